This design comes from an exercise in tuning for small area and few clock cycles on the open sky130 flow, not from production work.
In this exercise RTL edits were held to simulation tests only and were not proved equivalent to the original.
Order is by start time. A run may have started before the one above it ended, and the first run may already hold edits.
Some runs may be left out. An edit can pass the tests and still lose a function that they never use.

**run.sh**
```bash
#!/bin/bash
# synth_recipe.tcl (not shown) runs the flow's synth.tcl, then flattens the netlist and writes it again
# the make line also repeats each setting of config.mk as NAME=value (left out here)
make -C /OpenROAD-flow-scripts/flow DESIGN_CONFIG=/design/flow/config.mk WORK_HOME=/design/flow/orfs CLKGATE_MAP_FILE= SYNTH_SCRIPT=/design/flow/synth_recipe.tcl finish
```
**config.mk**
```make
export PLATFORM = sky130hd
export DESIGN_NAME = n2k_rx
export DESIGN_NICKNAME = n2k_rx
export VERILOG_FILES = /design/flow/design.v
export SDC_FILE = /design/flow/constraint.sdc
export NUM_CORES = 4
export LEC_CHECK = 0
export CAP_MARGIN = 20
export CORE_MARGIN = 2
export CORE_UTILIZATION = 40
export SLEW_MARGIN = 20
export SYNTH_MEMORY_MAX_BITS = 8192
```
**constraint.sdc**
```tcl
create_clock -name core_clock -period 14.0 [get_ports {clk}]
set_input_delay 2.8000 -clock core_clock [delete_from_list [all_inputs] [get_ports {clk}]]
set_output_delay 2.8000 -clock core_clock [all_outputs]
set_load 0.01 [all_outputs]
```
**design.v**
```verilog
module n2k_rx (
    input  wire        clk,
    input  wire        rst,
    input  wire        cfg_mode,           
    input  wire [3:0]  cfg_inc_valid,
    input  wire [71:0] cfg_inc_pgn,
    input  wire [3:0]  cfg_exc_valid,
    input  wire [71:0] cfg_exc_pgn,
    input  wire [1:0]  cfg_fast_valid,
    input  wire [35:0] cfg_fast_pgn,
    input  wire [31:0] cfg_min_interval,
    input  wire        rx_valid,
    output wire        rx_ready,
    input  wire [7:0]  rx_byte,
    input  wire [31:0] rx_now,
    output reg         out_valid,
    output reg         out_last,
    output wire [17:0] out_pgn,
    output wire [7:0]  out_src,
    output reg  [7:0]  out_len,
    output reg  [7:0]  out_data,
    output reg         diag_valid,
    output reg  [4:0]  diag_code,
    output reg  [17:0] diag_pgn
);
    localparam [4:0] X_RUNT       = 5'd1,
                     X_SHORT      = 5'd2,
                     X_DLEN       = 5'd3,
                     X_FP_NOSTART = 5'd4,
                     X_FP_SEQ     = 5'd5,
                     X_FP_DUP     = 5'd6,
                     X_FP_EMPTY   = 5'd7,
                     X_FP_NOLEN   = 5'd8,
                     N_FILTERED   = 5'd16,
                     N_THROTTLED  = 5'd17;
    localparam [1:0] S_RX   = 2'd0,    
                     S_PROC = 2'd1,    
                     S_SF   = 2'd2,    
                     S_FP   = 2'd3;    
    reg [1:0] state;
    assign rx_ready = (state == S_RX);
    wire rx_fire = rx_valid && rx_ready;
    reg  [7:0] body [0:12];    
    reg  [3:0] cnt;            
    reg        in_frame;       
    reg        skip;           
    reg  [4:0] frm_code;       
    reg [31:0] frm_now;        
    wire [3:0] cur_n = body[0][3:0];
    always @(posedge clk) begin
        if (rst) begin
            cnt      <= 4'd0;
            in_frame <= 1'b0;
            skip     <= 1'b0;
            frm_code <= 5'd0;
        end else if (rx_fire) begin
            if (!cfg_mode) begin
                if (!in_frame) begin
                    if (rx_byte == 8'hAA) begin
                        in_frame <= 1'b1;
                        cnt      <= 4'd0;
                    end
                end else if (rx_byte == 8'h55) begin
                    in_frame <= 1'b0;
                    frm_now  <= rx_now;
                    if (cnt == 4'd0)
                        frm_code <= X_RUNT;
                    else if (cnt < 4'd5)
                        frm_code <= X_SHORT;
                    else if (cur_n > 4'd8)
                        frm_code <= X_DLEN;
                    else if (cnt < 4'd5 + cur_n)
                        frm_code <= X_SHORT;
                    else
                        frm_code <= 5'd0;
                end else begin
                    if (cnt < 4'd13)
                        body[cnt] <= rx_byte;
                    if (cnt != 4'd15)
                        cnt <= cnt + 4'd1;
                end
            end else begin
                if (skip) begin
                    skip <= 1'b0;
                end else begin
                    body[cnt] <= rx_byte;
                    if (cnt == 4'd12) begin
                        cnt      <= 4'd0;
                        skip     <= 1'b1;
                        frm_now  <= rx_now;
                        frm_code <= 5'd0;
                    end else begin
                        cnt <= cnt + 4'd1;
                    end
                end
            end
        end
    end
    wire frame_done = rx_fire && (cfg_mode ? (!skip && cnt == 4'd12)
                                           : (in_frame && rx_byte == 8'h55));
    wire [3:0]  n   = body[0][3:0];
    wire [7:0]  src = body[1];
    wire [17:0] pgn = {body[4][1:0], body[3], body[2]};
    wire [63:0] wdata = {body[12], body[11], body[10], body[9],
                         body[8], body[7], body[6], body[5]};
    reg [63:0] cfdata;
    reg [3:0]  ridx;
    integer    j;
    always @(*) begin
        for (j = 0; j < 8; j = j + 1) begin
            ridx = n - 4'd1 - j[3:0];
            cfdata[8*j +: 8] = wdata[8*ridx[2:0] +: 8];
        end
    end
    integer i;
    reg inc_hit, exc_hit, allowed;
    reg fast_hit;
    reg fast_slot;
    always @(*) begin
        inc_hit = 1'b0;
        exc_hit = 1'b0;
        for (i = 0; i < 4; i = i + 1) begin
            if (cfg_inc_valid[i] && cfg_inc_pgn[18*i +: 18] == pgn) inc_hit = 1'b1;
            if (cfg_exc_valid[i] && cfg_exc_pgn[18*i +: 18] == pgn) exc_hit = 1'b1;
        end
        if (|cfg_inc_valid)      allowed = inc_hit;
        else if (|cfg_exc_valid) allowed = !exc_hit;
        else                     allowed = 1'b1;
        fast_hit  = 1'b0;
        fast_slot = 1'b0;
        for (i = 1; i >= 0; i = i - 1) begin
            if (cfg_fast_valid[i] && cfg_fast_pgn[18*i +: 18] == pgn) begin
                fast_hit  = 1'b1;
                fast_slot = i[0];
            end
        end
    end
    reg        thr_valid [0:1];
    reg [31:0] thr_time  [0:1];
    reg        fp_valid  [0:1];
    reg [2:0]  fp_seq    [0:1];
    reg [7:0]  fp_plen   [0:1];
    reg [7:0]  fp_stored [0:1];
    reg [31:0] fp_pres   [0:1];
    reg [55:0] chunk     [0:63];
    reg [2:0]  chunk_len [0:63];
    wire [7:0] ctl = wdata[7:0];
    wire [2:0] seq = ctl[7:5];
    wire [4:0] fc  = ctl[4:0];
    wire [32:0] thr_diff = {1'b0, frm_now} - {1'b0, thr_time[fast_slot]};
    wire thr_ok = !thr_valid[fast_slot] ||
                  (!thr_diff[32] && thr_diff[31:0] >= cfg_min_interval);
    wire [55:0] new_chunk = cfdata[55:0];
    reg [3:0] sf_idx;         
    reg       em_slot;        
    reg [4:0] em_k;
    reg [2:0] em_j;
    reg [7:0] em_cnt;
    reg [7:0] em_src;
    assign out_pgn = pgn;
    assign out_src = src;
    wire [55:0] em_chunk = chunk[{em_slot, em_k}];
    wire [2:0]  em_clen  = chunk_len[{em_slot, em_k}];
    wire        em_have  = fp_pres[em_slot][em_k] && (em_j < em_clen);
    always @(*) begin
        out_valid = 1'b0;
        out_last  = 1'b0;
        out_len   = 8'd0;
        out_data  = 8'd0;
        if (state == S_SF) begin
            out_valid = 1'b1;
            out_len   = {4'd0, n};
            out_data  = cfdata[8*sf_idx[2:0] +: 8];
            out_last  = (n == 4'd0) || (sf_idx == n - 4'd1);
        end else if (state == S_FP) begin
            out_len   = fp_plen[em_slot];
            out_data  = em_chunk[8*em_j +: 8];
            if (fp_plen[em_slot] == 8'd0) begin
                out_valid = 1'b1;
                out_last  = 1'b1;
            end else if (em_have) begin
                out_valid = 1'b1;
                out_last  = (em_cnt + 8'd1 == fp_plen[em_slot]);
            end
        end
    end
    always @(posedge clk) begin
        diag_valid <= 1'b0;
        if (rst) begin
            state        <= S_RX;
            thr_valid[0] <= 1'b0;
            thr_valid[1] <= 1'b0;
            fp_valid[0]  <= 1'b0;
            fp_valid[1]  <= 1'b0;
            diag_code    <= 5'd0;
            diag_pgn     <= 18'd0;
        end else begin
            case (state)
            S_RX: begin
                if (frame_done)
                    state <= S_PROC;
            end
            S_PROC: begin
                state <= S_RX;
                if (frm_code != 5'd0) begin
                    diag_valid <= 1'b1;
                    diag_code  <= frm_code;
                    diag_pgn   <= 18'd0;
                end else if (n > 4'd8) begin
                    diag_valid <= 1'b1;
                    diag_code  <= X_DLEN;
                    diag_pgn   <= 18'd0;
                end else if (!allowed) begin
                    diag_valid <= 1'b1;
                    diag_code  <= N_FILTERED;
                    diag_pgn   <= pgn;
                end else if (!fast_hit) begin
                    sf_idx <= 4'd0;
                    state  <= S_SF;
                end else if (n == 4'd0) begin
                    diag_valid <= 1'b1;
                    diag_code  <= X_FP_EMPTY;
                    diag_pgn   <= pgn;
                end else if (fc == 5'd0) begin
                    if (n < 4'd2) begin
                        diag_valid <= 1'b1;
                        diag_code  <= X_FP_NOLEN;
                        diag_pgn   <= pgn;
                    end else if (!thr_ok) begin
                        diag_valid <= 1'b1;
                        diag_code  <= N_THROTTLED;
                        diag_pgn   <= pgn;
                    end else begin
                        thr_valid[fast_slot] <= 1'b1;
                        thr_time[fast_slot]  <= frm_now;
                        fp_valid[fast_slot]  <= 1'b1;
                        fp_seq[fast_slot]    <= seq;
                        fp_plen[fast_slot]   <= wdata[15:8];
                        fp_stored[fast_slot] <= {4'd0, n} - 8'd2;
                        fp_pres[fast_slot]   <= 32'd1;
                        chunk[{fast_slot, 5'd0}]     <= new_chunk;
                        chunk_len[{fast_slot, 5'd0}] <= n[2:0] - 3'd2;
                        if ({4'd0, n} - 8'd2 >= wdata[15:8]) begin
                            em_slot <= fast_slot;
                            em_k    <= 5'd0;
                            em_j    <= 3'd0;
                            em_cnt  <= 8'd0;
                            state   <= S_FP;
                        end
                    end
                end else begin
                    if (!fp_valid[fast_slot]) begin
                        diag_valid <= 1'b1;
                        diag_code  <= X_FP_NOSTART;
                        diag_pgn   <= pgn;
                    end else if (seq != fp_seq[fast_slot]) begin
                        diag_valid <= 1'b1;
                        diag_code  <= X_FP_SEQ;
                        diag_pgn   <= pgn;
                    end else if (fp_pres[fast_slot][fc]) begin
                        diag_valid <= 1'b1;
                        diag_code  <= X_FP_DUP;
                        diag_pgn   <= pgn;
                    end else begin
                        fp_pres[fast_slot][fc] <= 1'b1;
                        fp_stored[fast_slot]   <= fp_stored[fast_slot] + {4'd0, n} - 8'd1;
                        chunk[{fast_slot, fc}]     <= new_chunk;
                        chunk_len[{fast_slot, fc}] <= n[2:0] - 3'd1;
                        if (fp_stored[fast_slot] + {4'd0, n} - 8'd1 >= fp_plen[fast_slot]) begin
                            em_slot <= fast_slot;
                            em_k    <= 5'd0;
                            em_j    <= 3'd0;
                            em_cnt  <= 8'd0;
                            state   <= S_FP;
                        end
                    end
                end
            end
            S_SF: begin
                sf_idx <= sf_idx + 4'd1;
                if (out_last)
                    state <= S_RX;
            end
            S_FP: begin
                if (out_valid) begin
                    em_cnt <= em_cnt + 8'd1;
                    em_j   <= em_j + 3'd1;
                    if (out_last) begin
                        fp_valid[em_slot] <= 1'b0;
                        state             <= S_RX;
                    end
                end else begin
                    em_k <= em_k + 5'd1;
                    em_j <= 3'd0;
                end
            end
            endcase
        end
    end
endmodule
```
==> results of run 1 <==
==> final cells by class <==
class / count / area, um2
Timing Repair Buffer: 650 / 6340
Sequential cell: 4128 / 124000
Clock inverter: 229 / 2150
Inverter: 87 / 337
Fill cell: 34400 / 224000
Tap cell: 5497 / 6880
Antenna cell: 8 / 20.0
Multi-Input combinational cell: 3508 / 42000
Clock buffer: 531 / 11100
==> synth_stat cells, types with 17 or more instances <==
cell                       instances  area [um2]
sky130_fd_sc_hd__or3b_2           19         166
sky130_fd_sc_hd__dfxtp_1          37         741
sky130_fd_sc_hd__buf_4            30         225
sky130_fd_sc_hd__o21a_1           46         345
sky130_fd_sc_hd__mux4_2         1005       22600
sky130_fd_sc_hd__buf_1            93         349
sky130_fd_sc_hd__buf_2            95         475
sky130_fd_sc_hd__o21ai_0         173         866
sky130_fd_sc_hd__a21oi_1         201        1010
sky130_fd_sc_hd__nand2b_1         17         106
sky130_fd_sc_hd__mux2_2           59         664
sky130_fd_sc_hd__o221ai_1        144        1260
sky130_fd_sc_hd__and2_1           21         131
sky130_fd_sc_hd__inv_1            83         312
sky130_fd_sc_hd__xor2_1           52         455
sky130_fd_sc_hd__a21o_1           41         308
sky130_fd_sc_hd__ha_1            110        1380
sky130_fd_sc_hd__nand4_1          53         332
sky130_fd_sc_hd__nor3_1           48         240
sky130_fd_sc_hd__nor4_1           30         188
sky130_fd_sc_hd__nand3_1          31         155
sky130_fd_sc_hd__xnor2_1         188        1650
sky130_fd_sc_hd__mux2i_1         471        4710
sky130_fd_sc_hd__clkbuf_1        252         946
sky130_fd_sc_hd__edfxtp_1       4091      123000
sky130_fd_sc_hd__nor2_1          233         875
sky130_fd_sc_hd__nand2_1         180         676
sky130_fd_sc_hd__a211oi_1         64         480
sky130_fd_sc_hd__nor2b_1          17         106
sky130_fd_sc_hd__o22ai_1         116         726
==> cell families after synthesis <==
group,after synthesis
adder cells (fa/ha/maj),112
AND/OR/NAND/NOR,726
other,1
XOR/XNOR,240
buffers and inverters,562
AO/OA/AOI/OAI,893
flip-flops,4128
multiplexers,1535
==> per-stage QoR <==
stage	setup TNS (ns)	cells	worst slack [ns]	area, um2	utilization
6_report	0	14600	2.30	192000	0.463
3_3_place_gp	0	13900	1.13	179000	0.430
2_1_floorplan	-130.02	8198	-1.10	167000	-
5_1_grt	0	14600	1.81	192000	0.463
4_1_cts	0	14600	2.19	192000	0.462
3_5_place_dp	0	13900	1.23	179000	0.431
==> final timing paths <==
kind	startpoint	endpoint	slack, ns	depth (start not counted)
worst max-delay path	cfg_fast_pgn[0]	chunk[56][49]	2.30	29
worst min-delay path	thr_valid[1]	thr_valid[1]	0.45	1
worst max register to register	body[2][3]	chunk[56][49]	3.71	28
worst min register to register	thr_valid[1]	thr_valid[1]	0.45	1
==> layer usage <==
metal	wire (um)	track usage	part of all wire	vias to the layer above
met2	246000	0.389	0.48	4875
met4	16800	0.0704	0.033	10
li1	-	-	-	35500
met1	203000	0.332	0.39	48000
met3	48500	0.0424	0.094	849
met5	66	0	0.00013	-
==> sequential cells by signal, indices dropped and copies added (netlist names), 8 cells and up, named ones only <==
name       count
fp_pres       64
thr_time      64
chunk       3584
fp_stored     16
diag_pgn      18
frm_now       32
body          94
fp_plen       16
em_cnt         8
chunk_len    192
==> cells in the final DEF, fill, tap and decap left out, drive strengths merged, types with 48 or more instances in the layout <==
cell type / count
a21oi: 202
xnor2: 188
a211oi: 64
nand2: 180
nand4: 53
mux2i: 471
o221ai: 144
mux4: 1005
clkdlybuf4s50: 334
nor3: 48
edfxtp: 4091
xor2: 52
nor2: 239
clkinv: 176
ha: 110
mux2: 59
clkbuf: 531
o21ai: 173
inv: 95
buf: 316
o22ai: 117
==> flow_summary.rst, run 1 <==
.. list-table::
   :header-rows: 1

   * - Metric
     - Value
   * - Portion of the post-synthesis area used by sequential elements
     - 0.740
   * - Number of placed I/O pins
     - 335
   * - Crit path arrival time
     - between 10 and 15 ns
   * - Max-cap check violation count
     - 0
   * - Synth async-reset ratio
     - 0
   * - Crit path capture type
     - flip-flop
   * - Total clock buffers created by CTS
     - 420
   * - Clock tree from TritonCTS
     - built
   * - Clock Path Buffers
     - 4
   * - #FFs+latches synth
     - 4,128
   * - Number of vias per cell after detailed routing
     - 6.09
   * - Largest family of logic cells by synthesized area
     - multiplexers
   * - Hold_buf cts
     - 0
   * - Hold Violations, Final
     - 0
   * - Normalized max-slew margin
     - 0.0916
   * - WL final
     - ~510,000 um
   * - Total of cells resized after clock tree synthesis
     - 0
   * - Max-slew violation total from the final report
     - 0
   * - Worst hold slack
     - 0.453 ns
   * - Number of input and output port buffers inserted
     - between 300 and 400
   * - Std-Cell Core Area
     - 0.416 mm2
   * - Multiplexer share of the synthesized area
     - 0.168
   * - Number of flops mapped to enable cells by yosys
     - 4,091
   * - Adder and majority gate portion of the synthesized area
     - 0.00848
   * - Fraction of final layout cells with drive strength greater than 1
     - 0.230
   * - H-tree depth reported by CTS
     - 5
   * - Number of buffers inserted to repair setup after CTS
     - 0
   * - Yosys synthesis warning count
     - 1
   * - RePlAce Congestion
     - 0.844
   * - HP Class
     - reg -> reg
   * - Initial DRC count
     - 12,800
   * - Crit path buf inv count
     - 5
   * - Max Clock Freq
     - 0.0854 GHz
   * - Antenna violations before repair
     - 27
   * - Min Tclk post-route
     - 11.70 ns
   * - Sum of overflow across all layers after global routing
     - 0
   * - Xor/xnor share of the synthesized area
     - 0.0126
   * - Post-Synthesis Cells
     - 8,197
   * - Fin crit share
     - 0.836
   * - DR DRC count
     - 0
   * - Slowest cell on the critical path
     - sky130_fd_sc_hd__nor3_4
   * - Final HPWL from detailed placement
     - between 200,000 and 300,000 um
   * - Kind of cell adding the most delay to the critical path
     - simple AND/OR/NAND/NOR gates
   * - Number of distinct standard cells referenced by the synthesized netlist
     - a little under 80
   * - Chip width
     - roughly 650 um
   * - RSZ-0062 raised after global routing
     - false
   * - Final antenna-violating net count
     - 0
   * - Launching element type of the critical path
     - input port
   * - Clk slew on worst S/H paths
     - approximately 0.06 ns
   * - GRT Overall Usage
     - 0.239
   * - Die Ht
     - 650 um
   * - Clock latency reported for the late side of the worst-skew pair
     - 0.98 ns
   * - Crit path largest cell delay
     - approximately 0.91 ns
   * - Setup Crit Path Kind
     - in -> reg
   * - Initial core utilization
     - 0.401
   * - Count of TritonRoute iterations in the first routing pass
     - 6
   * - Wire per inst
     - 35.1 um
   * - Clock sink total
     - 4,128
   * - Row cnt
     - 237
   * - Worst clock skew
     - 0.0723 ns
   * - Synthesized-area fraction occupied by ao, oa, aoi and oai cells
     - 0.0355
   * - Post-synthesis area per instance
     - a little over 20 um2
   * - Final nets
     - 9,173
   * - Wire length of the first global-routing pass
     - 714,000 um
   * - Critical Path Fanout Max
     - 25
   * - Pin count of the biggest net entering global routing
     - 128
   * - Pin slew with the least headroom to its limit
     - 1.35 ns
   * - Synthesized area
     - about 0.17 mm2
   * - Required time at the worst-slack endpoint
     - around 15 ns
   * - Die area
     - approximately 0.42 mm2
   * - Clock Root Buffer
     - sky130_fd_sc_hd__clkbuf_16
   * - Number of failing setup endpoints in the final timing report
     - 0
   * - Fraction of the mapped netlist area in simple logic gates
     - 0.0213
   * - Signed area change from the synthesized netlist to the final layout
     - 15.3%
   * - Via count of the first global-routing pass
     - 89,100
   * - Flip-flop cell with the highest count after synthesis
     - sky130_fd_sc_hd__edfxtp_1
   * - Vias after detailed routing
     - 89,200
   * - Result of the run
     - finished clean
Testbench counts, summed over its fixed seeds: cycles 137,020.
Power of run 1 is not shown: the default activity estimate is doubtful for this run.
==> run 2: changes to the inputs <==
==> design.v (replaced) <==
module n2k_rx (
    input  wire        clk,
    input  wire        rst,
    input  wire        cfg_mode,           
    input  wire [3:0]  cfg_inc_valid,
    input  wire [71:0] cfg_inc_pgn,
    input  wire [3:0]  cfg_exc_valid,
    input  wire [71:0] cfg_exc_pgn,
    input  wire [1:0]  cfg_fast_valid,
    input  wire [35:0] cfg_fast_pgn,
    input  wire [31:0] cfg_min_interval,
    input  wire        rx_valid,
    output wire        rx_ready,
    input  wire [7:0]  rx_byte,
    input  wire [31:0] rx_now,
    output reg         out_valid,
    output reg         out_last,
    output reg  [17:0] out_pgn,
    output reg  [7:0]  out_src,
    output reg  [7:0]  out_len,
    output reg  [7:0]  out_data,
    output reg         diag_valid,
    output reg  [4:0]  diag_code,
    output reg  [17:0] diag_pgn
);
    localparam [4:0] X_RUNT       = 5'd1,
                     X_SHORT      = 5'd2,
                     X_DLEN       = 5'd3,
                     X_FP_NOSTART = 5'd4,
                     X_FP_SEQ     = 5'd5,
                     X_FP_DUP     = 5'd6,
                     X_FP_EMPTY   = 5'd7,
                     X_FP_NOLEN   = 5'd8,
                     N_FILTERED   = 5'd16,
                     N_THROTTLED  = 5'd17;
    localparam SFD = 2;               
    localparam TKD = SFD + 2;         
    localparam RW  = 59;              
    integer i;
    reg  [3:0]  cnt;           
    reg         in_frame;      
    reg         skip;          
    reg  [3:0]  h_n;           
    reg  [7:0]  h_src;
    reg  [17:0] h_pgn;
    reg  [7:0]  h_ctl;         
    reg  [7:0]  h_plb;         
    reg  [63:0] sh;            
    wire body_byte = cfg_mode ? !skip : in_frame;
    wire is_end    = cfg_mode ? (!skip && cnt == 4'd12) : (in_frame && rx_byte == 8'h55);
    wire cnt_data  = (cnt >= 4'd5) && ((cnt - 4'd5) < h_n);
    wire shifts    = body_byte && cnt_data && (cfg_mode || rx_byte != 8'h55);
    wire [4:0] fc  = h_ctl[4:0];
    wire [2:0] seq = h_ctl[7:5];
    reg inc_hit, exc_hit, allowed, fast_hit, s;
    always @(*) begin
        inc_hit = 1'b0;
        exc_hit = 1'b0;
        for (i = 0; i < 4; i = i + 1) begin
            if (cfg_inc_valid[i] && cfg_inc_pgn[18*i +: 18] == h_pgn) inc_hit = 1'b1;
            if (cfg_exc_valid[i] && cfg_exc_pgn[18*i +: 18] == h_pgn) exc_hit = 1'b1;
        end
        if (|cfg_inc_valid)      allowed = inc_hit;
        else if (|cfg_exc_valid) allowed = !exc_hit;
        else                     allowed = 1'b1;
        fast_hit = 1'b0;
        s        = 1'b0;
        if (cfg_fast_valid[1] && cfg_fast_pgn[35:18] == h_pgn) begin fast_hit = 1'b1; s = 1'b1; end
        if (cfg_fast_valid[0] && cfg_fast_pgn[17:0]  == h_pgn) begin fast_hit = 1'b1; s = 1'b0; end
    end
    reg        thr_valid [0:1];
    reg [31:0] thr_time  [0:1];
    reg        fp_valid  [0:1];
    reg [2:0]  fp_seq    [0:1];
    reg [7:0]  fp_plen   [0:1];
    reg [7:0]  fp_stored [0:1];
    reg [31:0] fp_pres   [0:1];
    reg [4:0]  fp_base   [0:1];   
    reg [4:0]  fp_hi     [0:1];   
    reg        em_busy   [0:1];
    reg [4:0]  em_base   [0:1];
    reg [4:0]  em_hi     [0:1];
    reg [31:0] em_pres   [0:1];
    reg [7:0]  em_plen   [0:1];
    reg [7:0]  em_src    [0:1];
    reg        wr_pend;
    reg        wr_slot;
    reg [4:0]  wr_blk;
    reg [2:0]  wr_len;
    reg [4:0]  ph;                
    localparam [2:0] E_IDLE = 3'd0, E_SF = 3'd1, E_FPW = 3'd2, E_FP = 3'd3, E_FP0 = 3'd4;
    reg [2:0]  est;
    reg        e_slot;
    reg [2:0]  e_j;
    reg [4:0]  e_c;
    reg [7:0]  e_cnt;
    reg [17:0] sf_pgn  [0:SFD-1];
    reg [7:0]  sf_src  [0:SFD-1];
    reg [3:0]  sf_n    [0:SFD-1];
    reg [63:0] sf_dat  [0:SFD-1];
    reg        sf_wp, sf_rp, sf_cpi;
    reg [1:0]  sf_cnt;
    reg        sf_cp;             
    reg [1:0]  tk      [0:TKD-1];
    reg [1:0]  tk_wp, tk_rp;
    reg [2:0]  tk_cnt;
    reg [4:0] fcode;
    always @(*) begin
        fcode = 5'd0;
        if (!cfg_mode) begin
            if (cnt == 4'd0)               fcode = X_RUNT;
            else if (cnt < 4'd5)           fcode = X_SHORT;
            else if (h_n > 4'd8)           fcode = X_DLEN;
            else if (cnt < 4'd5 + h_n)     fcode = X_SHORT;
        end else if (h_n > 4'd8)           fcode = X_DLEN;
    end
    wire [32:0] thr_diff = {1'b0, rx_now} - {1'b0, thr_time[s]};
    wire thr_ok = !thr_valid[s] || (!thr_diff[32] && thr_diff[31:0] >= cfg_min_interval);
    reg        d_diag, d_pgn0, d_sf, d_acc, d_store;
    reg [4:0]  d_code;
    always @(*) begin
        d_diag = 1'b0; d_pgn0 = 1'b0; d_sf = 1'b0; d_acc = 1'b0; d_store = 1'b0;
        d_code = 5'd0;
        if (fcode != 5'd0) begin
            d_diag = 1'b1; d_code = fcode; d_pgn0 = 1'b1;
        end else if (!allowed) begin
            d_diag = 1'b1; d_code = N_FILTERED;
        end else if (!fast_hit) begin
            d_sf = 1'b1;
        end else if (h_n == 4'd0) begin
            d_diag = 1'b1; d_code = X_FP_EMPTY;
        end else if (fc == 5'd0) begin
            if (h_n < 4'd2) begin
                d_diag = 1'b1; d_code = X_FP_NOLEN;
            end else if (!thr_ok) begin
                d_diag = 1'b1; d_code = N_THROTTLED;
            end else
                d_acc = 1'b1;
        end else begin
            if (!fp_valid[s]) begin
                d_diag = 1'b1; d_code = X_FP_NOSTART;
            end else if (seq != fp_seq[s]) begin
                d_diag = 1'b1; d_code = X_FP_SEQ;
            end else if (fp_pres[s][fc]) begin
                d_diag = 1'b1; d_code = X_FP_DUP;
            end else
                d_store = 1'b1;
        end
    end
    wire [4:0] new_base   = em_busy[s] ? (em_base[s] + em_hi[s] + 5'd1) : fp_base[s];
    wire [4:0] d_blk      = d_acc ? new_base : (fp_base[s] + fc);
    wire [2:0] d_len      = d_acc ? (h_n[2:0] - 3'd2) : (h_n[2:0] - 3'd1);
    wire [7:0] d_stored   = d_acc ? ({4'd0, h_n} - 8'd2) : (fp_stored[s] + {4'd0, h_n} - 8'd1);
    wire [7:0] d_plen     = d_acc ? h_plb : fp_plen[s];
    wire       d_write    = d_acc || d_store;
    wire       d_complete = d_write && (d_stored >= d_plen);
    wire [4:0] d_hi       = d_acc ? 5'd0 : ((fc > fp_hi[s]) ? fc : fp_hi[s]);
    wire [31:0] d_pres    = d_acc ? 32'd1 : (fp_pres[s] | (32'd1 << fc));
    wire [4:0] e_cur      = (est == E_FP && e_slot == s) ? e_c : 5'd0;
    wire [4:0] cf_d       = d_blk - em_base[s];
    wire       conflict   = em_busy[s] && (cf_d >= e_cur) && (cf_d <= em_hi[s]);
    wire blocked = (d_sf && (sf_cnt == SFD)) ||
                   (d_write && (conflict || wr_pend)) ||
                   (d_complete && em_busy[s]);
    wire [4:0] wpos    = ph + 5'd1 - (wr_blk * 5'd7);
    wire       wr_fire = wr_pend && (wpos[2:0] == 3'd0);
    assign rx_ready = !(is_end && blocked) && !(wr_pend && !wr_fire && shifts);
    wire rx_fire = rx_valid && rx_ready;
    wire proc    = rx_fire && is_end;
    always @(posedge clk) begin
        if (rst) begin
            cnt      <= 4'd0;
            in_frame <= 1'b0;
            skip     <= 1'b0;
        end else if (rx_fire) begin
            if (!cfg_mode) begin
                if (!in_frame) begin
                    if (rx_byte == 8'hAA) begin
                        in_frame <= 1'b1;
                        cnt      <= 4'd0;
                    end
                end else if (rx_byte == 8'h55) begin
                    in_frame <= 1'b0;
                end else begin
                    if (cnt != 4'd15)
                        cnt <= cnt + 4'd1;
                end
            end else begin
                if (skip) begin
                    skip <= 1'b0;
                end else if (cnt == 4'd12) begin
                    cnt  <= 4'd0;
                    skip <= 1'b1;
                end else begin
                    cnt <= cnt + 4'd1;
                end
            end
        end
    end
    wire cap = rx_fire && body_byte && !(!cfg_mode && rx_byte == 8'h55);
    always @(posedge clk) begin
        if (cap) begin
            case (cnt)
                4'd0: h_n          <= rx_byte[3:0];
                4'd1: h_src        <= rx_byte;
                4'd2: h_pgn[7:0]   <= rx_byte;
                4'd3: h_pgn[15:8]  <= rx_byte;
                4'd4: h_pgn[17:16] <= rx_byte[1:0];
                4'd5: h_ctl        <= rx_byte;
                4'd6: h_plb        <= rx_byte;
                default: ;
            endcase
        end
        if (rx_fire && shifts)
            sh <= {sh[55:0], rx_byte};
    end
    reg [32*RW-1:0] ring0, ring1;
    wire [RW-1:0] wdat = {wr_len, sh[55:0]};
    integer k;
    always @(posedge clk) begin
        ring0 <= {ring0[31*RW-1:0], ring0[32*RW-1 -: RW]};
        ring1 <= {ring1[31*RW-1:0], ring1[32*RW-1 -: RW]};
        for (k = 0; k < 4; k = k + 1) begin
            if (wr_fire && !wr_slot && wpos[4:3] == k) ring0[8*k*RW +: RW] <= wdat;
            if (wr_fire &&  wr_slot && wpos[4:3] == k) ring1[8*k*RW +: RW] <= wdat;
        end
    end
    reg [7:0] tap_byte;
    reg [2:0] tap_len;
    always @(*) begin
        tap_byte = 8'd0;
        tap_len  = 3'd0;
        for (k = 0; k < 7; k = k + 1) begin
            if (e_j == k) begin
                tap_byte = e_slot ? ring1[k*RW + 8*k +: 8] : ring0[k*RW + 8*k +: 8];
                tap_len  = e_slot ? ring1[k*RW + 56 +: 3]  : ring0[k*RW + 56 +: 3];
            end
        end
    end
    wire [17:0] sfh_pgn = sf_pgn[sf_rp];
    wire [7:0]  sfh_src = sf_src[sf_rp];
    wire [3:0]  sfh_n   = sf_n[sf_rp];
    wire [63:0] sfh_dat = sf_dat[sf_rp];
    wire        sf_last = (sfh_n == 4'd0) || ({1'b0, e_j} == sfh_n - 4'd1);
    wire        fp_beat = em_pres[e_slot][e_c] && (e_j < tap_len);
    wire        fp_last = fp_beat && (e_cnt + 8'd1 == em_plen[e_slot]);
    always @(*) begin
        out_valid = 1'b0;
        out_last  = 1'b0;
        out_pgn   = cfg_fast_pgn[18*e_slot +: 18];
        out_src   = em_src[e_slot];
        out_len   = em_plen[e_slot];
        out_data  = tap_byte;
        case (est)
            E_SF: begin
                out_valid = 1'b1;
                out_last  = sf_last;
                out_pgn   = sfh_pgn;
                out_src   = sfh_src;
                out_len   = {4'd0, sfh_n};
                out_data  = sfh_dat[8*e_j +: 8];
            end
            E_FP0: begin
                out_valid = 1'b1;
                out_last  = 1'b1;
            end
            E_FP: begin
                out_valid = fp_beat;
                out_last  = fp_last;
            end
            default: ;
        endcase
    end
    wire rec_end  = (est == E_SF && sf_last) || (est == E_FP && fp_last) || (est == E_FP0);
    wire can_load = (est == E_IDLE) || rec_end;
    wire [1:0] tkh = tk[tk_rp];
    wire tk_pop   = can_load && (tk_cnt != 0);
    wire tk_push  = proc && (d_sf || d_complete);
    wire [4:0] e_base  = em_base[e_slot];
    wire       aligned = (ph + 5'd1) == (e_base * 5'd7);
    wire       c0_wait = wr_pend && (wr_slot == e_slot) && (wr_blk == e_base);
    always @(posedge clk) begin
        if (rst) begin
            est <= E_IDLE;
        end else begin
            if (tk_pop) begin
                e_slot <= tkh[0];
                e_j    <= 3'd0;
                if (!tkh[1])
                    est <= E_SF;
                else if (em_plen[tkh[0]] == 8'd0)
                    est <= E_FP0;
                else
                    est <= E_FPW;
            end else if (rec_end) begin
                est <= E_IDLE;
            end else if (est == E_SF) begin
                e_j <= e_j + 3'd1;
            end else if (est == E_FPW) begin
                if (aligned && !c0_wait) begin
                    est   <= E_FP;
                    e_j   <= 3'd0;
                    e_c   <= 5'd0;
                    e_cnt <= 8'd0;
                end
            end else if (est == E_FP) begin
                if (fp_beat) e_cnt <= e_cnt + 8'd1;
                if (e_j == 3'd6) begin
                    e_j <= 3'd0;
                    e_c <= e_c + 5'd1;
                end else
                    e_j <= e_j + 3'd1;
            end
        end
    end
    wire sf_free = (est == E_SF) && sf_last;
    always @(posedge clk) begin
        if (rst) begin
            sf_wp  <= 0;
            sf_rp  <= 0;
            sf_cnt <= 0;
            sf_cp  <= 1'b0;
            tk_wp  <= 0;
            tk_rp  <= 0;
            tk_cnt <= 0;
        end else begin
            sf_cp <= proc && d_sf;
            if (proc && d_sf) begin
                sf_cpi <= sf_wp;
                sf_wp  <= (sf_wp == SFD - 1) ? 0 : sf_wp + 1;
            end
            if (sf_free)
                sf_rp <= (sf_rp == SFD - 1) ? 0 : sf_rp + 1;
            sf_cnt <= sf_cnt + (proc && d_sf) - sf_free;
            if (tk_push) begin
                tk[tk_wp] <= {d_complete, s};
                tk_wp     <= (tk_wp == TKD - 1) ? 0 : tk_wp + 1;
            end
            if (tk_pop)
                tk_rp <= (tk_rp == TKD - 1) ? 0 : tk_rp + 1;
            tk_cnt <= tk_cnt + tk_push - tk_pop;
        end
        if (sf_cp) begin
            sf_pgn[sf_cpi] <= h_pgn;
            sf_src[sf_cpi] <= h_src;
            sf_n[sf_cpi]   <= h_n;
            sf_dat[sf_cpi] <= sh;
        end
    end
    always @(posedge clk) begin
        diag_valid <= 1'b0;
        if (rst) begin
            ph           <= 5'd0;
            wr_pend      <= 1'b0;
            thr_valid[0] <= 1'b0;
            thr_valid[1] <= 1'b0;
            fp_valid[0]  <= 1'b0;
            fp_valid[1]  <= 1'b0;
            fp_base[0]   <= 5'd0;
            fp_base[1]   <= 5'd0;
            em_busy[0]   <= 1'b0;
            em_busy[1]   <= 1'b0;
        end else begin
            ph <= ph + 5'd1;
            if (wr_fire)
                wr_pend <= 1'b0;
            if (rec_end && est != E_SF)
                em_busy[e_slot] <= 1'b0;
            if (proc) begin
                if (d_diag) begin
                    diag_valid <= 1'b1;
                    diag_code  <= d_code;
                    diag_pgn   <= d_pgn0 ? 18'd0 : h_pgn;
                end
                if (d_write) begin
                    wr_pend <= 1'b1;
                    wr_slot <= s;
                    wr_blk  <= d_blk;
                    wr_len  <= d_len;
                    fp_valid[s]  <= !d_complete;
                    fp_stored[s] <= d_stored;
                    fp_pres[s]   <= d_pres;
                    fp_hi[s]     <= d_hi;
                end
                if (d_acc) begin
                    thr_valid[s] <= 1'b1;
                    thr_time[s]  <= rx_now;
                    fp_seq[s]    <= seq;
                    fp_plen[s]   <= h_plb;
                    fp_base[s]   <= new_base;
                end
                if (d_complete) begin
                    em_busy[s] <= 1'b1;
                    em_base[s] <= d_acc ? new_base : fp_base[s];
                    em_hi[s]   <= d_hi;
                    em_pres[s] <= d_pres;
                    em_plen[s] <= d_plen;
                    em_src[s]  <= h_src;
                end
            end
        end
    end
endmodule
==> run 2 against run 1 <==
Net effect: now fails the layout checks on setup timing; design area fell by 26%; clock skew rose by 0.021 ns; area after synthesis fell by 30%; register-to-register slack got worse by 0.16 ns; cell count fell by 16%; worst hold slack got worse by 0.20 ns; wire length fell by 53%; non-clock buffer count rose by 12; clock-buffer cell count rose by 65.
==> flow_summary.rst, run 2 <==
.. list-table::
   :header-rows: 1

   * - Metric
     - Value
   * - Crit path largest cell delay
     - 0.48 ns (-0.43 ns)
   * - RePlAce Congestion
     - 0.915 (+8.4%)
   * - Pin slew with the least headroom to its limit
     - 1.12 ns (-0.235 ns)
   * - Min Tclk post-route
     - 14.20 ns (+2.49 ns)
   * - Setup Crit Path Kind
     - in -> out
   * - Max-slew violation total from the final report
     - 0 (unchanged)
   * - Initial DRC count
     - 2,760 (-78%)
   * - H-tree depth reported by CTS
     - 5 (unchanged)
   * - Clock sink total
     - 4,472 (+8.3%)
   * - Number of flops mapped to enable cells by yosys
     - 660 (-84%)
   * - Number of failing setup endpoints in the final timing report
     - 1 (+1)
   * - Ranking of synthesized cells by instance count
     - sky130_fd_sc_hd__dfxtp_1, sky130_fd_sc_hd__edfxtp_1, sky130_fd_sc_hd__mux2_2
   * - Critical Path Fanout Max
     - 5 (-80%)
   * - Synthesized area
     - 0.118 mm2 (-30%)
   * - Most common cell after layout, fill and taps aside
     - sky130_fd_sc_hd__dfxtp_1
   * - Count of TritonRoute iterations in the first routing pass
     - 5 (-1)
   * - Result of the run
     - complete, but fails checks
   * - Post-synthesis area per instance
     - 16.6 um2 (-19%)
   * - Clock latency reported for the late side of the worst-skew pair
     - 0.94 ns (-0.04 ns)
   * - Synth area leaders
     - sky130_fd_sc_hd__dfxtp_1, sky130_fd_sc_hd__edfxtp_1, sky130_fd_sc_hd__mux2_2
   * - Vias after detailed routing
     - 54,000 (-39%)
   * - Path depth of the worst reg2reg path
     - 57 (+100%)
   * - Hold_buf cts
     - 0 (unchanged)
   * - Clock tree from TritonCTS
     - built
   * - Total area of multi-input combinational cells
     - 0.0208 mm2 (-51%)
   * - Hold Path Stages
     - 0 (-1)
   * - Post-Synthesis Cells
     - 7,084 (-14%)
   * - Area of placed instances
     - 0.127 mm2 (-29%)
   * - Fraction of final layout cells with drive strength greater than 1
     - 0.204 (-0.0259)
   * - Setup WS post-layout
     - -0.196 ns (-2.49 ns)
   * - Die Ht
     - 546 um (-16%)
   * - Launching element type of the critical path
     - input port
   * - Synth async-reset ratio
     - 0 (unchanged)
   * - Commonest cells after routing, fill and taps aside
     - sky130_fd_sc_hd__dfxtp_1, sky130_fd_sc_hd__edfxtp_1, sky130_fd_sc_hd__mux2_2
   * - Hold Violations, Final
     - 0 (unchanged)
   * - Clk slew on worst S/H paths
     - 0.06 ns (about the same)
   * - Number of distinct standard cells referenced by the synthesized netlist
     - 86 (+10%)
   * - #FFs+latches synth
     - 4,472 (+8.3%)
   * - Total clock buffers created by CTS
     - 404 (-3.8%)
   * - Max-cap check violation count
     - 0 (unchanged)
   * - Total negative slack
     - -0.196 ns (-0.196 ns)
   * - Combined flip-flop and latch cell area
     - 0.0961 mm2 (-22%)
   * - Clock Root Buffer
     - sky130_fd_sc_hd__clkbuf_16
   * - Initial core utilization
     - 0.401 (-0.000413)
   * - Kind of cell adding the most delay to the critical path
     - compound AO/OA/AOI/OAI gates
   * - Sum of overflow across all layers after global routing
     - 0 (unchanged)
   * - Number of placed cells counting well taps
     - 11,400 (-17%)
   * - Std-Cell Core Area
     - 0.293 mm2 (-30%)
   * - Dpl ws
     - -2.46 ns (-3.69 ns)
   * - Worst R2R End
     - tk_cnt[2]
   * - Final cell count without fillers
     - 12,200 (-16%)
   * - Final antenna-violating net count
     - 0 (unchanged)
   * - WL final
     - 244,000 um (-53%)
   * - Flip-flop cell with the highest count after synthesis
     - sky130_fd_sc_hd__dfxtp_1
   * - Layout check faults
     - setup timing
   * - Normalized max-slew margin
     - 0.251 (+0.159)
   * - Slowest cell on the critical path
     - sky130_fd_sc_hd__or4b_4
   * - Final nets
     - 8,411 (-8.3%)
   * - Top Registers
     - ring0: 1888 flops, ring1: 1888 flops, sf_dat: 128 flops
   * - Crit path buf inv count
     - 10 (+5)
   * - Wire length of the first global-routing pass
     - 365,000 um (-49%)
   * - Number of input and output port buffers inserted
     - 334 (unchanged)
   * - HP Class
     - reg -> reg
   * - GRT Overall Usage
     - 0.161 (-0.0785)
   * - Synth area leader
     - sky130_fd_sc_hd__dfxtp_1
   * - Crit path capture type
     - primary output
   * - Die area
     - 0.298 mm2 (-29%)
   * - Wire per inst
     - 19.9 um (-43%)
   * - Via count of the first global-routing pass
     - 56,300 (-37%)
   * - Number of placed I/O pins
     - 335 (unchanged)
   * - Pin count of the biggest net entering global routing
     - 75 (-41%)
   * - Yosys synthesis warning count
     - 1 (unchanged)
   * - Area of all placed cells without fillers
     - 0.142 mm2 (-26%)
   * - Origin of the worst min-delay path
     - ring0[1708]
   * - Row cnt
     - 199 (-16%)
   * - Crit path arrival time
     - 11.40 ns (-0.91 ns)
   * - CP most frequent cell
     - sky130_fd_sc_hd__buf_6
   * - Final HPWL from detailed placement
     - 149,000 um (-48%)
   * - Signed area change from the synthesized netlist to the final layout
     - 21.0%
   * - Destination of the worst hold path
     - ring0[1767]
   * - Worst clock skew
     - 0.0930 ns (+0.0207 ns)
   * - Fin crit share
     - 1.01 (+0.178)
   * - RSZ-0062 raised after global routing
     - true
   * - Chip width
     - 546 um (-16%)
   * - Max Clock Freq
     - 0.0704 GHz (-18%)
   * - Share of the synthesized area in the top cell type
     - 0.649 (-0.0862)
   * - Antenna violations before repair
     - 14 (-48%)
   * - Required time at the worst-slack endpoint
     - 11.20 ns (-3.41 ns)
   * - Origin of the critical flop-to-flop path
     - h_pgn[4]
   * - DR DRC count
     - 0 (unchanged)
   * - Most common cell in the synthesized netlist
     - sky130_fd_sc_hd__dfxtp_1
   * - Clock Path Buffers
     - 4 (unchanged)
   * - Number of fillers in the final layout
     - 24,600 (-28%)
   * - Number of vias per cell after detailed routing
     - 4.41 (-28%)
   * - Reg2reg setup slack
     - 3.55 ns (-0.16 ns)
   * - Portion of the post-synthesis area used by sequential elements
     - 0.818 (+0.0780)
==> run 2: worst register-to-register path, delay by kind of cell, from the launching register on <==
kind | cells | cell delay [ns]
adder cells (fa/ha/maj) | 8 | 1.97
multiplexers | 1 | 0.25
flip-flops | 1 | 0.61
buffers and inverters | 13 | 1.56
AND/OR/NAND/NOR | 11 | 1.80
AO/OA/AOI/OAI | 18 | 3.20
XOR/XNOR | 6 | 1.01
==> run 2: through the flow <==
step / hold WS, ns / util
after detailed placement: 0.312 / 0.435
after floorplan: 0.310 / -
after global routing: 0.235 / 0.485
after CTS: 0.221 / 0.484
final: 0.252 / 0.485
after global placement: 0.310 / 0.435
==> run 2: logic make-up after synthesis <==
kind of cell | synth area share
buf+inv | 0.0107
fa+ha+maj | 0.0184
xor+xnor | 0.0221
compound gates | 0.0233
flops | 0.818
simple gates | 0.0284
mux | 0.0790
==> run 2: worst max-delay path by stage <==
stage / cells past startpoint / to / slack (ns) / startpoint
floorplan: 50 / rx_ready / 0.08 / cfg_fast_pgn[29]
global placement: 48 / rx_ready / -2.52 / cfg_fast_pgn[1]
detailed placement: 48 / rx_ready / -2.46 / cfg_fast_pgn[1]
CTS: 50 / rx_ready / -0.66 / cfg_fast_pgn[16]
global route: 50 / rx_ready / -0.58 / cfg_fast_pgn[35]
finish: 50 / rx_ready / -0.20 / cfg_fast_pgn[6]
==> run 2: cell type report <==
class / instances / share of cell area
Timing Repair Buffer: 662 / 0.0422
Clock buffer: 596 / 0.0852
Tap cell: 3919 / 0.0345
Multi-Input combinational cell: 2311 / 0.146
Antenna cell: 3 / 0.0000528
Inverter: 129 / 0.00342
Clock inverter: 151 / 0.0124
Sequential cell: 4472 / 0.676
==> run 2: what timing repair did <==
| action | 4_1_cts | 5_1_grt |
|---|---|---|
| gates cloned | 0 | 1 |
| endpoints found under the hold margin | 0 | 0 |
| setup buffers | 29 | 22 |
| endpoints found under the setup margin | 1 | 1 |
| gates resized for setup | 115 | 106 |
| pin swaps | 61 | 90 |
==> run 2: layer usage <==
layer | vias up | routed length, um | GRT usage
met5 | - | 118 | 0
met4 | 20 | 5390 | 0.0411
met1 | 26600 | 117000 | 0.226
met3 | 342 | 11100 | 0.0305
li1 | 25900 | - | -
met2 | 1105 | 110000 | 0.256
Testbench counts for the RTL of run 2, summed over its fixed seeds: cycles 100,209.
Power of run 2 is not shown: the default activity estimate is doubtful for this run.
==> run 3: changes to the inputs <==
--- a/design.v
+++ b/design.v
@@ -34,8 +34,8 @@
                      N_FILTERED   = 5'd16,
                      N_THROTTLED  = 5'd17;
     localparam SFD = 2;               
-    localparam TKD = SFD + 2;         
-    localparam RW  = 59;              
+    localparam TKD = SFD + 4;         
+    localparam RW  = 57;              
     integer i;
     reg  [3:0]  cnt;           
     reg         in_frame;      
@@ -83,13 +83,16 @@
     reg [31:0] em_pres   [0:1];
     reg [7:0]  em_plen   [0:1];
     reg [7:0]  em_src    [0:1];
+    reg        pc_pend   [0:1];
+    reg [7:0]  pc_src    [0:1];
     reg        wr_pend;
     reg        wr_slot;
     reg [4:0]  wr_blk;
     reg [2:0]  wr_len;
+    reg        wr_sh;             
     reg [4:0]  ph;                
-    localparam [2:0] E_IDLE = 3'd0, E_SF = 3'd1, E_FPW = 3'd2, E_FP = 3'd3, E_FP0 = 3'd4;
-    reg [2:0]  est;
+    localparam [1:0] E_IDLE = 2'd0, E_SF = 2'd1, E_FPW = 2'd2, E_FP = 2'd3;
+    reg [1:0]  est;
     reg        e_slot;
     reg [2:0]  e_j;
     reg [4:0]  e_c;
@@ -102,8 +105,8 @@
     reg [1:0]  sf_cnt;
     reg        sf_cp;             
     reg [1:0]  tk      [0:TKD-1];
-    reg [1:0]  tk_wp, tk_rp;
-    reg [2:0]  tk_cnt;
+    reg [2:0]  tk_wp, tk_rp;
+    reg [3:0]  tk_cnt;
     reg [4:0] fcode;
     always @(*) begin
         fcode = 5'd0;
@@ -148,23 +151,32 @@
         end
     end
     wire [4:0] new_base   = em_busy[s] ? (em_base[s] + em_hi[s] + 5'd1) : fp_base[s];
-    wire [4:0] d_blk      = d_acc ? new_base : (fp_base[s] + fc);
-    wire [2:0] d_len      = d_acc ? (h_n[2:0] - 3'd2) : (h_n[2:0] - 3'd1);
-    wire [7:0] d_stored   = d_acc ? ({4'd0, h_n} - 8'd2) : (fp_stored[s] + {4'd0, h_n} - 8'd1);
-    wire [7:0] d_plen     = d_acc ? h_plb : fp_plen[s];
+    wire [4:0] d_blk      = (fc == 5'd0) ? new_base : (fp_base[s] + fc);
+    wire [2:0] d_len      = (fc == 5'd0) ? (h_n[2:0] - 3'd2) : (h_n[2:0] - 3'd1);
+    wire [7:0] d_stored   = (fc == 5'd0) ? ({4'd0, h_n} - 8'd2) : (fp_stored[s] + {4'd0, h_n} - 8'd1);
+    wire [7:0] d_plen     = (fc == 5'd0) ? h_plb : fp_plen[s];
     wire       d_write    = d_acc || d_store;
     wire       d_complete = d_write && (d_stored >= d_plen);
-    wire [4:0] d_hi       = d_acc ? 5'd0 : ((fc > fp_hi[s]) ? fc : fp_hi[s]);
-    wire [31:0] d_pres    = d_acc ? 32'd1 : (fp_pres[s] | (32'd1 << fc));
-    wire [4:0] e_cur      = (est == E_FP && e_slot == s) ? e_c : 5'd0;
-    wire [4:0] cf_d       = d_blk - em_base[s];
-    wire       conflict   = em_busy[s] && (cf_d >= e_cur) && (cf_d <= em_hi[s]);
-    wire blocked = (d_sf && (sf_cnt == SFD)) ||
-                   (d_write && (conflict || wr_pend)) ||
-                   (d_complete && em_busy[s]);
+    wire [4:0] d_hi       = (fc == 5'd0) ? 5'd0 : ((fc > fp_hi[s]) ? fc : fp_hi[s]);
+    wire [31:0] d_pres    = (fc == 5'd0) ? 32'd1 : (fp_pres[s] | (32'd1 << fc));
+    reg [1:0] blk_acc, blk_store, st_ok;
+    reg [4:0] ecur, off;
+    always @(*) begin
+        for (i = 0; i < 2; i = i + 1) begin
+            ecur         = (est == E_FP && e_slot == i) ? e_c : 5'd0;
+            off          = fp_base[i] + fc - em_base[i];
+            blk_acc[i]   = (em_busy[i] && em_hi[i] == 5'd31 && ecur == 5'd0) || wr_pend || pc_pend[i];
+            blk_store[i] = (em_busy[i] && off >= ecur && off <= em_hi[i]) || wr_pend || pc_pend[i];
+            st_ok[i]     = fp_valid[i] && (seq == fp_seq[i]) && !fp_pres[i][fc];
+        end
+    end
+    wire fp_frame = (fcode == 5'd0) && allowed && fast_hit && (h_n != 4'd0);
+    wire blocked  = (d_sf && (sf_cnt == SFD)) ||
+                    (fp_frame && (fc == 5'd0) && (h_n >= 4'd2) && blk_acc[s]) ||
+                    (fp_frame && (fc != 5'd0) && st_ok[s] && blk_store[s]);
     wire [4:0] wpos    = ph + 5'd1 - (wr_blk * 5'd7);
     wire       wr_fire = wr_pend && (wpos[2:0] == 3'd0);
-    assign rx_ready = !(is_end && blocked) && !(wr_pend && !wr_fire && shifts);
+    assign rx_ready = !(is_end && blocked) && !(wr_pend && wr_sh && !wr_fire && shifts);
     wire rx_fire = rx_valid && rx_ready;
     wire proc    = rx_fire && is_end;
     always @(posedge clk) begin
@@ -215,7 +227,9 @@
             sh <= {sh[55:0], rx_byte};
     end
     reg [32*RW-1:0] ring0, ring1;
-    wire [RW-1:0] wdat = {wr_len, sh[55:0]};
+    wire [55:0] wd   = wr_sh ? sh[63:8] : sh[55:0];
+    wire        wfull = (wr_len == 3'd7);
+    wire [RW-1:0] wdat = {wfull, wd[55:51], wfull ? wd[50:48] : wr_len, wd[47:0]};
     integer k;
     always @(posedge clk) begin
         ring0 <= {ring0[31*RW-1:0], ring0[32*RW-1 -: RW]};
@@ -233,7 +247,8 @@
         for (k = 0; k < 7; k = k + 1) begin
             if (e_j == k) begin
                 tap_byte = e_slot ? ring1[k*RW + 8*k +: 8] : ring0[k*RW + 8*k +: 8];
-                tap_len  = e_slot ? ring1[k*RW + 56 +: 3]  : ring0[k*RW + 56 +: 3];
+                tap_len  = (e_slot ? ring1[k*RW + 56] : ring0[k*RW + 56]) ? 3'd7 :
+                           (e_slot ? ring1[k*RW + 48 +: 3] : ring0[k*RW + 48 +: 3]);
             end
         end
     end
@@ -260,8 +275,8 @@
                 out_len   = {4'd0, sfh_n};
                 out_data  = sfh_dat[8*e_j +: 8];
             end
-            E_FP0: begin
-                out_valid = 1'b1;
+            E_FPW: begin
+                out_valid = fp_zero;
                 out_last  = 1'b1;
             end
             E_FP: begin
@@ -271,7 +286,9 @@
             default: ;
         endcase
     end
-    wire rec_end  = (est == E_SF && sf_last) || (est == E_FP && fp_last) || (est == E_FP0);
+    wire fp_zero  = em_plen[e_slot] == 8'd0;
+    wire em_end   = (est == E_FP && fp_last) || (est == E_FPW && fp_zero);
+    wire rec_end  = (est == E_SF && sf_last) || em_end;
     wire can_load = (est == E_IDLE) || rec_end;
     wire [1:0] tkh = tk[tk_rp];
     wire tk_pop   = can_load && (tk_cnt != 0);
@@ -286,12 +303,7 @@
             if (tk_pop) begin
                 e_slot <= tkh[0];
                 e_j    <= 3'd0;
-                if (!tkh[1])
-                    est <= E_SF;
-                else if (em_plen[tkh[0]] == 8'd0)
-                    est <= E_FP0;
-                else
-                    est <= E_FPW;
+                est    <= tkh[1] ? E_FPW : E_SF;
             end else if (rec_end) begin
                 est <= E_IDLE;
             end else if (est == E_SF) begin
@@ -360,12 +372,26 @@
             fp_base[1]   <= 5'd0;
             em_busy[0]   <= 1'b0;
             em_busy[1]   <= 1'b0;
+            pc_pend[0]   <= 1'b0;
+            pc_pend[1]   <= 1'b0;
         end else begin
             ph <= ph + 5'd1;
             if (wr_fire)
                 wr_pend <= 1'b0;
-            if (rec_end && est != E_SF)
-                em_busy[e_slot] <= 1'b0;
+            if (wr_pend && !wr_fire && rx_fire && shifts)
+                wr_sh <= 1'b1;
+            for (i = 0; i < 2; i = i + 1) begin
+                if (pc_pend[i] && (!em_busy[i] || (em_end && e_slot == i))) begin
+                    pc_pend[i] <= 1'b0;
+                    em_busy[i] <= 1'b1;
+                    em_base[i] <= fp_base[i];
+                    em_hi[i]   <= fp_hi[i];
+                    em_pres[i] <= fp_pres[i];
+                    em_plen[i] <= fp_plen[i];
+                    em_src[i]  <= pc_src[i];
+                end else if (em_end && e_slot == i)
+                    em_busy[i] <= 1'b0;
+            end
             if (proc) begin
                 if (d_diag) begin
                     diag_valid <= 1'b1;
@@ -377,6 +403,7 @@
                     wr_slot <= s;
                     wr_blk  <= d_blk;
                     wr_len  <= d_len;
+                    wr_sh   <= 1'b0;
                     fp_valid[s]  <= !d_complete;
                     fp_stored[s] <= d_stored;
                     fp_pres[s]   <= d_pres;
@@ -390,12 +417,8 @@
                     fp_base[s]   <= new_base;
                 end
                 if (d_complete) begin
-                    em_busy[s] <= 1'b1;
-                    em_base[s] <= d_acc ? new_base : fp_base[s];
-                    em_hi[s]   <= d_hi;
-                    em_pres[s] <= d_pres;
-                    em_plen[s] <= d_plen;
-                    em_src[s]  <= h_src;
+                    pc_pend[s] <= 1'b1;
+                    pc_src[s]  <= h_src;
                 end
             end
         end
==> run 3 against run 2 <==
Net effect: fmax rose by 25%; global-route usage fell by 0.082 points; die area fell by 1.2%; synthesized cell count rose by 9.0%; clock-buffer cell count fell by 12; cell count rose by 1.6%; worst hold slack improved by 0.028 ns; wire length fell by 2.3%; setup slack improved by 2.9 ns; register-to-register slack improved by 0.76 ns; critical endpoint is now fp_pres[1][26]; now clean on timing, DRC and antenna.
==> flow_summary.rst, run 3 <==
.. list-table::
   :header-rows: 1

   * - Metric
     - Value
   * - Number of failing setup endpoints in the final timing report
     - 0 (-1)
   * - Xor/xnor share of the synthesized area
     - 0.0226 (+0.000426)
   * - Multiplexer share of the synthesized area
     - 0.0384 (-0.0407)
   * - Max-slew violation total from the final report
     - 0 (unchanged)
   * - Final HPWL from detailed placement
     - 148,000 um (-0.78%)
   * - Std-Cell Core Area
     - 0.288 mm2 (-1.6%)
   * - Clock latency reported for the late side of the worst-skew pair
     - 0.93 ns (about the same)
   * - Wire length of the first global-routing pass
     - 363,000 um (-0.58%)
   * - Hold Violations, Final
     - 0 (unchanged)
   * - Clock tree from TritonCTS
     - built
   * - Crit path largest cell delay
     - 0.69 ns (+0.21 ns)
   * - Via count of the first global-routing pass
     - 59,100 (+4.8%)
   * - Clock Path Buffers
     - 4 (unchanged)
   * - Total negative slack
     - 0 ns (+0.196 ns)
   * - Crit path capture type
     - flip-flop
   * - Fraction of the mapped netlist area in simple logic gates
     - 0.0456 (+0.0172)
   * - Die area
     - 0.295 mm2 (-1.2%)
   * - Crit path arrival time
     - 11.86 ns (+0.46 ns)
   * - Required time at the worst-slack endpoint
     - 14.54 ns (+3.34 ns)
   * - Critical Path Fanout Max
     - 28 (+23)
   * - Post-synthesis area per instance
     - 15.0 um2 (-9.3%)
   * - Most common cell after layout, fill and taps aside
     - sky130_fd_sc_hd__dfxtp_1
   * - Synthesized area
     - 0.116 mm2 (-1.2%)
   * - Ranking of synthesized cells by instance count
     - sky130_fd_sc_hd__dfxtp_1, sky130_fd_sc_hd__edfxtp_1, sky130_fd_sc_hd__nand2_1
   * - DR DRC count
     - 0 (unchanged)
   * - Wire per inst
     - 19.1 um (-3.8%)
   * - Number of flops mapped to enable cells by yosys
     - 681 (+3.2%)
   * - Synth async-reset ratio
     - 0 (unchanged)
   * - Total clock buffers created by CTS
     - 397 (-1.7%)
   * - Worst clock skew
     - 0.0679 ns (-0.0251 ns)
   * - Clock sink total
     - 4,369 (-2.3%)
   * - Launching element type of the critical path
     - input port
   * - WL final
     - 238,000 um (-2.3%)
   * - Pin slew with the least headroom to its limit
     - 1.08 ns (-0.0350 ns)
   * - Final antenna-violating net count
     - 0 (unchanged)
   * - Setup Crit Path Kind
     - in -> reg
   * - Origin of the critical flop-to-flop path
     - h_pgn[10]
   * - Number of distinct standard cells referenced by the synthesized netlist
     - 80 (-7.0%)
   * - Max-cap check violation count
     - 0 (unchanged)
   * - HP Class
     - reg -> reg
   * - Die Ht
     - 543 um (-0.59%)
   * - Number of input and output port buffers inserted
     - 334 (unchanged)
   * - Initial core utilization
     - 0.403 (+0.00169)
   * - Antenna violations before repair
     - 21 (+7)
   * - Post-Synthesis Cells
     - 7,720 (+9.0%)
   * - Number of buffers inserted to repair setup after CTS
     - 0 (-100%)
   * - Number of placed I/O pins
     - 335 (unchanged)
   * - Clock Root Buffer
     - sky130_fd_sc_hd__clkbuf_16
   * - Number of fillers in the final layout
     - 24,500 (-0.72%)
   * - RePlAce Congestion
     - 0.879 (-3.9%)
   * - Most common cell in the synthesized netlist
     - sky130_fd_sc_hd__dfxtp_1
   * - GRT Overall Usage
     - 0.160 (-0.000818)
   * - Initial DRC count
     - 3,732 (+35%)
   * - Fin crit share
     - 0.809 (-0.205)
   * - Commonest cells after routing, fill and taps aside
     - sky130_fd_sc_hd__dfxtp_1, sky130_fd_sc_hd__edfxtp_1, sky130_fd_sc_hd__nand2_1
   * - Clk slew on worst S/H paths
     - 0.06 ns (about the same)
   * - Hold_buf cts
     - 0 (unchanged)
   * - Flip-flop cell with the highest count after synthesis
     - sky130_fd_sc_hd__dfxtp_1
   * - Top Registers
     - ring0: 1824 flops, ring1: 1824 flops, sf_dat: 128 flops
   * - Largest family of logic cells by synthesized area
     - compound AO/OA/AOI/OAI gates
   * - Slowest cell on the critical path
     - sky130_fd_sc_hd__nor2_4
   * - Number of vias per cell after detailed routing
     - 4.61 (+4.6%)
   * - Min Tclk post-route
     - 11.32 ns (-2.88 ns)
   * - H-tree depth reported by CTS
     - 5 (unchanged)
   * - Count of TritonRoute iterations in the first routing pass
     - 6 (+1)
   * - Chip width
     - 543 um (-0.59%)
   * - #FFs+latches synth
     - 4,369 (-2.3%)
   * - Final nets
     - 8,772 (+4.3%)
   * - Portion of the post-synthesis area used by sequential elements
     - 0.812 (-0.00618)
   * - Fraction of final layout cells with drive strength greater than 1
     - 0.102 (-0.103)
   * - Synthesized-area fraction occupied by ao, oa, aoi and oai cells
     - 0.0466 (+0.0233)
   * - Share of the synthesized area in the top cell type
     - 0.636 (-0.0136)
   * - Synth area leaders
     - sky130_fd_sc_hd__dfxtp_1, sky130_fd_sc_hd__edfxtp_1, sky130_fd_sc_hd__mux2i_1
   * - Yosys synthesis warning count
     - 7 (+6)
   * - Total of cells resized after clock tree synthesis
     - 0 (-100%)
   * - Row cnt
     - 197 (-1.0%)
   * - Pin count of the biggest net entering global routing
     - 130 (+73%)
   * - Synth area leader
     - sky130_fd_sc_hd__dfxtp_1
   * - RSZ-0062 raised after global routing
     - false
   * - Origin of the worst min-delay path
     - ring1[1008]
   * - Sum of overflow across all layers after global routing
     - 0 (unchanged)
   * - Vias after detailed routing
     - 57,400 (+6.3%)
   * - Adder and majority gate portion of the synthesized area
     - 0.0219 (+0.00347)
   * - Signed area change from the synthesized netlist to the final layout
     - 18.6%
   * - Max Clock Freq
     - 0.0883 GHz (+25%)
   * - Normalized max-slew margin
     - 0.259 (+0.00847)
   * - Result of the run
     - finished clean
   * - Critical Path Source
     - cfg_fast_pgn[10]
-- run 3: cell count changes after synthesis, moves of 23 or more --
cell                       previous run  this run
sky130_fd_sc_hd__a21oi_1            174       258
sky130_fd_sc_hd__and2_1              37        14
sky130_fd_sc_hd__buf_1               49        25
sky130_fd_sc_hd__clkbuf_1            96       169
sky130_fd_sc_hd__dfxtp_1           3812      3688
sky130_fd_sc_hd__inv_1              126       159
sky130_fd_sc_hd__mux2_2             493         8
sky130_fd_sc_hd__mux4_2              65        89
sky130_fd_sc_hd__nand2_1            142       567
sky130_fd_sc_hd__nor2_1             155       282
sky130_fd_sc_hd__o21ai_0             76       437
sky130_fd_sc_hd__xnor2_1            216       243
-- run 3: metal layers --
layer	vias up	global-route usage	share of wire	wire (um)
li1	27400	-	-	-
met1	28100	0.226	0.47	113000
met2	1407	0.248	0.44	105000
met3	460	0.0310	0.056	13400
met4	28	0.0510	0.028	6660
met5	-	0	0.00074	175
-- run 3: logic make-up (layout without fill, tap and decap cells) --
logic type,count (synthesis),count (layout)
AO/OA/AOI/OAI,947,947
other,0,5
flip-flops,4369,4369
buffers and inverters,389,1322
AND/OR/NAND/NOR,1192,1192
multiplexers,333,333
adder cells (fa/ha/maj),191,191
XOR/XNOR,299,299
-- run 3: worst paths after layout --
check | endpoint | slack, ns | depth (start not counted)
setup / recovery | fp_pres[1][26] | 2.68 | 30
hold / removal | ring1[1065] | 0.28 | 0
setup reg to reg | fp_pres[1][26] | 4.31 | 30
hold reg to reg | ring1[1065] | 0.28 | 0
-- run 3: worst max-delay path, delay by kind of cell --
| family | cells | cell delay (ns) |
|---|---|---|
| AO/OA/AOI/OAI | 14 | 3.26 |
| XOR/XNOR | 2 | 0.61 |
| adder cells (fa/ha/maj) | 2 | 0.66 |
| buffers and inverters | 3 | 1.48 |
| multiplexers | 1 | 0.18 |
| AND/OR/NAND/NOR | 8 | 2.79 |
-- run 3: cell type report --
| type | instances | area, um2 | area share |
|---|---|---|---|
| diodes | 5 | 12.5 | 0.0000909 |
| clock buffers | 584 | 11800 | 0.0859 |
| clock inverters | 153 | 1650 | 0.0120 |
| inverters | 161 | 606 | 0.00440 |
| multi-input cells | 2962 | 20500 | 0.149 |
| flip-flops and latches | 4369 | 94300 | 0.685 |
| well taps | 3781 | 4730 | 0.0344 |
| repair buffers | 424 | 4050 | 0.0294 |
-- run 3: through the flow --
| step | instances | hold slack, ns | cell area [um2] | worst slack, ns | utilization |
|---|---|---|---|---|---|
| 2_1_floorplan | 7720 | 0.310 | 116000 | 2.30 | - |
| 3_3_place_gp | 11700 | 0.310 | 124000 | 1.69 | 0.430 |
| 6_report | 12400 | 0.280 | 138000 | 2.68 | 0.477 |
| 5_1_grt | 12400 | 0.266 | 138000 | 1.95 | 0.477 |
| 3_5_place_dp | 11700 | 0.312 | 124000 | 1.64 | 0.430 |
| 4_1_cts | 12400 | 0.265 | 138000 | 2.61 | 0.477 |
Testbench counts for the RTL of run 3, summed over its fixed seeds: cycles 97,540.
Power of run 3 is not shown: the default activity estimate is doubtful for this run.
==> run 4: changes to the inputs <==
--- a/config.mk
+++ b/config.mk
@@ -7,6 +7,7 @@
 export LEC_CHECK = 0
 export CAP_MARGIN = 20
 export CORE_MARGIN = 2
-export CORE_UTILIZATION = 40
+export CORE_UTILIZATION = 60
+export CTS_BUF_LIST = sky130_fd_sc_hd__clkbuf_8
 export SLEW_MARGIN = 20
 export SYNTH_MEMORY_MAX_BITS = 8192
==> run 4 against run 3 <==
Net effect: still clean; critical path depth grew 6; area after synthesis did not move; critical path type unchanged; die area fell by 33%; clock-buffer cell count increased by 214; first-iteration DRC count up 1.9%.
==> flow_summary.rst, run 4 <==
.. list-table::
   :header-rows: 1

   * - Metric
     - Value
   * - Result of the run
     - finished clean
   * - Worst clock skew
     - 0.0920 ns (+0.0241 ns)
   * - Final nets
     - 9,008 (+2.7%)
   * - Required time at the worst-slack endpoint
     - 14.90 ns (+0.36 ns)
   * - Crit path capture type
     - flip-flop
   * - H-tree depth reported by CTS
     - 6 (+1)
   * - Fraction of final layout cells with drive strength greater than 1
     - 0.125 (+0.0230)
   * - Die Ht
     - 444 um (-18%)
   * - Setup Crit Path Kind
     - in -> reg
   * - RSZ-0062 raised after global routing
     - false
   * - Vias after detailed routing
     - 58,300 (+1.6%)
   * - Number of buffers inserted to repair setup after CTS
     - 0 (unchanged)
   * - Sum of overflow across all layers after global routing
     - 0 (unchanged)
   * - Number of failing setup endpoints in the final timing report
     - 0 (unchanged)
   * - WL final
     - 239,000 um (+0.56%)
   * - Number of placed I/O pins
     - 335 (unchanged)
   * - Min Tclk post-route
     - 11.09 ns (-0.226 ns)
   * - Wire per inst
     - 20.7 um (+8.2%)
   * - Commonest cells after routing, fill and taps aside
     - sky130_fd_sc_hd__dfxtp_1, sky130_fd_sc_hd__clkbuf_8, sky130_fd_sc_hd__edfxtp_1
   * - Synth area leader
     - sky130_fd_sc_hd__dfxtp_1
   * - Chip width
     - 444 um (-18%)
   * - Max-cap check violation count
     - 0 (unchanged)
   * - Post-synthesis area per instance
     - 15.0 um2 (unchanged)
   * - Portion of the post-synthesis area used by sequential elements
     - 0.812 (unchanged)
   * - Count of TritonRoute iterations in the first routing pass
     - 5 (-1)
   * - Fin crit share
     - 0.792 (-0.0161)
   * - Number of vias per cell after detailed routing
     - 5.04 (+9.4%)
   * - Signed area change from the synthesized netlist to the final layout
     - 16.5%
   * - Final antenna-violating net count
     - 0 (unchanged)
   * - Pin count of the biggest net entering global routing
     - 66 (-49%)
   * - Yosys synthesis warning count
     - 7 (unchanged)
   * - Origin of the critical flop-to-flop path
     - h_pgn[9]
   * - Top Registers
     - ring0: 1824 flops, ring1: 1824 flops, sf_dat: 128 flops
   * - Normalized max-slew margin
     - 0.202 (-0.0571)
   * - Crit path arrival time
     - 11.99 ns (+0.13 ns)
   * - Clock Path Buffers
     - 4 (unchanged)
   * - Most common cell after layout, fill and taps aside
     - sky130_fd_sc_hd__dfxtp_1
   * - Post-Synthesis Cells
     - 7,720 (unchanged)
   * - Die area
     - 0.197 mm2 (-33%)
   * - Wire length of the first global-routing pass
     - 365,000 um (+0.52%)
   * - DR DRC count
     - 0 (unchanged)
   * - Pin slew with the least headroom to its limit
     - 1.16 ns (+0.0833 ns)
   * - Origin of the worst min-delay path
     - ring0[1702]
   * - Clock tree from TritonCTS
     - built
   * - Critical Path Fanout Max
     - 32 (+14%)
   * - Number of distinct standard cells referenced by the synthesized netlist
     - 80 (unchanged)
   * - Std-Cell Core Area
     - 0.192 mm2 (-33%)
   * - Row cnt
     - 161 (-18%)
   * - Most common cell in the synthesized netlist
     - sky130_fd_sc_hd__dfxtp_1
   * - Hold Violations, Final
     - 0 (unchanged)
   * - Slowest cell on the critical path
     - sky130_fd_sc_hd__or4b_1
   * - Synth area leaders
     - sky130_fd_sc_hd__dfxtp_1, sky130_fd_sc_hd__edfxtp_1, sky130_fd_sc_hd__mux2i_1
   * - Clock sink total
     - 4,369 (unchanged)
   * - Critical Path Source
     - cfg_fast_pgn[2]
   * - Synthesized area
     - 0.116 mm2 (unchanged)
   * - Crit path largest cell delay
     - 0.58 ns (-0.11 ns)
   * - Hold_buf cts
     - 0 (unchanged)
   * - Via count of the first global-routing pass
     - 60,700 (+2.7%)
   * - Clock latency reported for the late side of the worst-skew pair
     - 1.08 ns (+0.15 ns)
   * - Clk slew on worst S/H paths
     - 0.06 ns (about the same)
   * - Clock Root Buffer
     - sky130_fd_sc_hd__clkbuf_8
   * - Share of the synthesized area in the top cell type
     - 0.636 (unchanged)
   * - Number of fillers in the final layout
     - 13,000 (-47%)
   * - Total clock buffers created by CTS
     - 638 (+61%)
   * - Max Clock Freq
     - 0.0901 GHz (+2.0%)
   * - Total negative slack
     - 0 ns (unchanged)
   * - GRT Overall Usage
     - 0.245 (+0.0844)
   * - Flip-flop cell with the highest count after synthesis
     - sky130_fd_sc_hd__dfxtp_1
   * - Final HPWL from detailed placement
     - 150,000 um (+1.9%)
   * - Synth async-reset ratio
     - 0 (unchanged)
   * - Number of input and output port buffers inserted
     - 334 (unchanged)
   * - Initial DRC count
     - 3,804 (+1.9%)
   * - #FFs+latches synth
     - 4,369 (unchanged)
   * - Launching element type of the critical path
     - input port
   * - HP Class
     - reg -> reg
   * - Max-slew violation total from the final report
     - 0 (unchanged)
   * - RePlAce Congestion
     - 0.907 (+3.2%)
   * - Initial core utilization
     - 0.604 (+0.201)
   * - Total of cells resized after clock tree synthesis
     - 0 (unchanged)
   * - Number of flops mapped to enable cells by yosys
     - 681 (unchanged)
   * - Antenna violations before repair
     - 13 (-38%)
   * - Ranking of synthesized cells by instance count
     - sky130_fd_sc_hd__dfxtp_1, sky130_fd_sc_hd__edfxtp_1, sky130_fd_sc_hd__nand2_1
   * - Reg2reg setup slack
     - 4.24 ns (-0.07 ns)
## run 4: cell counts after synthesis
No cell type changed its count.
## run 4: worst paths after layout
kind / to / cells after the start
worst min-delay path: ring0[1759] / 0
worst max register to register: tk_cnt[2] / 35
worst min register to register: ring0[1759] / 0
worst max-delay path: tk_cnt[2] / 36
## run 4: cells by family (layout without fill, tap and decap cells)
family          after synthesis  in the layout  share of synthesized area
other cells                   0              4                          0
simple gates               1192           1192                     0.0456
xor+xnor                    299            299                     0.0226
fa+ha+maj                   191            191                     0.0219
mux                         333            333                     0.0384
flops                      4369           4369                      0.812
buf+inv                     389           1698                     0.0131
compound gates              947            947                     0.0466
## run 4: area by class of cell
type	instances	area [um2]	area share
diodes	4	10.0	0.0000740
multi-input cells	2962	20500	0.152
repair buffers	419	4000	0.0296
well taps	2526	3160	0.0234
inverters	161	606	0.00448
clock buffers	798	11000	0.0812
clock inverters	320	1730	0.0128
flip-flops and latches	4369	94300	0.697
## run 4: critical path, delay by kind of cell
family / cells / cell delay (ns)
AOI/OAI and AO/OA: 15 / 3.84
buffers and inverters: 4 / 1.11
and+or+nand+nor: 8 / 1.97
xor gates and xnor gates: 3 / 0.55
adders and majority gates: 5 / 1.46
muxes: 1 / 0.26
## run 4: metrics by stage
step	setup WS, ns	utilization	cell area (um2)	hold slack [ns]	cells
3_5_place_dp	1.81	0.637	123000	0.312	10400
6_report	2.91	0.703	135000	0.270	11600
3_3_place_gp	1.88	0.637	123000	0.310	10400
5_1_grt	2.32	0.703	135000	0.278	11600
2_1_floorplan	2.30	-	116000	0.310	7720
4_1_cts	2.90	0.703	135000	0.269	11600
## run 4: layer usage
layer  GRT usage  up-vias  wire length (um)
met5           0        -                25
met4      0.0887        4              7270
met3      0.0515      445             12700
met2       0.380     1571            108000
met1       0.342    28400            111000
li1            -    27900                 -
Power of run 4 is not shown: the default activity estimate is doubtful for this run.
==> run 5: changes to the inputs <==
--- a/config.mk
+++ b/config.mk
@@ -8,6 +8,7 @@
 export CAP_MARGIN = 20
 export CORE_MARGIN = 2
 export CORE_UTILIZATION = 60
-export CTS_BUF_LIST = sky130_fd_sc_hd__clkbuf_8
+export CTS_CLUSTER_DIAMETER = 60
+export CTS_CLUSTER_SIZE = 32
 export SLEW_MARGIN = 20
 export SYNTH_MEMORY_MAX_BITS = 8192
==> run 5 against run 4 <==
Net effect: global-route usage decreased by 0.99 points; area after synthesis is the same; wire length down 3.6%; design area fell by 4.5%; critical path depth unchanged; cell count shrank 6.9%; clock-buffer cell count fell by 589; setup slack lost 0.26 ns; core utilization decreased by 3.2 points; critical path type unchanged.
==> flow_summary.rst, run 5 <==
.. list-table::
   :header-rows: 1

   * - Metric
     - Value
   * - Largest family of logic cells by synthesized area
     - compound AO/OA/AOI/OAI gates
   * - Min Tclk post-route
     - 11.36 ns (+0.263 ns)
   * - Pin count of the biggest net entering global routing
     - 66 (unchanged)
   * - Ranking of synthesized cells by instance count
     - sky130_fd_sc_hd__dfxtp_1, sky130_fd_sc_hd__edfxtp_1, sky130_fd_sc_hd__nand2_1
   * - Count of TritonRoute iterations in the first routing pass
     - 5 (unchanged)
   * - Fin crit share
     - 0.811 (+0.0188)
   * - Die area
     - 0.197 mm2 (unchanged)
   * - Clock sink total
     - 4,369 (unchanged)
   * - Signed area change from the synthesized netlist to the final layout
     - 11.2%
   * - Hold Violations, Final
     - 0 (unchanged)
   * - Commonest cells after routing, fill and taps aside
     - sky130_fd_sc_hd__dfxtp_1, sky130_fd_sc_hd__edfxtp_1, sky130_fd_sc_hd__nand2_1
   * - Pin slew with the least headroom to its limit
     - 1.08 ns (-0.0814 ns)
   * - Number of fillers in the final layout
     - 13,600 (+4.2%)
   * - #FFs+latches synth
     - 4,369 (unchanged)
   * - Number of failing setup endpoints in the final timing report
     - 0 (unchanged)
   * - Vias after detailed routing
     - 55,500 (-4.9%)
   * - Synth async-reset ratio
     - 0 (unchanged)
   * - Crit path capture type
     - flip-flop
   * - Number of input and output port buffers inserted
     - 334 (unchanged)
   * - Number of distinct standard cells referenced by the synthesized netlist
     - 80 (unchanged)
   * - H-tree depth reported by CTS
     - 4 (-2)
   * - Most common cell in the synthesized netlist
     - sky130_fd_sc_hd__dfxtp_1
   * - Xor/xnor share of the synthesized area
     - 0.0226 (unchanged)
   * - Via count of the first global-routing pass
     - 55,400 (-8.6%)
   * - Flip-flop cell with the highest count after synthesis
     - sky130_fd_sc_hd__dfxtp_1
   * - Max-slew violation total from the final report
     - 0 (unchanged)
   * - Synth area leader
     - sky130_fd_sc_hd__dfxtp_1
   * - Adder and majority gate portion of the synthesized area
     - 0.0219 (unchanged)
   * - Final HPWL from detailed placement
     - 150,000 um (unchanged)
   * - Initial DRC count
     - 3,983 (+4.7%)
   * - Portion of the post-synthesis area used by sequential elements
     - 0.812 (unchanged)
   * - DR DRC count
     - 0 (unchanged)
   * - Die Ht
     - 444 um (unchanged)
   * - Initial core utilization
     - 0.604 (unchanged)
   * - Synthesized area
     - 0.116 mm2 (unchanged)
   * - Launching element type of the critical path
     - input port
   * - RSZ-0062 raised after global routing
     - false
   * - Crit path largest cell delay
     - 0.58 ns (about the same)
   * - WL final
     - 231,000 um (-3.6%)
   * - Fraction of the mapped netlist area in simple logic gates
     - 0.0456 (unchanged)
   * - Required time at the worst-slack endpoint
     - 14.72 ns (-0.18 ns)
   * - Hold_buf cts
     - 0 (unchanged)
   * - Clock latency reported for the late side of the worst-skew pair
     - 0.86 ns (-0.22 ns)
   * - Yosys synthesis warning count
     - 7 (unchanged)
   * - Total clock buffers created by CTS
     - 188 (-71%)
   * - Final antenna-violating net count
     - 0 (unchanged)
   * - Sum of overflow across all layers after global routing
     - 0 (unchanged)
   * - Synth area leaders
     - sky130_fd_sc_hd__dfxtp_1, sky130_fd_sc_hd__edfxtp_1, sky130_fd_sc_hd__mux2i_1
   * - Clock tree from TritonCTS
     - built
   * - GRT Overall Usage
     - 0.235 (-0.00990)
   * - Top Registers
     - ring0: 1824 flops, ring1: 1824 flops, sf_dat: 128 flops
   * - Total of cells resized after clock tree synthesis
     - 0 (unchanged)
   * - Most common cell after layout, fill and taps aside
     - sky130_fd_sc_hd__dfxtp_1
   * - Clock Root Buffer
     - sky130_fd_sc_hd__clkbuf_16
   * - Clk slew on worst S/H paths
     - 0.10 ns (+0.04 ns)
   * - Result of the run
     - finished clean
   * - Std-Cell Core Area
     - 0.192 mm2 (unchanged)
   * - Worst clock skew
     - 0.0523 ns (-0.0397 ns)
   * - Synthesized-area fraction occupied by ao, oa, aoi and oai cells
     - 0.0466 (unchanged)
   * - Wire per inst
     - 21.4 um (+3.6%)
   * - Normalized max-slew margin
     - 0.264 (+0.0622)
   * - Share of the synthesized area in the top cell type
     - 0.636 (unchanged)
   * - Chip width
     - 444 um (unchanged)
   * - Final nets
     - 8,558 (-5.0%)
   * - Number of flops mapped to enable cells by yosys
     - 681 (unchanged)
   * - Slowest cell on the critical path
     - sky130_fd_sc_hd__or4b_1
   * - Max-cap check violation count
     - 0 (unchanged)
   * - Setup Crit Path Kind
     - in -> reg
   * - Path depth of the worst reg2reg path
     - 35 (unchanged)
   * - Total negative slack
     - 0 ns (unchanged)
   * - Wire length of the first global-routing pass
     - 347,000 um (-4.8%)
   * - Number of vias per cell after detailed routing
     - 5.16 (+2.2%)
   * - Reg2reg setup slack
     - 4.18 ns (-0.06 ns)
   * - HP Class
     - reg -> reg
   * - Post-synthesis area per instance
     - 15.0 um2 (unchanged)
   * - Number of placed I/O pins
     - 335 (unchanged)
   * - Clock Path Buffers
     - 3 (-1)
   * - RePlAce Congestion
     - 0.907 (unchanged)
   * - Number of buffers inserted to repair setup after CTS
     - 0 (unchanged)
   * - Post-Synthesis Cells
     - 7,720 (unchanged)
   * - Antenna violations before repair
     - 14 (+1)
   * - Multiplexer share of the synthesized area
     - 0.0384 (unchanged)
   * - Row cnt
     - 161 (unchanged)
   * - Fraction of final layout cells with drive strength greater than 1
     - 0.0653 (-0.0593)
   * - Crit path arrival time
     - 12.08 ns (+0.09 ns)
   * - Critical Path Fanout Max
     - 32 (unchanged)
   * - Hold Path Stages
     - 0 (unchanged)
   * - Max Clock Freq
     - 0.0881 GHz (-2.3%)
==> run 5: cell families after synthesis <==
group / Yosys count
adder cells (fa/ha/maj): 191
AO/OA/AOI/OAI: 947
multiplexers: 333
AND/OR/NAND/NOR: 1192
XOR/XNOR: 299
buffers and inverters: 389
flip-flops: 4369
==> run 5: layout make-up <==
| type | instances | area, um2 | area share |
|---|---|---|---|
| antenna | 7 | 17.5 | 0.000136 |
| clock buffer | 209 | 4910 | 0.0380 |
| clock inverter | 105 | 1670 | 0.0129 |
| inverter | 161 | 606 | 0.00469 |
| multi-input combinational | 2962 | 20500 | 0.159 |
| sequential | 4369 | 94300 | 0.730 |
| tap | 2526 | 3160 | 0.0245 |
| timing repair buffer | 419 | 4010 | 0.0310 |
==> run 5: layer usage <==
| metal | wire length, um | GRT usage | vias to the layer above |
|---|---|---|---|
| li1 | - | - | 26700 |
| met1 | 110000 | 0.344 | 27200 |
| met2 | 103000 | 0.364 | 1242 |
| met3 | 11200 | 0.0361 | 325 |
| met4 | 6730 | 0.0699 | 4 |
| met5 | 30 | 0 | - |
==> run 5: worst paths after layout <==
kind              startpoint     endpoint
max          cfg_fast_pgn[2]    tk_cnt[2]
max reg2reg         h_pgn[9]    tk_cnt[2]
min              ring1[1653]  ring1[1710]
min reg2reg      ring1[1653]  ring1[1710]
==> run 5: stage by stage <==
step                      setup WS (ns)  hold slack (ns)  cells  utilization  area, um2
after floorplan                    2.30            0.310   7720            -     116000
after global placement             1.88            0.310  10400        0.637     123000
after detailed placement           1.81            0.312  10400        0.637     123000
after CTS                          2.73            0.315  10800        0.671     129000
after global routing               2.16            0.323  10800        0.671     129000
final                              2.64            0.311  10800        0.671     129000
==> run 5: critical path, delay by kind of cell <==
family	cells	cell delay (ns)
AOI/OAI and AO/OA	15	3.89
and+or+nand+nor	8	1.98
adders and majority gates	5	1.45
buffers and inverters	4	1.10
xor gates and xnor gates	3	0.56
muxes	1	0.26
Power of run 5 is not shown: the default activity estimate is doubtful for this run.
==> run 6: changes to the inputs <==
--- a/design.v
+++ b/design.v
@@ -21,7 +21,7 @@
     output reg  [7:0]  out_data,
     output reg         diag_valid,
     output reg  [4:0]  diag_code,
-    output reg  [17:0] diag_pgn
+    output wire [17:0] diag_pgn
 );
     localparam [4:0] X_RUNT       = 5'd1,
                      X_SHORT      = 5'd2,
@@ -37,6 +37,7 @@
     localparam TKD = SFD + 4;         
     localparam RW  = 57;              
     integer i;
+    reg diag_z;
     reg  [3:0]  cnt;           
     reg         in_frame;      
     reg         skip;          
@@ -50,6 +51,7 @@
     wire is_end    = cfg_mode ? (!skip && cnt == 4'd12) : (in_frame && rx_byte == 8'h55);
     wire cnt_data  = (cnt >= 4'd5) && ((cnt - 4'd5) < h_n);
     wire shifts    = body_byte && cnt_data && (cfg_mode || rx_byte != 8'h55);
+    assign diag_pgn = diag_z ? 18'd0 : h_pgn;
     wire [4:0] fc  = h_ctl[4:0];
     wire [2:0] seq = h_ctl[7:5];
     reg inc_hit, exc_hit, allowed, fast_hit, s;
@@ -396,7 +398,7 @@
                 if (d_diag) begin
                     diag_valid <= 1'b1;
                     diag_code  <= d_code;
-                    diag_pgn   <= d_pgn0 ? 18'd0 : h_pgn;
+                    diag_z     <= d_pgn0;
                 end
                 if (d_write) begin
                     wr_pend <= 1'b1;
==> flow/run.sh (new file) <==
#!/bin/bash
set -euo pipefail
export CTS_ARGS="-sink_clustering_enable -repair_clock_nets -dont_use_dummy_load"
bash standard.sh > standard.log 2>&1
==> standard.sh (new file) <==
#!/bin/bash
# synth_recipe.tcl (not shown) runs the flow's synth.tcl, then flattens the netlist and writes it again
# the make line also repeats each setting of config.mk as NAME=value (left out here)
make -C /OpenROAD-flow-scripts/flow DESIGN_CONFIG=/design/flow/config.mk WORK_HOME=/design/flow/orfs CLKGATE_MAP_FILE= SYNTH_SCRIPT=/design/flow/synth_recipe.tcl "${@:-finish}"
--- a/config.mk
+++ b/config.mk
@@ -8,7 +8,5 @@
 export CAP_MARGIN = 20
 export CORE_MARGIN = 2
 export CORE_UTILIZATION = 60
-export CTS_CLUSTER_DIAMETER = 60
-export CTS_CLUSTER_SIZE = 32
 export SLEW_MARGIN = 20
 export SYNTH_MEMORY_MAX_BITS = 8192
removed: run.sh
==> run 6 against run 5 <==
Net effect: sequential cell count fell by 17; cell count rose by 0.83%; wire length grew 3.9%; first-iteration DRC count fell by 5.3%; die area is 0.33% lower; highest routed layer unchanged; non-clock buffer count increased by 5; global-route usage up 0.93 points.
==> flow_summary.rst, run 6 <==
.. list-table::
   :header-rows: 1

   * - Metric
     - Value
   * - Setup Crit Path Kind
     - in -> reg
   * - Ranking of synthesized cells by instance count
     - sky130_fd_sc_hd__dfxtp_1, sky130_fd_sc_hd__edfxtp_1, sky130_fd_sc_hd__nand2_1
   * - Clock Path Buffers
     - 4 (+1)
   * - Final HPWL from detailed placement
     - 150,000 um (-0.13%)
   * - Worst clock skew
     - 0.143 ns (+0.0903 ns)
   * - Worst R2R End
     - tk_cnt[3]
   * - RSZ-0062 raised after global routing
     - false
   * - Result of the run
     - finished clean
   * - Hold Path Stages
     - 0 (unchanged)
   * - Share of the synthesized area in the top cell type
     - 0.638 (+0.00212)
   * - Number of flops mapped to enable cells by yosys
     - 664 (-2.5%)
   * - Final nets
     - 8,777 (+2.6%)
   * - Worst hold slack
     - 0.273 ns (-0.0383 ns)
   * - Hold_buf cts
     - 0 (unchanged)
   * - Clock tree from TritonCTS
     - built
   * - Commonest cells after routing, fill and taps aside
     - sky130_fd_sc_hd__dfxtp_1, sky130_fd_sc_hd__edfxtp_1, sky130_fd_sc_hd__nand2_1
   * - Number of distinct standard cells referenced by the synthesized netlist
     - 89 (+11%)
   * - Yosys synthesis warning count
     - 7 (unchanged)
   * - Signed area change from the synthesized netlist to the final layout
     - 14.3%
   * - Max Clock Freq
     - 0.0914 GHz (+3.8%)
   * - Flip-flop cell with the highest count after synthesis
     - sky130_fd_sc_hd__dfxtp_1
   * - Synthesized area
     - 0.116 mm2 (-0.33%)
   * - Number of buffers inserted to repair setup after CTS
     - 0 (unchanged)
   * - Synth area leaders
     - sky130_fd_sc_hd__dfxtp_1, sky130_fd_sc_hd__edfxtp_1, sky130_fd_sc_hd__mux2i_1
   * - Std-Cell Core Area
     - 0.192 mm2 (-0.10%)
   * - Required time at the worst-slack endpoint
     - 14.77 ns (+0.05 ns)
   * - Number of placed I/O pins
     - 335 (unchanged)
   * - Clk slew on worst S/H paths
     - 0.06 ns (-0.04 ns)
   * - Clock Root Buffer
     - sky130_fd_sc_hd__clkbuf_16
   * - Final cell count without fillers
     - 10,800 (+0.83%)
   * - Fin crit share
     - 0.781 (-0.0298)
   * - Max-cap check violation count
     - 0 (unchanged)
   * - Via count of the first global-routing pass
     - 58,200 (+4.9%)
   * - Number of vias per cell after detailed routing
     - 5.23 (+1.4%)
   * - Crit path largest cell delay
     - 0.73 ns (+0.15 ns)
   * - Total negative slack
     - 0 ns (unchanged)
   * - Pin count of the biggest net entering global routing
     - 64 (-3.0%)
   * - Crit path capture type
     - flip-flop
   * - Min Tclk post-route
     - 10.94 ns (-0.418 ns)
   * - Clock latency reported for the late side of the worst-skew pair
     - 0.99 ns (+0.13 ns)
   * - DR DRC count
     - 0 (unchanged)
   * - Synth area leader
     - sky130_fd_sc_hd__dfxtp_1
   * - Launching element type of the critical path
     - input port
   * - Die area
     - 0.196 mm2 (-0.33%)
   * - Top Registers
     - ring0: 1824 flops, ring1: 1824 flops, sf_dat: 128 flops
   * - Most common cell after layout, fill and taps aside
     - sky130_fd_sc_hd__dfxtp_1
   * - Path depth of the worst reg2reg path
     - 34 (-2.9%)
   * - Crit path arrival time
     - 11.71 ns (-0.37 ns)
   * - Initial DRC count
     - 3,771 (-5.3%)
   * - RePlAce Congestion
     - 0.907 (about the same)
   * - Origin of the critical flop-to-flop path
     - h_pgn[10]
   * - Origin of the worst min-delay path
     - ring0[617]
   * - Synth async-reset ratio
     - 0 (unchanged)
   * - Portion of the post-synthesis area used by sequential elements
     - 0.810 (-0.00170)
   * - Normalized max-slew margin
     - 0.220 (-0.0443)
   * - Antenna violations before repair
     - 10 (-4)
   * - Number of placed cells counting well taps
     - 10,400 (+0.029%)
   * - Post-Synthesis Cells
     - 7,719 (-0.013%)
   * - Count of TritonRoute iterations in the first routing pass
     - 5 (unchanged)
   * - Total of cells resized after clock tree synthesis
     - 0 (unchanged)
   * - Critical Path Fanout Max
     - 33 (+3.1%)
   * - Chip width
     - 443 um (-0.17%)
   * - Most common cell in the synthesized netlist
     - sky130_fd_sc_hd__dfxtp_1
   * - Clock sink total
     - 4,352 (-0.39%)
   * - H-tree depth reported by CTS
     - 5 (+1)
   * - Initial core utilization
     - 0.602 (-0.00138)
   * - CP most frequent cell
     - sky130_fd_sc_hd__a21oi_1
   * - Wire per inst
     - 22.1 um (+3.0%)
   * - WL final
     - 240,000 um (+3.9%)
   * - #FFs+latches synth
     - 4,352 (-0.39%)
   * - Max-slew violation total from the final report
     - 0 (unchanged)
   * - Fraction of final layout cells with drive strength greater than 1
     - 0.0769 (+0.0117)
   * - Sum of overflow across all layers after global routing
     - 0 (unchanged)
   * - Number of input and output port buffers inserted
     - 334 (unchanged)
   * - Slowest cell on the critical path
     - sky130_fd_sc_hd__o311a_4
   * - Hold Violations, Final
     - 0 (unchanged)
   * - Reg2reg setup slack
     - 4.67 ns (+0.49 ns)
   * - Post-synthesis area per instance
     - 15.0 um2 (-0.32%)
   * - HP Class
     - reg -> reg
   * - GRT Overall Usage
     - 0.244 (+0.00930)
   * - Vias after detailed routing
     - 56,700 (+2.2%)
   * - Final antenna-violating net count
     - 0 (unchanged)
   * - Total clock buffers created by CTS
     - 404 (+110%)
   * - Destination of the worst hold path
     - ring0[674]
   * - Wire length of the first global-routing pass
     - 361,000 um (+3.9%)
   * - Pin slew with the least headroom to its limit
     - 1.14 ns (+0.0553 ns)
   * - Row cnt
     - 161 (unchanged)
   * - Die Ht
     - 443 um (-0.17%)
   * - Number of failing setup endpoints in the final timing report
     - 0 (unchanged)
[run 6: cell types whose count changed after synthesis, moves of 14 or more]
cell | before | now
sky130_fd_sc_hd__buf_1 | 25 | 39
sky130_fd_sc_hd__xor2_1 | 56 | 73
sky130_fd_sc_hd__nand2_1 | 567 | 549
sky130_fd_sc_hd__a21oi_1 | 258 | 298
sky130_fd_sc_hd__edfxtp_1 | 681 | 664
sky130_fd_sc_hd__nor2b_1 | 52 | 85
sky130_fd_sc_hd__xnor2_1 | 243 | 226
[run 6: cell families after synthesis]
family	count (synthesis)	synth area share
xor gates and xnor gates	301	0.0229
AOI/OAI and AO/OA	995	0.0496
and+or+nand+nor	1164	0.0454
adders and majority gates	191	0.0219
buffers and inverters	390	0.0131
DFF	4352	0.810
muxes	326	0.0369
[run 6: worst max path at each step]
stage,start,end,slack (ns)
after floorplan,cfg_fast_pgn[18],tk_cnt[2],3.69
after global placement,cfg_fast_pgn[35],tk_cnt[2],2.17
after detailed placement,cfg_fast_pgn[35],tk_cnt[2],2.19
after CTS,cfg_fast_pgn[35],tk_cnt[3],3.09
after global routing,cfg_fast_pgn[35],tk_cnt[3],2.33
final,cfg_fast_pgn[35],tk_cnt[3],3.06
[run 6: per-layer routing]
layer  part of all wire  track usage  vias to the layer above
li1                   -            -                    27000
met1               0.46        0.347                    27900
met2               0.46        0.385                     1415
met3              0.052       0.0437                      381
met4              0.026       0.0731                       10
met5            0.00026            0                        -
[run 6: critical path: cells and delay by family]
kind | cells | cell delay (ns)
xor+xnor | 3 | 0.56
buf+inv | 3 | 0.71
fa+ha+maj | 4 | 1.09
simple gates | 5 | 0.97
mux | 1 | 0.37
compound gates | 19 | 5.17
[run 6: area by class of cell]
| cell class | count | area [um2] |
|---|---|---|
| diodes | 3 | 7.51 |
| clock buffers | 404 | 10100 |
| fillers | 13100 | 59900 |
| inverters | 161 | 604 |
| multi-input cells | 2977 | 20600 |
| flip-flops and latches | 4352 | 93800 |
| well taps | 2526 | 3160 |
| repair buffers | 424 | 4030 |
[run 6: through the flow]
stage | util | area, um2 | setup slack (ns)
6_report | 0.688 | 132000 | 3.06
5_1_grt | 0.688 | 132000 | 2.33
4_1_cts | 0.688 | 132000 | 3.09
3_5_place_dp | 0.636 | 122000 | 2.19
3_3_place_gp | 0.636 | 122000 | 2.17
2_1_floorplan | - | 116000 | 3.69
Testbench counts for the RTL of run 6, summed over its fixed seeds: cycles 97,540.
Power of run 6 is not shown: the default activity estimate is doubtful for this run.
==> run 7: changes to the inputs <==
==> flow/run.sh (replaced) <==
#!/bin/bash
set -euo pipefail
export CTS_ARGS="-sink_clustering_enable -repair_clock_nets -dont_use_dummy_load -sink_clustering_size 24 -sink_clustering_max_diameter 50"
bash standard.sh > standard.log 2>&1
==> run 7 against run 6 <==
Net effect: wire length down 2.0%; area after synthesis unchanged; sequential cell count is the same; synthesized cell count unchanged; global-route usage shrank 0.57 points; design area is 2.3% lower.
==> flow_summary.rst, run 7 <==
.. list-table::
   :header-rows: 1

   * - Metric
     - Value
   * - Result of the run
     - finished clean
   * - Number of flops mapped to enable cells by yosys
     - 664 (unchanged)
   * - Synth area leader
     - sky130_fd_sc_hd__dfxtp_1
   * - Crit path arrival time
     - 11.75 ns (+0.04 ns)
   * - HP Class
     - reg -> reg
   * - Crit path capture type
     - flip-flop
   * - Total clock buffers created by CTS
     - 285 (-29%)
   * - Final HPWL from detailed placement
     - 150,000 um (unchanged)
   * - Number of failing setup endpoints in the final timing report
     - 0 (unchanged)
   * - Clock sink total
     - 4,352 (unchanged)
   * - Number of vias per cell after detailed routing
     - 5.19 (-0.65%)
   * - Final core utilization
     - 0.673 (-0.0155)
   * - GRT Overall Usage
     - 0.238 (-0.00571)
   * - Launching element type of the critical path
     - input port
   * - Most common cell after layout, fill and taps aside
     - sky130_fd_sc_hd__dfxtp_1
   * - Number of placed I/O pins
     - 335 (unchanged)
   * - Die Ht
     - 443 um (unchanged)
   * - Final nets
     - 8,658 (-1.4%)
   * - Portion of the post-synthesis area used by sequential elements
     - 0.810 (unchanged)
   * - Crit path buf inv count
     - 4 (+1)
   * - Antenna violations before repair
     - 10 (unchanged)
   * - Wire per inst
     - 21.9 um (-0.89%)
   * - RSZ-0062 raised after global routing
     - false
   * - Via count of the first global-routing pass
     - 56,100 (-3.4%)
   * - Number of input and output port buffers inserted
     - 334 (unchanged)
   * - Initial DRC count
     - 3,835 (+1.7%)
   * - WL final
     - 235,000 um (-2.0%)
   * - Clock tree from TritonCTS
     - built
   * - Dpl ws
     - 2.19 ns (unchanged)
   * - Pin count of the biggest net entering global routing
     - 64 (unchanged)
   * - Number of distinct standard cells referenced by the synthesized netlist
     - 89 (unchanged)
   * - Sum of overflow across all layers after global routing
     - 0 (unchanged)
   * - Die area
     - 0.196 mm2 (unchanged)
   * - Ranking of synthesized cells by instance count
     - sky130_fd_sc_hd__dfxtp_1, sky130_fd_sc_hd__edfxtp_1, sky130_fd_sc_hd__nand2_1
   * - Count of TritonRoute iterations in the first routing pass
     - 6 (+1)
   * - Synth area leaders
     - sky130_fd_sc_hd__dfxtp_1, sky130_fd_sc_hd__edfxtp_1, sky130_fd_sc_hd__mux2i_1
   * - Final antenna-violating net count
     - 0 (unchanged)
   * - Required time at the worst-slack endpoint
     - 14.78 ns (about the same)
   * - DR DRC count
     - 0 (unchanged)
   * - Post-synthesis area per instance
     - 15.0 um2 (unchanged)
   * - Total of cells resized after clock tree synthesis
     - 0 (unchanged)
   * - Std-Cell Core Area
     - 0.192 mm2 (unchanged)
   * - Max-slew violation total from the final report
     - 0 (unchanged)
   * - Clk slew on worst S/H paths
     - 0.09 ns (+0.03 ns)
   * - Slowest cell on the critical path
     - sky130_fd_sc_hd__o311a_4
   * - Pin slew with the least headroom to its limit
     - 1.14 ns (+0.00608 ns)
   * - Fin crit share
     - 0.784 (+0.00277)
   * - Synth async-reset ratio
     - 0 (unchanged)
   * - Synthesized area
     - 0.116 mm2 (unchanged)
   * - Signed area change from the synthesized netlist to the final layout
     - 11.7%
   * - Clock Path Buffers
     - 4 (unchanged)
   * - Row cnt
     - 161 (unchanged)
   * - RePlAce Congestion
     - 0.907 (unchanged)
   * - Setup WS post-layout
     - 3.02 ns (-0.0388 ns)
   * - Commonest cells after routing, fill and taps aside
     - sky130_fd_sc_hd__dfxtp_1, sky130_fd_sc_hd__edfxtp_1, sky130_fd_sc_hd__nand2_1
   * - Max Clock Freq
     - 0.0911 GHz (-0.35%)
   * - Kind of cell adding the most delay to the critical path
     - compound AO/OA/AOI/OAI gates
   * - Hold Violations, Final
     - 0 (unchanged)
   * - Reg2reg setup slack
     - 4.68 ns (about the same)
   * - Max-cap check violation count
     - 0 (unchanged)
   * - Wire length of the first global-routing pass
     - 352,000 um (-2.6%)
   * - Top Registers
     - ring0: 1824 flops, ring1: 1824 flops, sf_dat: 128 flops
   * - Number of buffers inserted to repair setup after CTS
     - 0 (unchanged)
   * - Fraction of final layout cells with drive strength greater than 1
     - 0.0635 (-0.0134)
   * - Min Tclk post-route
     - 10.98 ns (+0.0388 ns)
   * - Normalized max-slew margin
     - 0.218 (-0.00207)
   * - Setup Crit Path Kind
     - in -> reg
   * - Vias after detailed routing
     - 55,700 (-1.8%)
   * - Crit path largest cell delay
     - 0.73 ns (about the same)
   * - Share of the synthesized area in the top cell type
     - 0.638 (unchanged)
   * - Flip-flop cell with the highest count after synthesis
     - sky130_fd_sc_hd__dfxtp_1
   * - Worst clock skew
     - 0.0867 ns (-0.0559 ns)
   * - Critical Path Fanout Max
     - 33 (unchanged)
   * - Yosys synthesis warning count
     - 7 (unchanged)
   * - Most common cell in the synthesized netlist
     - sky130_fd_sc_hd__dfxtp_1
   * - Initial core utilization
     - 0.602 (unchanged)
   * - Clock latency reported for the late side of the worst-skew pair
     - 0.93 ns (-0.06 ns)
   * - Total negative slack
     - 0 ns (unchanged)
   * - H-tree depth reported by CTS
     - 5 (unchanged)
   * - Hold_buf cts
     - 0 (unchanged)
   * - Clock Root Buffer
     - sky130_fd_sc_hd__clkbuf_16
   * - Post-Synthesis Cells
     - 7,719 (unchanged)
   * - #FFs+latches synth
     - 4,352 (unchanged)
   * - Chip width
     - 443 um (unchanged)
## run 7: changes by cell type in the layout (fill, tap and decap cells not counted), sizes merged
cell    previous run  this run
diode              3         1
clkbuf           404       285
## run 7: routing by layer
metal | GRT usage | up-vias | routed length [um]
met2 | 0.371 | 1375 | 105000
met5 | 0 | - | 63
met4 | 0.0705 | 10 | 6340
li1 | - | 26800 | -
met1 | 0.345 | 27200 | 110000
met3 | 0.0415 | 379 | 12700
## run 7: layout make-up
type	instances	area [um2]
clock buffers	285	7130
flip-flops and latches	4352	93800
multi-input cells	2977	20600
inverters	161	604
well taps	2526	3160
diodes	1	2.50
fillers	13500	62900
repair buffers	424	4030
## run 7: logic make-up (layout without fill, tap and decap cells)
kind of cell | Yosys count | in the layout | synth area share
AOI/OAI and AO/OA | 995 | 995 | 0.0496
muxes | 326 | 326 | 0.0369
xor gates and xnor gates | 301 | 301 | 0.0229
buffers and inverters | 390 | 870 | 0.0131
adders and majority gates | 191 | 191 | 0.0219
DFF | 4352 | 4352 | 0.810
other | 0 | 1 | 0
and+or+nand+nor | 1164 | 1164 | 0.0454
## run 7: path summary, 6_finish.rpt
path,cells after the start,start,endpoint
max,35,cfg_fast_pgn[35],tk_cnt[2]
min,0,ring0[701],ring0[758]
max reg2reg,34,h_pgn[10],tk_cnt[2]
min reg2reg,0,ring0[701],ring0[758]
## run 7: stage by stage
| stage | instances | hold slack [ns] | area [um2] |
|---|---|---|---|
| floorplan | 7719 | 0.310 | 116000 |
| global placement | 10400 | 0.310 | 122000 |
| detailed placement | 10400 | 0.312 | 122000 |
| CTS | 10700 | 0.284 | 129000 |
| global route | 10700 | 0.284 | 129000 |
| finish | 10700 | 0.276 | 129000 |
Power of run 7 is not shown: the default activity estimate is doubtful for this run.
==> run 8: changes to the inputs <==
==> flow/run.sh (replaced) <==
#!/bin/bash
set -euo pipefail
export CTS_ARGS="-sink_clustering_enable -repair_clock_nets -dont_use_dummy_load -sink_clustering_size 32 -sink_clustering_max_diameter 60"
bash standard.sh > standard.log 2>&1
==> run 8 against run 7 <==
Net effect: highest routed layer unchanged; non-clock buffer count did not move; sequential share of layout area increased by 1.4 points; critical path type unchanged; synthesized cell count stayed put; setup slack worse by 0.013 ns; still clean; sequential cell count unchanged; die area did not move; cell count shrank 0.88%.
==> flow_summary.rst, run 8 <==
.. list-table::
   :header-rows: 1

   * - Metric
     - Value
   * - Result of the run
     - finished clean
   * - HP Class
     - reg -> reg
   * - Fraction of final layout cells with drive strength greater than 1
     - 0.0521 (-0.0114)
   * - Fin crit share
     - 0.785 (+0.000930)
   * - Number of placed I/O pins
     - 335 (unchanged)
   * - #FFs+latches synth
     - 4,352 (unchanged)
   * - Clock Path Buffers
     - 3 (-1)
   * - Number of fillers in the final layout
     - 13,800 (+2.1%)
   * - Total clock buffers created by CTS
     - 186 (-35%)
   * - Number of buffers inserted to repair setup after CTS
     - 0 (unchanged)
   * - Worst clock skew
     - 0.113 ns (+0.0266 ns)
   * - Initial core utilization
     - 0.602 (unchanged)
   * - Number of failing setup endpoints in the final timing report
     - 0 (unchanged)
   * - Adder and majority gate portion of the synthesized area
     - 0.0219 (unchanged)
   * - Yosys synthesis warning count
     - 7 (unchanged)
   * - Total negative slack
     - 0 ns (unchanged)
   * - Crit path capture type
     - flip-flop
   * - Synth async-reset ratio
     - 0 (unchanged)
   * - Min Tclk post-route
     - 10.99 ns (+0.0130 ns)
   * - Synthesized area
     - 0.116 mm2 (unchanged)
   * - Crit path buf inv count
     - 4 (unchanged)
   * - WL final
     - 232,000 um (-1.1%)
   * - Normalized max-slew margin
     - 0.232 (+0.0141)
   * - Pin slew with the least headroom to its limit
     - 1.12 ns (-0.0236 ns)
   * - Hold Violations, Final
     - 0 (unchanged)
   * - Wire length of the first global-routing pass
     - 347,000 um (-1.4%)
   * - Chip width
     - 443 um (unchanged)
   * - Most common cell after layout, fill and taps aside
     - sky130_fd_sc_hd__dfxtp_1
   * - Post-synthesis area per instance
     - 15.0 um2 (unchanged)
   * - Xor/xnor share of the synthesized area
     - 0.0229 (unchanged)
   * - Number of vias per cell after detailed routing
     - 5.18 (-0.35%)
   * - Share of the synthesized area in the top cell type
     - 0.638 (unchanged)
   * - Multiplexer share of the synthesized area
     - 0.0369 (unchanged)
   * - Antenna violations before repair
     - 14 (+4)
   * - Post-Synthesis Cells
     - 7,719 (unchanged)
   * - Die area
     - 0.196 mm2 (unchanged)
   * - Crit path arrival time
     - 11.72 ns (-0.03 ns)
   * - Setup Crit Path Kind
     - in -> reg
   * - Clock latency reported for the late side of the worst-skew pair
     - 0.84 ns (-0.09 ns)
   * - Final HPWL from detailed placement
     - 150,000 um (unchanged)
   * - Kind of cell adding the most delay to the critical path
     - compound AO/OA/AOI/OAI gates
   * - Most common cell in the synthesized netlist
     - sky130_fd_sc_hd__dfxtp_1
   * - Initial DRC count
     - 4,028 (+5.0%)
   * - Flip-flop cell with the highest count after synthesis
     - sky130_fd_sc_hd__dfxtp_1
   * - Sum of overflow across all layers after global routing
     - 0 (unchanged)
   * - Clock tree from TritonCTS
     - built
   * - Synth area leaders
     - sky130_fd_sc_hd__dfxtp_1, sky130_fd_sc_hd__edfxtp_1, sky130_fd_sc_hd__mux2i_1
   * - Max Clock Freq
     - 0.0910 GHz (-0.12%)
   * - RePlAce Congestion
     - 0.907 (unchanged)
   * - Final antenna-violating net count
     - 0 (unchanged)
   * - Number of flops mapped to enable cells by yosys
     - 664 (unchanged)
   * - Launching element type of the critical path
     - input port
   * - Clock sink total
     - 4,352 (unchanged)
   * - Ranking of synthesized cells by instance count
     - sky130_fd_sc_hd__dfxtp_1, sky130_fd_sc_hd__edfxtp_1, sky130_fd_sc_hd__nand2_1
   * - Signed area change from the synthesized netlist to the final layout
     - 9.60%
   * - H-tree depth reported by CTS
     - 4 (-1)
   * - Pin count of the biggest net entering global routing
     - 64 (unchanged)
   * - Clk slew on worst S/H paths
     - 0.11 ns (+0.02 ns)
   * - Synth area leader
     - sky130_fd_sc_hd__dfxtp_1
   * - Count of TritonRoute iterations in the first routing pass
     - 6 (unchanged)
   * - Fraction of the mapped netlist area in simple logic gates
     - 0.0454 (unchanged)
   * - Total of cells resized after clock tree synthesis
     - 0 (unchanged)
   * - Portion of the post-synthesis area used by sequential elements
     - 0.810 (unchanged)
   * - Synthesized-area fraction occupied by ao, oa, aoi and oai cells
     - 0.0496 (unchanged)
   * - Max-slew violation total from the final report
     - 0 (unchanged)
   * - Hold_buf cts
     - 0 (unchanged)
   * - Largest family of logic cells by synthesized area
     - compound AO/OA/AOI/OAI gates
   * - Required time at the worst-slack endpoint
     - 14.73 ns (-0.05 ns)
   * - Via count of the first global-routing pass
     - 55,000 (-2.1%)
   * - Clock Root Buffer
     - sky130_fd_sc_hd__clkbuf_16
   * - Std-Cell Core Area
     - 0.192 mm2 (unchanged)
   * - Number of distinct standard cells referenced by the synthesized netlist
     - 89 (unchanged)
   * - Slowest cell on the critical path
     - sky130_fd_sc_hd__o311a_4
   * - Final nets
     - 8,559 (-1.1%)
   * - Number of input and output port buffers inserted
     - 334 (unchanged)
   * - Wire per inst
     - 21.8 um (-0.19%)
   * - Crit path largest cell delay
     - 0.72 ns (about the same)
   * - GRT Overall Usage
     - 0.235 (-0.00301)
   * - Critical Path Fanout Max
     - 33 (unchanged)
   * - DR DRC count
     - 0 (unchanged)
   * - RSZ-0062 raised after global routing
     - false
   * - Die Ht
     - 443 um (unchanged)
   * - Top Registers
     - ring0: 1824 flops, ring1: 1824 flops, sf_dat: 128 flops
   * - Max-cap check violation count
     - 0 (unchanged)
   * - Commonest cells after routing, fill and taps aside
     - sky130_fd_sc_hd__dfxtp_1, sky130_fd_sc_hd__edfxtp_1, sky130_fd_sc_hd__nand2_1
   * - Row cnt
     - 161 (unchanged)
   * - Vias after detailed routing
     - 55,000 (-1.2%)
[run 8: area by class of cell]
class,count,area (um2),share of cell area
Sequential cell,4352,93800,0.739
Multi-Input combinational cell,2977,20600,0.162
Clock buffer,186,4650,0.0367
Timing Repair Buffer,424,4030,0.0318
Tap cell,2526,3160,0.0249
Inverter,161,604,0.00476
Antenna cell,6,15.0,0.000118
[run 8: cell families after synthesis]
family          Yosys count
flops                  4352
simple gates           1164
compound gates          995
buf+inv                 390
mux                     326
xor+xnor                301
fa+ha+maj               191
[run 8: per-stage QoR]
| step | std cells | utilization | setup WS [ns] | area (um2) | hold WS, ns |
|---|---|---|---|---|---|
| global route | 10600 | 0.660 | 2.32 | 127000 | 0.278 |
| detailed placement | 10400 | 0.636 | 2.19 | 122000 | 0.312 |
| floorplan | 7719 | - | 3.69 | 116000 | 0.310 |
| finish | 10600 | 0.660 | 3.01 | 127000 | 0.285 |
| CTS | 10600 | 0.660 | 3.06 | 127000 | 0.282 |
| global placement | 10400 | 0.636 | 2.17 | 122000 | 0.310 |
[run 8: worst paths after layout]
kind / slack (ns) / depth (start not counted) / end / from
min reg2reg: 0.29 / 0 / ring0[695] / ring0[638]
min: 0.29 / 0 / ring0[695] / ring0[638]
max reg2reg: 4.73 / 34 / tk_cnt[2] / h_pgn[10]
max: 3.01 / 35 / tk_cnt[2] / cfg_fast_pgn[35]
[run 8: per-layer routing]
layer / global-route usage / wire (um)
met1: 0.342 / 110000
met2: 0.368 / 104000
met3: 0.0410 / 11900
met4: 0.0627 / 5850
met5: 0 / 87
Power of run 8 is not shown: the default activity estimate is doubtful for this run.
==> run 9: changes to the inputs <==
--- a/config.mk
+++ b/config.mk
@@ -7,6 +7,6 @@
 export LEC_CHECK = 0
 export CAP_MARGIN = 20
 export CORE_MARGIN = 2
-export CORE_UTILIZATION = 60
+export CORE_UTILIZATION = 70
 export SLEW_MARGIN = 20
 export SYNTH_MEMORY_MAX_BITS = 8192
==> run 9 against run 8 <==
Net effect: still clean; core utilization rose by 11 points; critical endpoint unchanged; wire length rose by 14%; highest routed layer unchanged; setup slack got worse by 0.031 ns; clock-buffer cell count fell by 9.
==> flow_summary.rst, run 9 <==
.. list-table::
   :header-rows: 1

   * - Metric
     - Value
   * - Result of the run
     - finished clean
   * - Normalized max-slew margin
     - 0.154 (-0.0776)
   * - Antenna violations before repair
     - 12 (-2)
   * - Die Ht
     - 411 um (-7.4%)
   * - Slowest cell on the critical path
     - sky130_fd_sc_hd__o311a_4
   * - Number of placed I/O pins
     - 335 (unchanged)
   * - Clock tree from TritonCTS
     - built
   * - Commonest cells after routing, fill and taps aside
     - sky130_fd_sc_hd__dfxtp_1, sky130_fd_sc_hd__edfxtp_1, sky130_fd_sc_hd__nand2_1
   * - Crit path capture type
     - flip-flop
   * - Path depth of the worst reg2reg path
     - 35 (+2.9%)
   * - Die area
     - 0.169 mm2 (-14%)
   * - Fraction of the mapped netlist area in simple logic gates
     - 0.0454 (unchanged)
   * - Vias after detailed routing
     - 58,000 (+5.4%)
   * - Origin of the worst min-delay path
     - ring1[620]
   * - Critical Path Fanout Max
     - 23 (-30%)
   * - Min Tclk post-route
     - 11.02 ns (+0.0306 ns)
   * - Number of vias per cell after detailed routing
     - 5.64 (+9.0%)
   * - Worst clock skew
     - 0.0992 ns (-0.0141 ns)
   * - Initial DRC count
     - 5,863 (+46%)
   * - Max-cap check violation count
     - 0 (unchanged)
   * - Clock sink total
     - 4,352 (unchanged)
   * - Adder and majority gate portion of the synthesized area
     - 0.0219 (unchanged)
   * - Synthesized area
     - 0.116 mm2 (unchanged)
   * - Launching element type of the critical path
     - input port
   * - Xor/xnor share of the synthesized area
     - 0.0229 (unchanged)
   * - Yosys synthesis warning count
     - 7 (unchanged)
   * - Hold_buf cts
     - 0 (unchanged)
   * - Count of TritonRoute iterations in the first routing pass
     - 7 (+1)
   * - Chip width
     - 411 um (-7.4%)
   * - Wire per inst
     - 25.7 um (+18%)
   * - Final HPWL from detailed placement
     - 159,000 um (+6.0%)
   * - Crit path arrival time
     - 11.75 ns (+0.03 ns)
   * - Signed area change from the synthesized netlist to the final layout
     - 9.06%
   * - Wire length of the first global-routing pass
     - 392,000 um (+13%)
   * - Worst R2R End
     - tk_cnt[2]
   * - Std-Cell Core Area
     - 0.165 mm2 (-14%)
   * - #FFs+latches synth
     - 4,352 (unchanged)
   * - Portion of the post-synthesis area used by sequential elements
     - 0.810 (unchanged)
   * - RePlAce Congestion
     - 0.906 (-0.15%)
   * - Setup Crit Path Kind
     - in -> reg
   * - Origin of the critical flop-to-flop path
     - h_pgn[17]
   * - DR DRC count
     - 0 (unchanged)
   * - Clock Path Buffers
     - 3 (unchanged)
   * - Max-slew violation total from the final report
     - 0 (unchanged)
   * - Largest family of logic cells by synthesized area
     - compound AO/OA/AOI/OAI gates
   * - Hold Violations, Final
     - 0 (unchanged)
   * - Synth area leaders
     - sky130_fd_sc_hd__dfxtp_1, sky130_fd_sc_hd__edfxtp_1, sky130_fd_sc_hd__mux2i_1
   * - Synthesized-area fraction occupied by ao, oa, aoi and oai cells
     - 0.0496 (unchanged)
   * - Total negative slack
     - 0 ns (unchanged)
   * - H-tree depth reported by CTS
     - 4 (unchanged)
   * - Sum of overflow across all layers after global routing
     - 0 (unchanged)
   * - Most common cell in the synthesized netlist
     - sky130_fd_sc_hd__dfxtp_1
   * - WL final
     - 264,000 um (+14%)
   * - Crit path largest cell delay
     - 0.59 ns (-0.13 ns)
   * - Reg2reg setup slack
     - 4.73 ns (about the same)
   * - Clock Root Buffer
     - sky130_fd_sc_hd__clkbuf_16
   * - Pin count of the biggest net entering global routing
     - 80 (+25%)
   * - Clk slew on worst S/H paths
     - 0.11 ns (about the same)
   * - Final nets
     - 8,544 (-0.18%)
   * - Flip-flop cell with the highest count after synthesis
     - sky130_fd_sc_hd__dfxtp_1
   * - Pin slew with the least headroom to its limit
     - 1.26 ns (+0.135 ns)
   * - Initial core utilization
     - 0.703 (+0.101)
   * - Hold Path Stages
     - 0 (unchanged)
   * - Number of buffers inserted to repair setup after CTS
     - 0 (unchanged)
   * - HP Class
     - reg -> reg
   * - GRT Overall Usage
     - 0.314 (+0.0790)
   * - Final antenna-violating net count
     - 0 (unchanged)
   * - Total of cells resized after clock tree synthesis
     - 0 (unchanged)
   * - Destination of the worst hold path
     - ring1[677]
   * - Number of failing setup endpoints in the final timing report
     - 0 (unchanged)
   * - Number of input and output port buffers inserted
     - 334 (unchanged)
   * - Combined flip-flop and latch cell area
     - 0.0938 mm2 (unchanged)
   * - Total area of multi-input combinational cells
     - 0.0207 mm2 (+0.22%)
   * - Number of fillers in the final layout
     - 8,767 (-36%)
   * - Required time at the worst-slack endpoint
     - 14.73 ns (about the same)
   * - Multiplexer share of the synthesized area
     - 0.0369 (unchanged)
   * - Post-synthesis area per instance
     - 15.0 um2 (unchanged)
   * - Number of flops mapped to enable cells by yosys
     - 664 (unchanged)
   * - Total clock buffers created by CTS
     - 177 (-4.8%)
   * - RSZ-0062 raised after global routing
     - false
   * - Post-Synthesis Cells
     - 7,719 (unchanged)
   * - Via count of the first global-routing pass
     - 61,300 (+11%)
   * - Max Clock Freq
     - 0.0907 GHz (-0.28%)
   * - Synth area leader
     - sky130_fd_sc_hd__dfxtp_1
   * - Share of the synthesized area in the top cell type
     - 0.638 (unchanged)
   * - Clock latency reported for the late side of the worst-skew pair
     - 0.89 ns (+0.05 ns)
   * - Fin crit share
     - 0.787 (+0.00219)
   * - Top Registers
     - ring0: 1824 flops, ring1: 1824 flops, sf_dat: 128 flops
   * - Fraction of final layout cells with drive strength greater than 1
     - 0.0508 (-0.00126)
   * - Most common cell after layout, fill and taps aside
     - sky130_fd_sc_hd__dfxtp_1
   * - Row cnt
     - 149 (-7.5%)
   * - Synth async-reset ratio
     - 0 (unchanged)
   * - Ranking of synthesized cells by instance count
     - sky130_fd_sc_hd__dfxtp_1, sky130_fd_sc_hd__edfxtp_1, sky130_fd_sc_hd__nand2_1
   * - Number of distinct standard cells referenced by the synthesized netlist
     - 89 (unchanged)
[run 9: cell counts after synthesis]
Identical to the previous run, type by type.
[run 9: per-stage QoR]
| step | hold WS, ns | instances | setup WS, ns | util | area, um2 |
|---|---|---|---|---|---|
| detailed placement | 0.312 | 10100 | 2.12 | 0.739 | 122000 |
| global route | 0.259 | 10300 | 2.38 | 0.767 | 126000 |
| floorplan | 0.310 | 7719 | 3.69 | - | 116000 |
| finish | 0.269 | 10300 | 2.98 | 0.767 | 126000 |
| CTS | 0.261 | 10300 | 3.01 | 0.766 | 126000 |
| global placement | 0.309 | 10100 | 2.01 | 0.739 | 122000 |
[run 9: how the worst max path moves through the flow]
stage / start / to / slack (ns) / depth (start not counted)
CTS: cfg_fast_pgn[23] / tk_cnt[2] / 3.01 / 35
floorplan: cfg_fast_pgn[18] / tk_cnt[2] / 3.69 / 37
finish: cfg_fast_pgn[23] / tk_cnt[2] / 2.98 / 35
global route: cfg_fast_pgn[23] / tk_cnt[2] / 2.38 / 37
global placement: cfg_fast_pgn[23] / fp_pres[0][25] / 2.01 / 30
detailed placement: cfg_fast_pgn[23] / tk_cnt[2] / 2.12 / 35
[run 9: cell families (layout without fill, tap and decap cells)]
group / Yosys count / count (layout)
compound gates: 995 / 995
buf+inv: 390 / 756
flops: 4352 / 4352
xor+xnor: 301 / 301
other cells: 0 / 7
simple gates: 1164 / 1164
fa+ha+maj: 191 / 191
mux: 326 / 326
[run 9: critical path: cells and delay by family]
kind	cells	cell delay, ns
AND/OR/NAND/NOR	5	1.18
multiplexers	1	0.34
AO/OA/AOI/OAI	17	4.71
XOR/XNOR	3	0.60
buffers and inverters	4	0.68
adder cells (fa/ha/maj)	5	1.38
[run 9: per-layer routing]
metal	vias to the layer above	track usage	wire [um]
met3	405	0.0446	15400
met5	-	0	13
met1	29000	0.423	110000
met2	2018	0.532	131000
met4	2	0.101	8310
li1	26500	-	-
[run 9: cell type report]
class / count / share of cell area
antenna: 7 / 0.000139
multi-input combinational: 2977 / 0.164
inverter: 161 / 0.00479
timing repair buffer: 418 / 0.0317
sequential: 4352 / 0.743
tap: 2189 / 0.0217
clock buffer: 177 / 0.0351
Power of run 9 is not shown: the default activity estimate is doubtful for this run.

==> re-timing with driven ports <==
The flow's constraints put no driver on any port. The routed layouts listed below were extracted and timed again, unchanged, in two steps. Step 1 (the two cells are an assumption about what drives the block):
set clk [get_ports {clk}]
set_driving_cell -lib_cell sky130_fd_sc_hd__clkbuf_16 $clk
set_driving_cell -lib_cell sky130_fd_sc_hd__buf_2 [delete_from_list [all_inputs] $clk]
Step 2 adds t to the input delays and takes it off the output delays; t is the mean of the earliest and latest rising clock arrival at the registers after step 1. Input paths then give back, and output paths get back, about the clock's delay inside the block. Slacks: no drivers / after step 1 / after step 2; pairs: no drivers / after step 1.
| run | shift t [ns] | slack for setup (ns) | worst setup path after step 2 | worst register clock-pin slew, ns | cell pins on the clock port's net |
|---|---|---|---|---|---|
| run 1 | 1.050 | 2.296 / 2.375 / 1.324 | input to register | 0.07 / 0.07 | 1 |
| run 2 | 0.984 | -0.196 / -0.231 / -0.231 | input to output | 0.07 / 0.07 | 1 |
| run 3 | 0.988 | 2.680 / 2.746 / 1.758 | input to register | 0.07 / 0.07 | 1 |
| run 4 | 1.123 | 2.906 / 2.950 / 1.827 | input to register | 0.07 / 0.07 | 1 |
| run 5 | 0.928 | 2.643 / 2.675 / 1.747 | input to register | 0.11 / 0.11 | 1 |
| run 6 | 1.015 | 3.061 / 3.129 / 2.114 | input to register | 0.07 / 0.07 | 1 |
| run 7 | 0.983 | 3.022 / 3.085 / 2.102 | input to register | 0.09 / 0.09 | 1 |
| run 8 | 0.888 | 3.009 / 3.072 / 2.184 | input to register | 0.11 / 0.11 | 1 |
| run 9 | 0.919 | 2.978 / 3.024 / 2.105 | input to register | 0.12 / 0.12 | 1 |
The setup slack of run 4, which loses most, moves by +0.044 ns with the drivers and by -1.079 ns with both steps.
